This design comes from an exercise in tuning for small area on the open sky130 flow, not from production work.
In this exercise RTL edits were held to simulation tests only and were not proved equivalent to the original.
Runs are listed by start time; runs that overlapped did not see each other's results, and the first one shown may already differ from the original design.
The series may have gaps, and a smaller design here may also do less where the tests do not look.
No activity file was given, so power comes from the tool's default toggle rates. No driver is modelled on the clock port, so clocking that relies on it looks cheaper here than on a real chip.

$ cat design.v
module frame_detector (
    input  wire         clk,
    input  wire         rst,           
    input  wire [9:0]   w,             
    output reg  [2:0]   outcome,
    output reg  [1:0]   dec,
    output wire [5:0]   frm_len,
    output wire [311:0] frm,           
    output reg          ev_valid,
    output wire [5:0]   ev_len,
    output wire [287:0] ev_id,         
    output reg          diag_valid,
    output reg  [2:0]   diag_code
);
    localparam integer CAP = 40;
    localparam [1:0] OP_IDLE   = 2'd0;
    localparam [1:0] OP_BYTE   = 2'd1;
    localparam [1:0] OP_CLOSED = 2'd2;
    localparam [1:0] OP_ATTACH = 2'd3;
    localparam [7:0] STX = 8'h02;
    localparam [7:0] ETX = 8'h03;
    localparam [7:0] CR  = 8'h0D;
    localparam [7:0] LF  = 8'h0A;
    localparam [2:0] OC_INCOMPLETE = 3'd0;
    localparam [2:0] OC_COMPLETE   = 3'd1;
    localparam [2:0] OC_OVERFLOW   = 3'd2;
    localparam [2:0] OC_CLOSED     = 3'd3;
    localparam [2:0] OC_REJECTED   = 3'd4;
    localparam [1:0] DEC_OK       = 2'd0;
    localparam [1:0] DEC_NO_START = 2'd1;
    localparam [1:0] DEC_NO_TERM  = 2'd2;
    localparam [2:0] DG_OVERFLOW = 3'd1;
    localparam [2:0] DG_NO_START = 3'd2;
    localparam [2:0] DG_NO_TERM  = 3'd3;
    localparam [2:0] DG_CLOSED   = 3'd4;
    localparam [2:0] DG_REJECTED = 3'd5;
    wire [1:0] op = w[9:8];
    wire [7:0] d  = w[7:0];
    reg [8*CAP-1:0] buf_q;        
    reg [5:0] len_q;              
    reg       closed_q;           
    wire full     = (len_q == CAP);
    wire is_byte  = (op == OP_BYTE);
    wire do_store = !rst && is_byte && !closed_q && !full && (d != ETX);
    wire do_reset_buf = rst
                     || (op == OP_ATTACH)
                     || (op == OP_CLOSED && !closed_q)
                     || (is_byte && !closed_q && (full || d == ETX));
    genvar g;
    generate
        for (g = 0; g < CAP; g = g + 1) begin : g_buf
            always @(posedge clk) begin
                if (do_store && len_q == g)
                    buf_q[8*g +: 8] <= d;
            end
        end
    endgenerate
    always @(posedge clk) begin
        if (rst) begin
            len_q    <= 6'd0;
            closed_q <= 1'b0;
        end else begin
            if (do_reset_buf)
                len_q <= 6'd0;
            else if (do_store)
                len_q <= len_q + 6'd1;
            if (op == OP_ATTACH)
                closed_q <= 1'b0;
            else if (op == OP_CLOSED)
                closed_q <= 1'b1;
        end
    end
    assign frm     = buf_q[8*(CAP-1)-1:0];
    assign frm_len = len_q;
    localparam integer NF = CAP - 1;    
    function automatic [NF-1:0] index_bit_mask(input integer b);
        integer p;
        begin
            for (p = 0; p < NF; p = p + 1)
                index_bit_mask[p] = (p >> b) & 1;
        end
    endfunction
    reg [NF-1:0] is_stx;       
    reg [NF-1:0] is_term;      
    integer i;
    always @(*) begin
        for (i = 0; i < NF; i = i + 1) begin
            is_stx[i]  = (i < len_q) && (buf_q[8*i +: 8] == STX);
            is_term[i] = (i + 1 < len_q) && (buf_q[8*i +: 8] == CR)
                         && (buf_q[8*(i+1) +: 8] == LF);
        end
    end
    wire [NF-1:0] first_stx  = is_stx & ~(is_stx - 1'b1);
    wire [NF-1:0] after_stx  = ~(first_stx | (first_stx - 1'b1));
    wire [NF-1:0] term_cand  = is_term & after_stx;
    wire [NF-1:0] first_term = term_cand & ~(term_cand - 1'b1);
    wire s_found = |is_stx;
    wire t_found = s_found && (|term_cand);
    reg [5:0] s_pos, t_pos;
    integer b;
    always @(*) begin
        for (b = 0; b < 6; b = b + 1) begin
            s_pos[b] = |(first_stx  & index_bit_mask(b));
            t_pos[b] = |(first_term & index_bit_mask(b));
        end
    end
    wire [8*CAP-1:0] payload = buf_q >> (8 * (s_pos + 6'd1));
    assign ev_id  = payload[8*(CAP-4)-1:0];
    assign ev_len = t_pos - s_pos - 6'd1;
    always @(*) begin
        outcome    = OC_INCOMPLETE;
        dec        = DEC_OK;
        ev_valid   = 1'b0;
        diag_valid = 1'b0;
        diag_code  = 3'd0;
        if (!rst) begin
            case (op)
                OP_BYTE: begin
                    if (closed_q) begin
                        outcome    = OC_REJECTED;
                        diag_valid = 1'b1;
                        diag_code  = DG_REJECTED;
                    end else if (full) begin
                        outcome    = OC_OVERFLOW;
                        diag_valid = 1'b1;
                        diag_code  = DG_OVERFLOW;
                    end else if (d == ETX) begin
                        outcome = OC_COMPLETE;
                        if (!s_found) begin
                            dec        = DEC_NO_START;
                            diag_valid = 1'b1;
                            diag_code  = DG_NO_START;
                        end else if (!t_found) begin
                            dec        = DEC_NO_TERM;
                            diag_valid = 1'b1;
                            diag_code  = DG_NO_TERM;
                        end else begin
                            ev_valid = 1'b1;
                        end
                    end
                end
                OP_CLOSED: begin
                    diag_valid = 1'b1;
                    if (closed_q) begin
                        outcome   = OC_REJECTED;
                        diag_code = DG_REJECTED;
                    end else begin
                        outcome   = OC_CLOSED;
                        diag_code = DG_CLOSED;
                    end
                end
                default: ;    
            endcase
        end
    end
endmodule
$ cat run.sh
#!/bin/bash
# synth_recipe.tcl (not shown) runs the flow's synth.tcl, then flattens the netlist and writes it again
# the make line also repeats each setting of config.mk as NAME=value (left out here)
make -C /OpenROAD-flow-scripts/flow DESIGN_CONFIG=/design/flow/config.mk WORK_HOME=/design/flow/orfs CLKGATE_MAP_FILE= SYNTH_SCRIPT=/design/flow/synth_recipe.tcl finish
$ cat config.mk
export PLATFORM = sky130hd
export DESIGN_NAME = frame_detector
export DESIGN_NICKNAME = frame_detector
export VERILOG_FILES = /design/flow/design.v
export SDC_FILE = /design/flow/constraint.sdc
export NUM_CORES = 4
export LEC_CHECK = 0
export CAP_MARGIN = 20
export CORE_MARGIN = 2
export CORE_UTILIZATION = 40
export SLEW_MARGIN = 20
$ cat constraint.sdc
create_clock -name core_clock -period 20.0 [get_ports {clk}]
set_input_delay 4.0000 -clock core_clock [delete_from_list [all_inputs] [get_ports {clk}]]
set_output_delay 4.0000 -clock core_clock [all_outputs]
set_load 0.01 [all_outputs]
==> notes.md, run 1 <==
outcome=complete, no violations; Hold Slack=0.516 ns; RSZ-0062 raised after global routing=no; final total negative setup slack=0 ns; clk latency of the worst-skew pair=0.60 ns; Hold-fix buffers, CTS=0; Slew headroom=10.2%; Final min period=13.88 ns; CP required=16.00 ns; maximum number of pins on one net before global-route repair=156; CTS tree=built; CTS max path bufs=3; gr ovfl total=0; fmax=0.0720 GHz; clock sinks=327; DRC=0; site row count=110; die height=305 um; Core Area=0.0897 mm^2; max-capacitance violation count=0; area grow syn2layout=18.9%; Synth Instances=4195; via total after detailed routing=44350; DP Worst Slack=7.31 ns; first-pass GRT wire length=375000 um; # resized after CTS=0; fraction of registers with async set or reset after synthesis=0%; sequential cell area fraction in the yosys report=27.0%; Post-Route WL=287000 um; clock-pin slew on the worst setup and hold paths=0.07 ns; # port buffers=633; initial core utilization=40.3%; Top Ports=634; Final nets=4397; Crit Path Max Fanout=94; layout cell share with drive strength beyond 1=9.62%; CP arrival=9.88 ns; Cell Area, Synth=0.0361 mm^2; Post-CTS Setup Repair Bufs=0; Main synth FF type=edfxtp_1; clk root buf=clkbuf_16; post-synth cell types=106; vias in the first global route=39889; Hold Vio Cnt, Final=0; final period utilization=69.4%; Total GRT Usage=59.3%; die area=0.0928 mm^2; CTS Buf Count=35; drt wl/cell=51.2 um; worst slew pin tran=1.33 ns; placer's final routability congestion estimate=1.16; Iter 0 DRT Violations=9278; Detail Placement HPWL=216000 um; setup ws final=6.12 ns; final setup fails=0; Critical Path Sink Type=output pin; H-tree depth=2; Final Skew=0.0325 ns; Syn Nets=4220; Post-synth EDFFs=320; FILL cells=8680; Slew Limit Fails=0; Post-Syn Area per Cell=8.61 um^2; initial antenna violation count=43; Seq cells post-synth=327; Die Width=305 um; 1st-pass router iterations=11; CP Class=reg -> out; ANT nets after route=0; HP Class=reg -> reg; Via density=7.91; critical path startpoint category=register; Synth warnings=1
-- synth_stat cells (27+ instances only) --
master    count  share of area [%]
nor3_1       55               0.76
nor2_1      227                2.4
nand3_1     121                1.7
a22o_1       45                1.1
and3_1       38               0.66
a31oi_1      30               0.52
nand3b_1     34               0.71
inv_1        29               0.30
a22oi_1      82                1.7
a21oi_1     189                2.6
nor4_1       84                1.5
buf_2       144                2.0
mux2_2       69                2.2
clkbuf_1    158                1.6
a32oi_1      29               0.70
a221o_1      46                1.3
a211oi_1    186                3.9
mux2i_1     572                 16
o22ai_1      37               0.64
o31a_1       31               0.75
nand2_1     454                4.7
and2_1       29               0.50
a221oi_1     27               0.65
o211ai_1     42               0.87
buf_4       342                7.1
edfxtp_1    320                 27
o221ai_1     60                1.5
o21ai_0     156                2.2
nand4_1      31               0.54
-- state kept, by name (all words and copies together) (netlist names) --
name and flops:
buf_q 320, closed_q 1, len_q 6
-- stage by stage --
| step | utilization [%] | instances | area, um^2 |
|---|---|---|---|
| final | 47.9 | 5609 | 43000 |
| after global routing | 47.8 | 5579 | 42900 |
| after CTS | 47.6 | 5565 | 42700 |
| after detailed placement | 46.2 | 5502 | 41500 |
| after global placement | 46.2 | 5501 | 41500 |
| after floorplan | - | 4195 | 36100 |
-- layout by cell type (no fill, tap or decap), types with 35 or more instances in the layout --
cell type	count
mux2i_1	567
o211ai_1	42
edfxtp_1	320
nor2_1	216
a21oi_1	186
buf_4	160
and3_1	37
nor4_1	80
a211oi_1	182
a221o_1	46
nand2_1	451
o21ai_0	152
nand3_1	119
a22o_1	45
diode_2	35
a22oi_1	82
o22ai_1	37
mux2_2	69
clkdlybuf4s50_1	625
o221ai_1	60
nor3_1	44
clkbuf_16	37
-- layer usage --
metal	part of all wire (%)	track usage [%]	up-vias	routed length (um)
li1	-	-	16535	-
met1	34	66.4	21450	96800
met2	38	79.1	4876	109000
met3	17	35.4	1467	49700
met4	11	49.8	22	31500
met5	0.21	2.89	-	607
-- final cells by class --
cell class	count	area, um^2	area share, %
Antenna cell	35	87.6	0.204
Clock buffer	44	952	2.22
Clock inverter	19	255	0.594
Inverter	34	148	0.344
Multi-Input combinational cell	3169	22700	52.8
Sequential cell	327	9750	22.7
Tap cell	1176	1470	3.42
Timing Repair Buffer	805	7630	17.8
-- cells by family (layout without fill, tap and decap cells) --
logic type / count (synthesis) / in the layout / share of synthesized area, %
XOR/XNOR: 8 / 8 / 0.194
AO/OA/AOI/OAI: 1238 / 1238 / 25.3
flip-flops: 327 / 327 / 27.0
adder cells (fa/ha/maj): 13 / 13 / 0.471
other: 0 / 35 / 0
buffers and inverters: 699 / 902 / 11.3
multiplexers: 643 / 643 / 18.1
AND/OR/NAND/NOR: 1267 / 1267 / 17.6
-- final timing paths --
check                                            from                    end  slack, ns  cells after the start
worst max-delay path            len_q[2]$_SDFFE_PP0P_             ev_id[142]       6.12                     18
worst min-delay path            len_q[4]$_SDFFE_PP0P_  len_q[4]$_SDFFE_PP0P_       0.52                      2
worst max register to register  len_q[1]$_SDFFE_PP0P_    buf_q[20]$_DFFE_PP_      15.23                      8
worst min register to register  len_q[4]$_SDFFE_PP0P_  len_q[4]$_SDFFE_PP0P_       0.52                      2
-- critical path, stage by stage, from the launching register on --
cell,delay (ns)
dfxtp_2,0.60
a2111oi_1,0.96
nor4b_1,0.19
o21bai_1,0.35
nor4_4,0.26
buf_4,0.26
nand4_2,0.48
a211o_1,0.51
nand4_1,0.13
buf_4,0.30
nand2_8,0.39
inv_8,0.66
buf_4,0.75
buf_4,0.79
mux2i_1,0.77
a22oi_1,0.45
o22a_1,0.32
o21ai_0,0.26
clkdlybuf4s50_1,0.68
Power of run 1 is not shown: the default activity estimate is doubtful for this run.
==> run 2, diff against run 1 <==
==> design.v (replaced) <==
module frame_detector (
    input  wire         clk,
    input  wire         rst,           
    input  wire [9:0]   w,             
    output reg  [2:0]   outcome,
    output reg  [1:0]   dec,
    output wire [5:0]   frm_len,
    output wire [311:0] frm,           
    output reg          ev_valid,
    output wire [5:0]   ev_len,
    output wire [287:0] ev_id,         
    output reg          diag_valid,
    output reg  [2:0]   diag_code
);
    localparam integer CAP = 40;
    localparam integer NF  = CAP - 1;   
    localparam integer NP  = 32;        
    localparam [1:0] OP_IDLE   = 2'd0;
    localparam [1:0] OP_BYTE   = 2'd1;
    localparam [1:0] OP_CLOSED = 2'd2;
    localparam [1:0] OP_ATTACH = 2'd3;
    localparam [7:0] STX = 8'h02;
    localparam [7:0] ETX = 8'h03;
    localparam [7:0] CR  = 8'h0D;
    localparam [7:0] LF  = 8'h0A;
    localparam [2:0] OC_INCOMPLETE = 3'd0;
    localparam [2:0] OC_COMPLETE   = 3'd1;
    localparam [2:0] OC_OVERFLOW   = 3'd2;
    localparam [2:0] OC_CLOSED     = 3'd3;
    localparam [2:0] OC_REJECTED   = 3'd4;
    localparam [1:0] DEC_OK       = 2'd0;
    localparam [1:0] DEC_NO_START = 2'd1;
    localparam [1:0] DEC_NO_TERM  = 2'd2;
    localparam [2:0] DG_OVERFLOW = 3'd1;
    localparam [2:0] DG_NO_START = 3'd2;
    localparam [2:0] DG_NO_TERM  = 3'd3;
    localparam [2:0] DG_CLOSED   = 3'd4;
    localparam [2:0] DG_REJECTED = 3'd5;
    wire [1:0] op = w[9:8];
    wire [7:0] d  = w[7:0];
    reg [8*NF-1:0] buf_q;     
    reg [8*NP-1:0] pay_q;     
    reg [5:0] len_q;          
    reg       closed_q;       
    reg       stx_q;          
    reg       term_q;         
    reg       cr_q;           
    reg [5:0] plast_q;        
    reg [1:0] spos_q;         
    wire is_byte = (op == OP_BYTE);
    wire full    = len_q[5] & len_q[3];            
    wire is_etx  = (d == ETX);
    wire store   = is_byte && !full && !is_etx;
    wire empty   = rst || op[1] || (is_byte && (full || is_etx));
    wire [5:0] pnext = plast_q + 6'd1;
    genvar g;
    generate
        for (g = 0; g < NF; g = g + 1) begin : g_buf
            always @(posedge clk)
                if (len_q == g)
                    buf_q[8*g +: 8] <= d;
        end
        for (g = 0; g < NP; g = g + 1) begin : g_pay
            always @(posedge clk)
                if (pnext == g)
                    pay_q[8*g +: 8] <= d;
        end
    endgenerate
    always @(posedge clk) begin
        if (empty) begin
            len_q  <= 6'd0;
            stx_q  <= 1'b0;
            term_q <= 1'b0;
            cr_q   <= 1'b0;
        end else if (store) begin
            len_q <= len_q + 6'd1;
            cr_q  <= (d == CR);
            if (!stx_q) begin
                if (d == STX) begin
                    stx_q   <= 1'b1;
                    plast_q <= 6'h3f;
                    spos_q  <= len_q[1:0];
                end
            end else if (!term_q) begin
                if (cr_q && d == LF)
                    term_q <= 1'b1;
                else
                    plast_q <= pnext;
            end
        end
        if (rst || op == OP_ATTACH)
            closed_q <= 1'b0;
        else if (op == OP_CLOSED)
            closed_q <= 1'b1;
    end
    assign frm     = buf_q;
    assign frm_len = len_q;
    assign ev_len  = plast_q;
    wire [7:0] b33 = buf_q[8*33 +: 8];
    wire [7:0] b34 = buf_q[8*34 +: 8];
    wire [7:0] b35 = buf_q[8*35 +: 8];
    wire [7:0] b36 = buf_q[8*36 +: 8];
    assign ev_id[8*NP-1:0] = pay_q;
    assign ev_id[8*32 +: 8] = spos_q[1] ? (spos_q[0] ? b36 : b35)
                                        : (spos_q[0] ? b34 : b33);
    assign ev_id[8*33 +: 8] = spos_q[1] ? b36
                                        : (spos_q[0] ? b35 : b34);
    assign ev_id[8*34 +: 8] = spos_q[0] ? b36 : b35;
    assign ev_id[8*35 +: 8] = b36;
    always @(*) begin
        outcome    = OC_INCOMPLETE;
        dec        = DEC_OK;
        ev_valid   = 1'b0;
        diag_valid = 1'b0;
        diag_code  = 3'd0;
        if (!rst) begin
            case (op)
                OP_BYTE: begin
                    if (closed_q) begin
                        outcome    = OC_REJECTED;
                        diag_valid = 1'b1;
                        diag_code  = DG_REJECTED;
                    end else if (full) begin
                        outcome    = OC_OVERFLOW;
                        diag_valid = 1'b1;
                        diag_code  = DG_OVERFLOW;
                    end else if (is_etx) begin
                        outcome = OC_COMPLETE;
                        if (!stx_q) begin
                            dec        = DEC_NO_START;
                            diag_valid = 1'b1;
                            diag_code  = DG_NO_START;
                        end else if (!term_q) begin
                            dec        = DEC_NO_TERM;
                            diag_valid = 1'b1;
                            diag_code  = DG_NO_TERM;
                        end else begin
                            ev_valid = 1'b1;
                        end
                    end
                end
                OP_CLOSED: begin
                    diag_valid = 1'b1;
                    if (closed_q) begin
                        outcome   = OC_REJECTED;
                        diag_code = DG_REJECTED;
                    end else begin
                        outcome   = OC_CLOSED;
                        diag_code = DG_CLOSED;
                    end
                end
                default: ;    
            endcase
        end
    end
endmodule
==> run 2 against run 1 <==
Sequential share of layout area is 39 points higher. Clock skew down 0.0066 ns. First-iteration DRC count down 91%. Design area shrank 34%. Synthesized cell count is 79% lower. Critical path depth fell by 12. Still clean on timing, DRC and antenna. Register-to-register slack improved by 1.8 ns. Largest cell class is now registers. Synthesized area decreased by 46%. Cell count decreased by 60%. Fmax increased by 32%. Global-route usage decreased by 35 points. Routed wire length is 78% lower.
==> notes.md, run 2 <==
initial antenna violation count=2 (was 43); HP Class=reg -> reg (unchanged); setup ws final=9.47 ns (was 6.12 ns); DP Worst Slack=9.48 ns (was 7.31 ns); Iter 0 DRT Violations=859 (was 9278); Hold Vio Cnt, Final=0 (unchanged); final setup fails=0 (unchanged); Top Ports=634 (unchanged); ANT nets after route=0 (unchanged); fmax=0.0950 GHz (was 0.0720 GHz); H-tree depth=2 (unchanged); DRC=0 (unchanged); worst slew pin tran=1.00 ns (was 1.33 ns); Post-synth EDFFs=576 (was 320); fin util=59.2% (was 47.9%); fin cells=2229 (was 5609); via total after detailed routing=11142 (was 44350); CP cell instances=buf_2 -> or4_1 -> o31ai_1 -> a21oi_1 -> nor3_1 -> clkdlybuf4s50_1 (was a2111oi_1 -> nor4b_1 -> o21bai_1 -> nor4_4 -> buf_4 -> nand4_2 -> a211o_1 -> nand4_1 -> buf_4 -> nand2_8 -> inv_8 -> buf_4 -> buf_4 -> mux2i_1 -> a22oi_1 -> o22a_1 -> o21ai_0 -> clkdlybuf4s50_1); commonest cells in the netlist=576 x edfxtp_1, 40 x and2_1, 33 x nor2_1, 31 x nand2_1, 22 x o21ai_0 (was 572 x mux2i_1, 454 x nand2_1, 342 x buf_4, 320 x edfxtp_1, 227 x nor2_1); area grow syn2layout=46.0% (was 18.9%); Core Area=0.0478 mm^2 (was 0.0897 mm^2); Post-Route WL=62200 um (was 287000 um); initial core utilization=40.5% (was 40.3%); critical path startpoint category=primary input (was register); Reg area=0.0175 mm^2 (was 0.00975 mm^2); Crit path buffers/inverters=2 (was 6); Main synth FF type=edfxtp_1 (unchanged); Final Skew=0.0260 ns (was 0.0325 ns); Total GRT Usage=24.3% (was 59.3%); biggest regs=buf_q: 312 flops, pay_q: 256 flops (was buf_q: 320 flops, len_q: 6 flops, closed_q: 1 flops); CP Class=in -> out (was reg -> out); drt wl/cell=27.9 um (was 51.2 um); first-pass GRT wire length=85900 um (was 375000 um); maximum number of pins on one net before global-route repair=70 (was 156); final total negative setup slack=0 ns (unchanged); Final nets=1594 (was 4397); Tot Pwr=0.00244 W; placer's final routability congestion estimate=0.826 (was 1.16); Detail Placement HPWL=42800 um (was 216000 um); Slew Limit Fails=0 (unchanged); die area=0.0503 mm^2 (was 0.0928 mm^2); Die Width=224 um (was 305 um); Seq cells post-synth=586 (was 327); layout cell share with drive strength beyond 1=7.87% (was 9.62%); Via density=5.00 (was 7.91); die height=224 um (was 305 um); ANT cells=0 (was 35); fraction of registers with async set or reset after synthesis=0% (unchanged); max-capacitance violation count=0 (unchanged); Synth warnings=1 (unchanged); clk latency of the worst-skew pair=0.60 ns (about the same); maximum vdd drop=0.0736 mV; Crit Path Max Fanout=27 (was 94); most common cell after layout, fill and taps aside=clkdlybuf4s50_1 (unchanged); RSZ-0062 raised after global routing=no (unchanged); CP arrival=6.53 ns (was 9.88 ns); Critical Path Sink Type=output pin (unchanged); count leader, synth=edfxtp_1 (was mux2i_1); Post-CTS Setup Repair Bufs=0 (unchanged); Slew headroom=33.0% (was 10.2%); vias in the first global route=11104 (was 39889); power per cell area=86.3 mW/mm^2; multi-input logic area=0.00177 mm^2 (was 0.0227 mm^2); Cell Area, Synth=0.0194 mm^2 (was 0.0361 mm^2); CTS max path bufs=3 (unchanged); most frequent cells in the layout=625 x clkdlybuf4s50_1, 576 x edfxtp_1, 58 x clkbuf_16, 40 x and2_1, 33 x nor2_1 (was 625 x clkdlybuf4s50_1, 567 x mux2i_1, 451 x nand2_1, 320 x edfxtp_1, 216 x nor2_1); Hold-fix buffers, CTS=0 (unchanged); # port buffers=633 (unchanged); Synth Instances=890 (was 4195); placed cells=2126 (was 5502); Max stage delay cell, worst path=or4_1 (was a2111oi_1); Post-Syn Area per Cell=21.8 um^2 (was 8.61 um^2); clock sinks=586 (was 327); top cell type's share of synthesized area=89.2% (was 26.6%); leak pwr=9.44 nW; max incr delay on CP=0.83 ns (was 0.96 ns); Syn Nets=914 (was 4220); FILL cells=3550 (was 8680); site row count=80 (was 110); outcome=complete, no violations (unchanged); sequential cell area fraction in the yosys report=90.2% (was 27.0%); clock-pin slew on the worst setup and hold paths=0.06 ns (was 0.07 ns); 1st-pass router iterations=5 (was 11); number of flip-flops in the largest register=312 (was 320); post-synth cell types=47 (was 106); gr ovfl total=0 (unchanged); largest reg by FF count=buf_q (unchanged); # resized after CTS=0 (unchanged); CP required=16.00 ns (about the same); clk root buf=clkbuf_16 (unchanged); CTS Buf Count=57 (was 35); final period utilization=52.6% (was 69.4%); Final min period=10.53 ns (was 13.88 ns); post-synth top area cell=edfxtp_1 (unchanged); top cells by area, synth=edfxtp_1 89%, and2_1 1.3%, dfxtp_1 1.0% (was edfxtp_1 27%, mux2i_1 16%, buf_4 7.1%); Worst path top cell family by delay=buffers and inverters (unchanged); CTS tree=built (unchanged)
run 2: cell types whose count changed in the layout (fill, tap and decap cells not counted), sizes merged, moves of 179 or more:
cell	previous run	this run
a211oi	186	0
a21oi	190	11
nor2	228	33
nand2	456	31
mux2i	572	18
edfxtp	320	576
run 2: tightest hold or removal path, delay by kind of cell, from the launching register on:
kind,cells,cell delay [ns]
flops,1,0.31
compound gates,1,0.06
simple gates,1,0.05
run 2: metrics by stage:
step                hold slack (ns)  instance area [um^2]
finish                        0.475                 28300
floorplan                     0.429                 19400
global route                  0.493                 28300
CTS                           0.479                 28300
detailed placement            0.469                 26500
global placement              0.449                 26500
run 2: path summary, 6_finish.rpt:
| kind | cells after the start | endpoint | slack (ns) | from |
|---|---|---|---|---|
| max reg2reg | 5 | pay_q[186]$_DFFE_PN_ | 17.01 | plast_q[1]$_SDFFCE_PN1P_ |
| min reg2reg | 2 | cr_q$_SDFFE_PP0P_ | 0.47 | cr_q$_SDFFE_PP0P_ |
| min | 2 | cr_q$_SDFFE_PP0P_ | 0.47 | cr_q$_SDFFE_PP0P_ |
| max | 6 | diag_valid | 9.47 | w[4] |
run 2: routing by layer:
layer  track usage, %  share of wire [%]  vias up
li1                 -                  -     4828
met1             29.7                 38     5645
met2             40.9                 49      583
met3             8.84                9.9       86
met4             6.45                2.7        0
met5                0                  0        -
run 2: cells by family (layout without fill, tap and decap cells):
| kind of cell | after synthesis | after routing | synth area share, % |
|---|---|---|---|
| DFF | 586 | 586 | 90.2 |
| and+or+nand+nor | 174 | 174 | 4.82 |
| AOI/OAI and AO/OA | 50 | 50 | 1.61 |
| buffers and inverters | 38 | 762 | 1.02 |
| muxes | 26 | 26 | 1.39 |
| adders and majority gates | 12 | 12 | 0.774 |
| xor gates and xnor gates | 4 | 4 | 0.181 |
run 2: final cells by class:
cell class                      instances  share of cell area [%]
Sequential cell                       586                    61.8
Timing Repair Buffer                  650                    22.7
Clock buffer                           71                    5.30
Tap cell                              615                    2.72
Inverter                                9                   0.119
Clock inverter                         32                    1.14
Multi-Input combinational cell        266                    6.26
run 2: report_power, final:
group / total (W) / switching [W] / internal (W) / leakage (nW)
sequential: 0.00135 / 0.00000115 / 0.00135 / 5.26
combinational: 0.0000417 / 0.0000332 / 0.00000849 / 3.30
clock: 0.00105 / 0.000443 / 0.000608 / 0.889
total: 0.00244 / 0.000478 / 0.00197 / 9.44
==> run 3, diff against run 2 <==
==> flow/run.sh (new file) <==
#!/bin/bash
# The standard ORFS layout (standard.sh), with two changes:
#  - the port buffers are the smallest buffer, sky130_fd_sc_hd__buf_1;
#  - the clock tree uses larger sink clusters and no dummy loads.
set -euo pipefail
cd "$(dirname "$0")/.."
bash standard.sh \
  BUFFER_PORTS_ARGS="-buffer_cell sky130_fd_sc_hd__buf_1" \
  CTS_ARGS="-sink_clustering_enable -repair_clock_nets -dont_use_dummy_load -sink_clustering_size 30 -sink_clustering_max_diameter 100" \
  finish > standard.log 2>&1
==> standard.sh (new file) <==
#!/bin/bash
# synth_recipe.tcl (not shown) runs the flow's synth.tcl, then flattens the netlist and writes it again
# the make line also repeats each setting of config.mk as NAME=value (left out here)
make -C /OpenROAD-flow-scripts/flow DESIGN_CONFIG=/design/flow/config.mk WORK_HOME=/design/flow/orfs CLKGATE_MAP_FILE= SYNTH_SCRIPT=/design/flow/synth_recipe.tcl "${@:-finish}"
removed: run.sh
==> run 3 against run 2 <==
Still clean. Clock-buffer cell count fell by 48. Via count fell by 2.5%. Critical path depth rose by 1. First-iteration DRC count rose by 6.2%. Power fell by 21%. Flip-flop and latch count did not move. Largest power group unchanged.
==> notes.md, run 3 <==
outcome=complete, no violations (unchanged); most common cell after layout, fill and taps aside=buf_1 (was clkdlybuf4s50_1); Post-Syn Area per Cell=21.8 um^2 (unchanged); Slew headroom=29.1% (was 33.0%); CP required=16.00 ns (about the same); Detail Placement HPWL=38100 um (was 42800 um); most frequent cells in the layout=625 x buf_1, 576 x edfxtp_1, 40 x and2_1, 33 x nor2_1, 31 x nand2_1 (was 625 x clkdlybuf4s50_1, 576 x edfxtp_1, 58 x clkbuf_16, 40 x and2_1, 33 x nor2_1); clock-pin slew on the worst setup and hold paths=0.12 ns (was 0.06 ns); Final nets=1566 (was 1594); CP Launch Point=w[1] (was w[4]); post-synth cell types=47 (unchanged); DP Worst Slack=9.62 ns (was 9.48 ns); 1st-pass router iterations=5 (unchanged); layout cell share with drive strength beyond 1=4.94% (was 7.87%); drt wl/cell=25.8 um (was 27.9 um); FF-to-FF setup slack=17.04 ns (was 17.01 ns); vias in the first global route=10501 (was 11104); cell count of the worst reg-to-reg path=5 (unchanged); Worst Setup EP=diag_valid (unchanged); Iter 0 DRT Violations=912 (was 859); Seq cells post-synth=586 (unchanged); max incr delay on CP=0.64 ns (was 0.83 ns); DRC=0 (unchanged); Crit Path Max Fanout=75 (was 27); Hold Vio Cnt, Final=0 (unchanged); initial core utilization=40.5% (unchanged); Final min period=10.34 ns (was 10.53 ns); Syn Nets=914 (unchanged); CP arrival=6.34 ns (was 6.53 ns); largest reg by FF count=buf_q (unchanged); clk root buf=clkbuf_16 (unchanged); worst slew pin tran=1.06 ns (was 1.00 ns); Top Ports=634 (unchanged); Synth Instances=890 (unchanged); CTS Buf Count=23 (was 57); setup ws final=9.66 ns (was 9.47 ns); critical path startpoint category=primary input (unchanged); Die Width=224 um (unchanged); commonest cells in the netlist=576 x edfxtp_1, 40 x and2_1, 33 x nor2_1, 31 x nand2_1, 22 x o21ai_0 (unchanged); number of flip-flops in the largest register=312 (unchanged); placed cells=2132 (was 2126); # port buffers=633 (unchanged); placer's final routability congestion estimate=0.814 (was 0.826); CP cell instances=buf_2 -> buf_4 -> nand4bb_1 -> o31ai_1 -> a21oi_1 -> nor3_1 -> buf_1 (was buf_2 -> or4_1 -> o31ai_1 -> a21oi_1 -> nor3_1 -> clkdlybuf4s50_1); power per cell area=83.4 mW/mm^2 (was 86.3 mW/mm^2); count leader, synth=edfxtp_1 (unchanged); gr ovfl total=0 (unchanged); first-pass GRT wire length=76200 um (was 85900 um); Crit path buffers/inverters=3 (was 2); Reg2Reg Launch Point=plast_q[0]$_SDFFCE_PN1P_ (was plast_q[1]$_SDFFCE_PN1P_); clock sinks=586 (unchanged); maximum number of pins on one net before global-route repair=76 (was 70); top cell type's share of synthesized area=89.2% (unchanged); Total GRT Usage=21.0% (was 24.3%); sequential cell area fraction in the yosys report=90.2% (unchanged); die height=224 um (unchanged); Cell Area, Synth=0.0194 mm^2 (unchanged); Max stage delay cell, worst path=buf_4 (was or4_1); Core Area=0.0478 mm^2 (unchanged); biggest regs=buf_q: 312 flops, pay_q: 256 flops (unchanged); Synth warnings=1 (unchanged); via total after detailed routing=10862 (was 11142); die area=0.0503 mm^2 (unchanged); Main synth FF type=edfxtp_1 (unchanged); CTS max path bufs=3 (unchanged); Post-CTS Setup Repair Bufs=0 (unchanged); area grow syn2layout=19.5% (was 46.0%); H-tree depth=1 (was 2); maximum vdd drop=0.105 mV (was 0.0736 mV); clk latency of the worst-skew pair=0.59 ns (was 0.60 ns); max-capacitance violation count=0 (unchanged); leak pwr=7.16 nW (was 9.44 nW); CP Class=in -> out (unchanged); initial antenna violation count=4 (was 2); post-synth top area cell=edfxtp_1 (unchanged); multi-input logic area=0.00175 mm^2 (was 0.00177 mm^2); Crit path depth=7 (was 6); # resized after CTS=0 (unchanged); final setup fails=0 (unchanged); Reg area=0.0175 mm^2 (unchanged); Worst R2R End=pay_q[174]$_DFFE_PN_ (was pay_q[186]$_DFFE_PN_); fin cells=2156 (was 2229); FILL cells=4101 (was 3550); Via density=5.04 (was 5.00); site row count=80 (unchanged); fmax=0.0967 GHz (was 0.0950 GHz); Post-synth EDFFs=576 (unchanged); final total negative setup slack=0 ns (unchanged); Slew Limit Fails=0 (unchanged); HP Class=reg -> reg (unchanged); CTS tree=built (unchanged); fraction of registers with async set or reset after synthesis=0% (unchanged); RSZ-0062 raised after global routing=no (unchanged); Worst path top cell family by delay=buffers and inverters (unchanged); Critical Path Sink Type=output pin (unchanged); final period utilization=51.7% (was 52.6%); top cells by area, synth=edfxtp_1 89%, and2_1 1.3%, dfxtp_1 1.0% (unchanged); Post-Route WL=55500 um (was 62200 um); Hold-fix buffers, CTS=0 (unchanged); Final Skew=0.0553 ns (was 0.0260 ns); ANT nets after route=0 (unchanged)
==> run 3: cell counts after synthesis <==
No cell type changed its count.
==> run 3: per-stage QoR <==
| stage | instance area [um^2] | hold WS, ns | utilization, % | total power (W) |
|---|---|---|---|---|
| detailed placement | 22600 | 0.465 | 47.2 | 0.00142 |
| finish | 23200 | 0.494 | 48.5 | 0.00193 |
| global route | 23200 | 0.522 | 48.5 | 0.00198 |
| global placement | 22600 | 0.461 | 47.2 | 0.00141 |
| CTS | 23200 | 0.488 | 48.4 | 0.00195 |
| floorplan | 19400 | 0.429 | - | 0.00138 |
==> run 3: power breakdown <==
group          internal [W]  switching [W]
Combinational    0.00000524      0.0000321
Clock              0.000208       0.000338
Sequential          0.00135     0.00000116
Total               0.00156       0.000371
==> run 3: worst min path at each step <==
stage                     slack (ns)         startpoint           endpoint  cells after the start
after floorplan                 0.43  cr_q$_SDFFE_PP0P_  cr_q$_SDFFE_PP0P_                      2
after global placement          0.46  cr_q$_SDFFE_PP0P_  cr_q$_SDFFE_PP0P_                      2
after detailed placement        0.47  cr_q$_SDFFE_PP0P_  cr_q$_SDFFE_PP0P_                      2
after CTS                       0.49  cr_q$_SDFFE_PP0P_  cr_q$_SDFFE_PP0P_                      2
after global routing            0.52  cr_q$_SDFFE_PP0P_  cr_q$_SDFFE_PP0P_                      2
final                           0.49  cr_q$_SDFFE_PP0P_  cr_q$_SDFFE_PP0P_                      2
==> run 3: routing by layer <==
layer / GRT usage (%) / routed length, um
met1: 26.5 / 21500
met2: 36.0 / 28000
met3: 6.13 / 5150
met4: 4.27 / 965
met5: 0 / 0
==> run 3: area by class of cell <==
type	instances	share of cell area [%]
antenna	1	0.0108
clock buffer	23	2.48
inverter	9	0.146
multi-input combinational	266	7.55
sequential	586	75.5
tap	615	3.32
timing repair buffer	656	11.0
==> run 3: cells by family (layout without fill, tap and decap cells) <==
kind of cell,after synthesis,after routing,synth area share [%]
AOI/OAI and AO/OA,50,50,1.61
buffers and inverters,38,688,1.02
adders and majority gates,12,12,0.774
DFF,586,586,90.2
muxes,26,26,1.39
xor gates and xnor gates,4,4,0.181
other,0,1,0
and+or+nand+nor,174,174,4.82
==> run 3: worst reg2reg max path, stage by stage, from the launching register on <==
cell      delay [ns]
edfxtp_1        0.59
ha_1            0.38
nand3_1         0.14
xnor2_1         0.37
nand4_1         0.34
nor2_1          0.78
==> run 4, diff against run 3 <==
--- a/flow/run.sh
+++ b/flow/run.sh
@@ -6,5 +6,5 @@
 cd "$(dirname "$0")/.."
 bash standard.sh \
   BUFFER_PORTS_ARGS="-buffer_cell sky130_fd_sc_hd__buf_1" \
-  CTS_ARGS="-sink_clustering_enable -repair_clock_nets -dont_use_dummy_load -sink_clustering_size 30 -sink_clustering_max_diameter 100" \
+  CTS_ARGS="-sink_clustering_enable -repair_clock_nets -dont_use_dummy_load -sink_clustering_size 24 -sink_clustering_max_diameter 80" \
   finish > standard.log 2>&1
==> run 4 against run 3 <==
Synthesized area unchanged. Global-route usage unchanged. Clock-buffer cell count up 7. Power up 3.7%. Sequential power about the same. Cell count up 0.42%. Critical path depth unchanged. Worst setup slack worse by 0.042 ns. Flip-flop and latch count unchanged. Critical endpoint is now diag_code[0]. Largest cell class unchanged.
==> notes.md, run 4 <==
drt wl/cell=25.7 um (was 25.8 um); sequential cell area fraction in the yosys report=90.2% (unchanged); placer's final routability congestion estimate=0.814 (unchanged); initial antenna violation count=4 (unchanged); number of flip-flops in the largest register=312 (unchanged); die height=224 um (unchanged); Crit path depth=7 (unchanged); Synth warnings=1 (unchanged); Post-Route WL=55600 um (was 55500 um); Final min period=10.38 ns (was 10.34 ns); clock-pin slew on the worst setup and hold paths=0.06 ns (was 0.12 ns); die area=0.0503 mm^2 (unchanged); Worst path top cell family by delay=buffers and inverters (unchanged); RSZ-0062 raised after global routing=no (unchanged); Via density=5.07 (was 5.04); CP cell instances=buf_2 -> buf_4 -> nand4bb_1 -> o31ai_1 -> a22oi_1 -> nor3_1 -> buf_1 (was buf_2 -> buf_4 -> nand4bb_1 -> o31ai_1 -> a21oi_1 -> nor3_1 -> buf_1); count leader, synth=edfxtp_1 (unchanged); Post-CTS Setup Repair Bufs=0 (unchanged); Core Area=0.0478 mm^2 (unchanged); worst slew pin tran=1.05 ns (was 1.06 ns); fraction of registers with async set or reset after synthesis=0% (unchanged); outcome=complete, no violations (unchanged); CTS max path bufs=3 (unchanged); leak pwr=7.25 nW (was 7.16 nW); vias in the first global route=10574 (was 10501); Hold-fix buffers, CTS=0 (unchanged); CP arrival=6.38 ns (was 6.34 ns); clock sinks=586 (unchanged); Final nets=1573 (was 1566); HP Class=reg -> reg (unchanged); DRC=0 (unchanged); Synth Instances=890 (unchanged); Cell Area, Synth=0.0194 mm^2 (unchanged); Detail Placement HPWL=38100 um (unchanged); final period utilization=51.9% (was 51.7%); most common cell after layout, fill and taps aside=buf_1 (unchanged); Syn Nets=914 (unchanged); Crit path buffers/inverters=3 (unchanged); power per cell area=85.8 mW/mm^2 (was 83.4 mW/mm^2); GR Util met2=34.9% (was 36.0%); site row count=80 (unchanged); post-synth top area cell=edfxtp_1 (unchanged); largest reg by FF count=buf_q (unchanged); gr ovfl total=0 (unchanged); hold path depth=2 (unchanged); GRT met3 Usage=6.70% (was 6.13%); final setup fails=0 (unchanged); maximum number of pins on one net before global-route repair=76 (unchanged); via total after detailed routing=10976 (was 10862); CTS tree=built (unchanged); # resized after CTS=0 (unchanged); Slew headroom=29.4% (was 29.1%); max incr delay on CP=0.63 ns (was 0.64 ns); biggest regs=buf_q: 312 flops, pay_q: 256 flops (unchanged); Iter 0 DRT Violations=1006 (was 912); post-synth cell types=47 (unchanged); 1st-pass router iterations=5 (unchanged); Crit Path Max Fanout=75 (unchanged); top cell type's share of synthesized area=89.2% (unchanged); Slew Limit Fails=0 (unchanged); met1 Track Usage GR=26.0% (was 26.5%); critical path startpoint category=primary input (unchanged); FF-to-FF setup slack=17.02 ns (was 17.04 ns); # port buffers=633 (unchanged); clk latency of the worst-skew pair=0.62 ns (was 0.59 ns); most frequent cells in the layout=625 x buf_1, 576 x edfxtp_1, 40 x and2_1, 33 x nor2_1, 31 x nand2_1 (unchanged); H-tree depth=1 (unchanged); Main synth FF type=edfxtp_1 (unchanged); layout cell share with drive strength beyond 1=5.37% (was 4.94%); Final Skew=0.0753 ns (was 0.0553 ns); Top Ports=634 (unchanged); Total GRT Usage=21.0% (unchanged); Seq cells post-synth=586 (unchanged); Max stage delay cell, worst path=buf_4 (unchanged); first-pass GRT wire length=76100 um (was 76200 um); cell count of the worst reg-to-reg path=5 (unchanged); placed cells=2132 (unchanged); max-capacitance violation count=0 (unchanged); initial core utilization=40.5% (unchanged); maximum vdd drop=0.0944 mV (was 0.105 mV); fin cells=2165 (was 2156); CP required=16.00 ns (about the same); top cells by area, synth=edfxtp_1 89%, and2_1 1.3%, dfxtp_1 1.0% (unchanged); Top Usage Layer GRT=met2 (unchanged); CP Class=in -> out (unchanged); CTS Buf Count=30 (was 23); area grow syn2layout=20.5% (was 19.5%); Die Width=224 um (unchanged); final total negative setup slack=0 ns (unchanged); Hold Vio Cnt, Final=0 (unchanged); Post-Syn Area per Cell=21.8 um^2 (unchanged); setup ws final=9.62 ns (was 9.66 ns); DP Worst Slack=9.62 ns (unchanged); commonest cells in the netlist=576 x edfxtp_1, 40 x and2_1, 33 x nor2_1, 31 x nand2_1, 22 x o21ai_0 (unchanged); Post-synth EDFFs=576 (unchanged); clk root buf=clkbuf_16 (unchanged); fmax=0.0963 GHz (was 0.0967 GHz); Critical Path Sink Type=output pin (unchanged); ANT nets after route=0 (unchanged)
run 4: cell counts after synthesis:
Identical to the previous run, type by type.
run 4: final cells by class:
class,count,area [um^2]
fillers,4088,24500
flip-flops and latches,586,17500
repair buffers,656,2560
multi-input cells,266,1750
well taps,615,769
clock buffers,30,751
inverters,9,33.8
diodes,3,7.51
run 4: power by group:
| group | switching [W] | total, W | internal, W | leakage (nW) |
|---|---|---|---|---|
| clock network | 0.000352 | 0.000617 | 0.000266 | 0.370 |
| logic | 0.0000320 | 0.0000372 | 0.00000524 | 1.62 |
| registers | 0.00000115 | 0.00135 | 0.00135 | 5.26 |
run 4: cells by family (layout without fill, tap and decap cells):
logic type,Yosys count,count (layout),synth area share (%)
xor+xnor,4,4,0.181
buf+inv,38,695,1.02
compound gates,50,50,1.61
flops,586,586,90.2
mux,26,26,1.39
other cells,0,3,0
simple gates,174,174,4.82
fa+ha+maj,12,12,0.774
run 4: layer usage:
layer,vias up,routed length (um)
met1,5581,20900
met2,587,27200
met3,82,5450
met5,-,0
met4,0,1970
li1,4726,-
run 4: through the flow:
step                      instance area, um^2  utilization (%)  hold WS (ns)  power, W
after floorplan                         19400                -         0.429   0.00138
after global placement                  22600             47.2         0.461   0.00141
after detailed placement                22600             47.2         0.465   0.00142
after CTS                               23300             48.8         0.481   0.00202
after global routing                    23400             48.8         0.514   0.00206
final                                   23400             48.8         0.489   0.00200
run 4: worst register-to-register path: cells and delay by family (launching register included):
kind	cells	cell delay, ns
flip-flops	1	0.59
XOR/XNOR	1	0.37
adder cells (fa/ha/maj)	1	0.39
AND/OR/NAND/NOR	3	1.26
run 4: final timing paths:
kind                                  from                   end
setup / recovery                      w[1]          diag_code[0]
hold / removal           cr_q$_SDFFE_PP0P_     cr_q$_SDFFE_PP0P_
setup reg to reg  plast_q[0]$_SDFFCE_PN1P_  pay_q[186]$_DFFE_PN_
hold reg to reg          cr_q$_SDFFE_PP0P_     cr_q$_SDFFE_PP0P_
==> run 5, diff against run 4 <==
--- a/config.mk
+++ b/config.mk
@@ -5,6 +5,7 @@
 export SDC_FILE = /design/flow/constraint.sdc
 export NUM_CORES = 4
 export LEC_CHECK = 0
+export ABC_AREA = 1
 export CAP_MARGIN = 20
 export CORE_MARGIN = 2
 export CORE_UTILIZATION = 40
==> run 5 against run 4 <==
Via count rose by 0.98%. Design area fell by 0.78%. Critical path depth rose by 2. Clock skew fell by 0.053 ns. Synthesized cell count rose by 9.1%. Non-clock buffer count fell by 11. Critical endpoint is now diag_valid.
==> notes.md, run 5 <==
Seq cells post-synth=586 (unchanged); die area=0.0501 mm^2 (was 0.0503 mm^2); biggest regs=buf_q: 312 flops, pay_q: 256 flops (unchanged); placed cells=2209 (was 2132); commonest cells in the netlist=576 x edfxtp_1, 104 x nor2_1, 85 x nand2_1, 58 x inv_1, 27 x nand3_1 (was 576 x edfxtp_1, 40 x and2_1, 33 x nor2_1, 31 x nand2_1, 22 x o21ai_0); cell count of the worst reg-to-reg path=6 (was 5); CTS Buf Count=29 (was 30); ANT nets after route=0 (unchanged); area grow syn2layout=19.8% (was 20.5%); Final nets=1649 (was 1573); top cell type's share of synthesized area=89.4% (was 89.2%); first-pass GRT wire length=75800 um (was 76100 um); maximum number of pins on one net before global-route repair=75 (was 76); Final Skew=0.0226 ns (was 0.0753 ns); Synth warnings=1 (unchanged); ANT cells=0 (was 3); Core Area=0.0477 mm^2 (was 0.0478 mm^2); site row count=80 (unchanged); critical path startpoint category=primary input (unchanged); clock sinks=586 (unchanged); clk latency of the worst-skew pair=0.59 ns (was 0.62 ns); vias in the first global route=10686 (was 10574); drt wl/cell=24.5 um (was 25.7 um); Cell Area, Synth=0.0193 mm^2 (was 0.0194 mm^2); leak pwr=7.28 nW (was 7.25 nW); via total after detailed routing=11084 (was 10976); post-synth cell types=28 (was 47); sequential cell area fraction in the yosys report=90.4% (was 90.2%); DP Worst Slack=10.00 ns (was 9.62 ns); CP Class=in -> out (unchanged); Critical Path Sink Type=output pin (unchanged); Hold-fix buffers, CTS=0 (unchanged); initial core utilization=40.5% (about the same); fraction of registers with async set or reset after synthesis=0% (unchanged); count leader, synth=edfxtp_1 (unchanged); fin cells=2238 (was 2165); HP Class=reg -> reg (unchanged); DRC=0 (unchanged); # resized after CTS=0 (unchanged); fmax=0.0999 GHz (was 0.0963 GHz); placer's final routability congestion estimate=0.895 (was 0.814); FILL cells=4131 (was 4088); hold path depth=2 (unchanged); largest reg by FF count=buf_q (unchanged); power per cell area=86.0 mW/mm^2 (was 85.8 mW/mm^2); initial antenna violation count=2 (was 4); Synth Instances=971 (was 890); clock-pin slew on the worst setup and hold paths=0.07 ns (was 0.06 ns); Post-synth EDFFs=576 (unchanged); Slew headroom=27.8% (was 29.4%); Hold Vio Cnt, Final=0 (unchanged); CP arrival=6.01 ns (was 6.38 ns); outcome=complete, no violations (unchanged); Die Width=224 um (about the same); top cells by area, synth=edfxtp_1 89%, nor2_1 2.0%, nand2_1 1.6% (was edfxtp_1 89%, and2_1 1.3%, dfxtp_1 1.0%); CTS max path bufs=3 (unchanged); worst slew pin tran=1.08 ns (was 1.05 ns); number of flip-flops in the largest register=312 (unchanged); Final min period=10.01 ns (was 10.38 ns); gr ovfl total=0 (unchanged); Iter 0 DRT Violations=851 (was 1006); max-capacitance violation count=0 (unchanged); maximum vdd drop=0.0596 mV (was 0.0944 mV); final setup fails=0 (unchanged); H-tree depth=1 (unchanged); setup ws final=9.99 ns (was 9.62 ns); final period utilization=50.1% (was 51.9%); most common cell after layout, fill and taps aside=buf_1 (unchanged); Syn Nets=995 (was 914); 1st-pass router iterations=5 (unchanged); Top Ports=634 (unchanged); Crit Path Max Fanout=74 (was 75); Main synth FF type=edfxtp_1 (unchanged); Post-Syn Area per Cell=19.9 um^2 (was 21.8 um^2); most frequent cells in the layout=625 x buf_1, 576 x edfxtp_1, 104 x nor2_1, 85 x nand2_1, 58 x inv_1 (was 625 x buf_1, 576 x edfxtp_1, 40 x and2_1, 33 x nor2_1, 31 x nand2_1); Detail Placement HPWL=37100 um (was 38100 um); Post-CTS Setup Repair Bufs=0 (unchanged); # port buffers=633 (unchanged); RSZ-0062 raised after global routing=no (unchanged); CP required=16.00 ns (about the same); Slew Limit Fails=0 (unchanged); layout cell share with drive strength beyond 1=3.70% (was 5.37%); Via density=4.95 (was 5.07); Total GRT Usage=20.7% (was 21.0%); die height=224 um (about the same); post-synth top area cell=edfxtp_1 (unchanged); final total negative setup slack=0 ns (unchanged); Post-Route WL=54900 um (was 55600 um); clk root buf=clkbuf_16 (unchanged); CTS tree=built (unchanged)
## run 5: cell count changes in the layout (fill, tap and decap cells not counted), sizes merged, moves of 11 or more
cell	before	now
and2	40	0
mux2i	18	0
nor3	18	4
nor2	33	106
nand2	31	88
nand3	6	29
buf	656	645
inv	9	59
## run 5: cell families (layout without fill, tap and decap cells)
| family | count (synthesis) | count (layout) | synth area share [%] |
|---|---|---|---|
| AOI/OAI and AO/OA | 57 | 57 | 1.77 |
| xor gates and xnor gates | 4 | 4 | 0.181 |
| adders and majority gates | 12 | 12 | 0.776 |
| buffers and inverters | 81 | 733 | 1.83 |
| DFF | 586 | 586 | 90.4 |
| and+or+nand+nor | 231 | 231 | 5.00 |
## run 5: where the power goes
part / total (W) / switching [W] / internal, W
sequential: 0.00135 / 0.000000986 / 0.00135
clock: 0.000609 / 0.000351 / 0.000258
combinational: 0.0000368 / 0.0000325 / 0.00000435
total: 0.00199 / 0.000384 / 0.00161
## run 5: area by class of cell
cell class,instances,area (um^2),area share (%)
clock buffers,29,726,3.13
inverters,59,221,0.955
multi-input cells,304,1490,6.44
flip-flops and latches,586,17500,75.5
well taps,615,769,3.32
repair buffers,645,2480,10.7
## run 5: worst paths after layout
kind                                               start                   end  slack (ns)
worst max-delay path                                w[1]            diag_valid        9.99
worst min-delay path                   cr_q$_SDFFE_PP0P_     cr_q$_SDFFE_PP0P_        0.51
worst min register to register         cr_q$_SDFFE_PP0P_     cr_q$_SDFFE_PP0P_        0.51
worst max register to register  plast_q[0]$_SDFFCE_PN1P_  pay_q[119]$_DFFE_PN_       17.35
## run 5: metal layers
metal	global-route usage (%)	wire length, um	vias to the layer above
li1	-	-	4852
met1	26.0	21500	5611
met5	0	7	-
met4	4.45	1010	2
met3	5.80	4930	65
met2	35.9	27500	554
## run 5: metrics by stage
stage                     instance area (um^2)  utilization [%]  total power (W)  hold slack (ns)
after floorplan                          19300                -          0.00138            0.441
after global placement                   22500             47.0          0.00141            0.455
after detailed placement                 22500             47.0          0.00141            0.498
after CTS                                23200             48.6          0.00201            0.508
after global routing                     23200             48.6          0.00204            0.520
final                                    23200             48.6          0.00199            0.508
## run 5: worst max-delay path: stages
cell and delay [ns]:
buf_2 0.07, buf_4 0.69, nand2_1 0.14, nor2_2 0.25, nand3_1 0.16, nand2_1 0.16
nand2_1 0.07, a21oi_1 0.24, buf_1 0.20
==> run 6, diff against run 5 <==
--- a/flow/run.sh
+++ b/flow/run.sh
@@ -6,5 +6,5 @@
 cd "$(dirname "$0")/.."
 bash standard.sh \
   BUFFER_PORTS_ARGS="-buffer_cell sky130_fd_sc_hd__buf_1" \
-  CTS_ARGS="-sink_clustering_enable -repair_clock_nets -dont_use_dummy_load -sink_clustering_size 24 -sink_clustering_max_diameter 80" \
+  CTS_ARGS="-sink_clustering_enable -repair_clock_nets -dont_use_dummy_load -sink_clustering_size 30 -sink_clustering_max_diameter 100" \
   finish > standard.log 2>&1
==> run 6 against run 5 <==
First-iteration DRC count is 13% higher. Clock skew is 0.0096 ns higher. Combinational power hardly changed. Via count is 0.41% higher. Utilization is 0.31 points lower. Clock-buffer cell count is 6 lower.
==> notes.md, run 6 <==
CP cell instances=buf_2 -> buf_4 -> nand2_1 -> nor2_2 -> nand3_1 -> nand2_1 -> nand2_1 -> a21oi_1 -> buf_1 (unchanged); Hold Vio Cnt, Final=0 (unchanged); max-capacitance violation count=0 (unchanged); # port buffers=633 (unchanged); Synth warnings=1 (unchanged); CP Class=in -> out (unchanged); max incr delay on CP=0.69 ns (about the same); number of flip-flops in the largest register=312 (unchanged); CTS tree=built (unchanged); Core Area=0.0477 mm^2 (unchanged); GR Util met2=35.7% (was 35.9%); sequential cell area fraction in the yosys report=90.4% (unchanged); GRT met3 Usage=5.77% (was 5.80%); count leader, synth=edfxtp_1 (unchanged); Clk pwr share=28.2% (was 30.5%); Max stage delay cell, worst path=buf_4 (unchanged); Post-Syn Area per Cell=19.9 um^2 (unchanged); Top Ports=634 (unchanged); Synth Instances=971 (unchanged); biggest regs=buf_q: 312 flops, pay_q: 256 flops (unchanged); clock sinks=586 (unchanged); Main synth FF type=edfxtp_1 (unchanged); Final nets=1643 (was 1649); largest reg by FF count=buf_q (unchanged); top cell type's share of synthesized area=89.4% (unchanged); Post-CTS Setup Repair Bufs=0 (unchanged); CP arrival=6.01 ns (about the same); commonest cells in the netlist=576 x edfxtp_1, 104 x nor2_1, 85 x nand2_1, 58 x inv_1, 27 x nand3_1 (unchanged); # resized after CTS=0 (unchanged); Post-synth EDFFs=576 (unchanged); Post-Route WL=54800 um (was 54900 um); fraction of registers with async set or reset after synthesis=0% (unchanged); ANT cells=0 (unchanged); site row count=80 (unchanged); sw power=0.000370 W (was 0.000384 W); Crit path buffers/inverters=3 (unchanged); met1 Track Usage GR=26.1% (was 26.0%); die height=224 um (unchanged); drt wl/cell=24.5 um (about the same); CTS max path bufs=3 (unchanged); FILL cells=4150 (was 4131); clk root buf=clkbuf_16 (unchanged); DRC=0 (unchanged); share of power burned in registers=69.9% (was 67.6%); power per cell area=83.8 mW/mm^2 (was 86.0 mW/mm^2); Worst path most repeated cell=nand2_1 (unchanged); Cell Area, Synth=0.0193 mm^2 (unchanged); Seq cells post-synth=586 (unchanged); Slew headroom=27.9% (was 27.8%); area grow syn2layout=19.1% (was 19.8%); placer's final routability congestion estimate=0.895 (unchanged); clock-pin slew on the worst setup and hold paths=0.10 ns (was 0.07 ns); via total after detailed routing=11129 (was 11084); maximum vdd drop=0.0650 mV (was 0.0596 mV); Power Internal=0.00156 W (was 0.00161 W); worst slew pin tran=1.08 ns (about the same); initial antenna violation count=2 (unchanged); Tot Pwr=0.00193 W (was 0.00199 W); most common cell after layout, fill and taps aside=buf_1 (unchanged); final setup fails=0 (unchanged); fmax=0.0999 GHz (about the same); outcome=complete, no violations (unchanged); H-tree depth=1 (unchanged); vias in the first global route=10653 (was 10686); layout cell share with drive strength beyond 1=3.34% (was 3.70%); Slew Limit Fails=0 (unchanged); RSZ-0062 raised after global routing=no (unchanged); Syn Nets=995 (unchanged); CTS Buf Count=23 (was 29); initial core utilization=40.5% (unchanged); clk latency of the worst-skew pair=0.57 ns (was 0.59 ns); Die Width=224 um (unchanged); Hold Slack=0.506 ns (was 0.508 ns); first-pass GRT wire length=75500 um (was 75800 um); Hold-fix buffers, CTS=0 (unchanged); switching part of the total power=19.1% (was 19.3%); Iter 0 DRT Violations=958 (was 851); HP Class=reg -> reg (unchanged); most frequent cells in the layout=625 x buf_1, 576 x edfxtp_1, 104 x nor2_1, 85 x nand2_1, 58 x inv_1 (unchanged); Final min period=10.01 ns (about the same); critical path startpoint category=primary input (unchanged); CP required=16.00 ns (about the same); final total negative setup slack=0 ns (unchanged); ANT nets after route=0 (unchanged); Top Usage Layer GRT=met2 (unchanged); post-synth cell types=28 (unchanged); top cells by area, synth=edfxtp_1 89%, nor2_1 2.0%, nand2_1 1.6% (unchanged); post-synth top area cell=edfxtp_1 (unchanged); Final Skew=0.0322 ns (was 0.0226 ns); final period utilization=50.0% (was 50.1%); 1st-pass router iterations=6 (was 5); Comb pwr share=1.9% (was 1.8%); die area=0.0501 mm^2 (unchanged); leak pwr=7.21 nW (was 7.28 nW); gr ovfl total=0 (unchanged); maximum number of pins on one net before global-route repair=75 (unchanged); Worst path top cell family by delay=buffers and inverters (unchanged); Total GRT Usage=20.6% (was 20.7%); Crit Path Max Fanout=74 (unchanged); Detail Placement HPWL=37100 um (unchanged); Via density=4.99 (was 4.95); Critical Path Sink Type=output pin (unchanged)
-- run 6: cell counts after synthesis --
No cell type changed its count.
-- run 6: metrics by stage --
stage	cells	worst slack (ns)	util (%)	cell area, um^2
floorplan	971	11.03	-	19300
global placement	2209	10.03	47.0	22500
detailed placement	2209	10.00	47.0	22500
CTS	2232	10.00	48.2	23000
global route	2232	9.86	48.2	23000
finish	2232	9.99	48.2	23000
-- run 6: power groups by stage --
stage | registers, W | clock network (W) | logic (W)
floorplan | 0.00138 | 0 | 0.00000495
global placement | 0.00138 | 0 | 0.0000364
detailed placement | 0.00138 | 0 | 0.0000372
CTS | 0.00135 | 0.000558 | 0.0000373
global route | 0.00135 | 0.000593 | 0.0000396
finish | 0.00135 | 0.000544 | 0.0000368
-- run 6: cells by family (layout without fill, tap and decap cells) --
family,count (synthesis),count (layout),synth area share [%]
AND/OR/NAND/NOR,231,231,5.00
buffers and inverters,81,727,1.83
AO/OA/AOI/OAI,57,57,1.77
XOR/XNOR,4,4,0.181
adder cells (fa/ha/maj),12,12,0.776
flip-flops,586,586,90.4
-- run 6: final timing paths --
path	startpoint	slack (ns)	endpoint	depth (start not counted)
setup / recovery	w[1]	9.99	diag_valid	9
hold reg to reg	cr_q$_SDFFE_PP0P_	0.51	cr_q$_SDFFE_PP0P_	2
hold / removal	cr_q$_SDFFE_PP0P_	0.51	cr_q$_SDFFE_PP0P_	2
setup reg to reg	plast_q[0]$_SDFFCE_PN1P_	17.35	pay_q[116]$_DFFE_PN_	6
-- run 6: per-layer routing --
metal / routed length, um / vias to the layer above / part of all wire (%)
met5: 7 / - / 0.013
met4: 1080 / 2 / 2.0
met3: 4820 / 58 / 8.8
met2: 27400 / 580 / 50
met1: 21500 / 5654 / 39
li1: - / 4835 / -
-- run 6: area by class of cell --
type	count	area (um^2)	share of cell area, %
Timing Repair Buffer	645	2480	10.8
Inverter	59	221	0.961
Clock buffer	23	576	2.50
Sequential cell	586	17500	76.0
Tap cell	615	769	3.34
Multi-Input combinational cell	304	1490	6.49
-- run 6: worst min-delay path, stage by stage (launching register included) --
cell,delay [ns]
dfxtp_1,0.33
nand2_1,0.07
a21oi_1,0.07
==> run 7, diff against run 6 <==
--- a/flow/run.sh
+++ b/flow/run.sh
@@ -6,5 +6,5 @@
 cd "$(dirname "$0")/.."
 bash standard.sh \
   BUFFER_PORTS_ARGS="-buffer_cell sky130_fd_sc_hd__buf_1" \
-  CTS_ARGS="-sink_clustering_enable -repair_clock_nets -dont_use_dummy_load -sink_clustering_size 30 -sink_clustering_max_diameter 100" \
+  CTS_ARGS="-sink_clustering_enable -repair_clock_nets -dont_use_dummy_load -sink_clustering_size 16 -sink_clustering_max_diameter 60 -buf_list sky130_fd_sc_hd__clkbuf_8" \
   finish > standard.log 2>&1
==> run 7 against run 6 <==
Sequential share of layout area shrank 0.14 points. Synthesized area is the same. First-iteration DRC count shrank 15%. Largest cell class unchanged. Sequential power is essentially flat. Flip-flop and latch count is the same. Global-route usage grew 0.35 points. Fmax grew 0.24%. Highest routed layer unchanged. Clock power grew 1%. Still clean. Critical endpoint unchanged.
==> notes.md, run 7 <==
fmax=0.100 GHz (was 0.0999 GHz); Core Area=0.0477 mm^2 (unchanged); final total negative setup slack=0 ns (unchanged); CTS tree=built (unchanged); HP Class=reg -> reg (unchanged); drt wl/cell=24.5 um (about the same); clk latency of the worst-skew pair=0.62 ns (was 0.57 ns); die area=0.0501 mm^2 (unchanged); top cell type's share of synthesized area=89.4% (unchanged); HP Start=cr_q$_SDFFE_PP0P_ (unchanged); clock sinks=586 (unchanged); largest reg by FF count=buf_q (unchanged); top cells by area, synth=edfxtp_1 89%, nor2_1 2.0%, nand2_1 1.6% (unchanged); Final Skew=0.0407 ns (was 0.0322 ns); leak pwr=7.25 nW (was 7.21 nW); area grow syn2layout=19.3% (was 19.1%); CTS Buf Count=45 (was 23); ANT nets after route=0 (unchanged); Final min period=9.99 ns (was 10.01 ns); Reg2Reg Launch Point=plast_q[0]$_SDFFCE_PN1P_ (unchanged); Crit path buffers/inverters=3 (unchanged); Post-Route WL=55200 um (was 54800 um); clock-pin slew on the worst setup and hold paths=0.08 ns (was 0.10 ns); Hold-fix buffers, CTS=0 (unchanged); maximum number of pins on one net before global-route repair=75 (unchanged); DP Worst Slack=10.00 ns (unchanged); max-capacitance violation count=0 (unchanged); via total after detailed routing=11217 (was 11129); worst slew pin tran=1.10 ns (was 1.08 ns); layout cell share with drive strength beyond 1=4.64% (was 3.34%); hold path depth=2 (unchanged); Post-synth EDFFs=576 (unchanged); Syn Nets=995 (unchanged); cell count of the worst reg-to-reg path=6 (unchanged); post-synth top area cell=edfxtp_1 (unchanged); Via density=4.98 (was 4.99); ANT cells=0 (unchanged); initial antenna violation count=1 (was 2); Hold Vio Cnt, Final=0 (unchanged); Seq cells post-synth=586 (unchanged); die height=224 um (unchanged); Post-CTS Setup Repair Bufs=0 (unchanged); # port buffers=633 (unchanged); Slew headroom=26.4% (was 27.9%); gr ovfl total=0 (unchanged); CP arrival=5.99 ns (was 6.01 ns); Iter 0 DRT Violations=814 (was 958); H-tree depth=2 (was 1); Final nets=1665 (was 1643); max incr delay on CP=0.67 ns (was 0.69 ns); CP Class=in -> out (unchanged); Endpoint, Worst Hold=cr_q$_SDFFE_PP0P_ (unchanged); final period utilization=49.9% (was 50.0%); sequential cell area fraction in the yosys report=90.4% (unchanged); Worst path top cell family by delay=buffers and inverters (unchanged); setup ws final=10.01 ns (was 9.99 ns); Synth warnings=1 (unchanged); CP cell instances=buf_2 -> buf_4 -> nand2_1 -> nor2_2 -> nand3_1 -> nand2_1 -> nand2_1 -> a21oi_1 -> buf_1 (unchanged); final setup fails=0 (unchanged); Detail Placement HPWL=37100 um (unchanged); CTS max path bufs=3 (unchanged); outcome=complete, no violations (unchanged); initial core utilization=40.5% (unchanged); most frequent cells in the layout=625 x buf_1, 576 x edfxtp_1, 104 x nor2_1, 85 x nand2_1, 58 x inv_1 (unchanged); number of flip-flops in the largest register=312 (unchanged); critical path startpoint category=primary input (unchanged); biggest regs=buf_q: 312 flops, pay_q: 256 flops (unchanged); fraction of registers with async set or reset after synthesis=0% (unchanged); count leader, synth=edfxtp_1 (unchanged); Slew Limit Fails=0 (unchanged); vias in the first global route=10871 (was 10653); most common cell after layout, fill and taps aside=buf_1 (unchanged); Max stage delay cell, worst path=buf_4 (unchanged); Synth Instances=971 (unchanged); placer's final routability congestion estimate=0.895 (unchanged); fin cells=2254 (was 2232); Die Width=224 um (unchanged); Main synth FF type=edfxtp_1 (unchanged); # resized after CTS=0 (unchanged); FF-to-FF setup slack=17.36 ns (was 17.35 ns); CP required=16.00 ns (about the same); Tot Pwr=0.00194 W (was 0.00193 W); Critical Path Sink Type=output pin (unchanged); Top Ports=634 (unchanged); placed cells=2209 (unchanged); Total GRT Usage=21.0% (was 20.6%); Worst R2R End=pay_q[112]$_DFFE_PN_ (was pay_q[116]$_DFFE_PN_); power per cell area=84.0 mW/mm^2 (was 83.8 mW/mm^2); DRC=0 (unchanged); post-synth cell types=28 (unchanged); 1st-pass router iterations=5 (was 6); first-pass GRT wire length=76200 um (was 75500 um); clk root buf=clkbuf_8 (was clkbuf_16); Crit Path Max Fanout=74 (unchanged); maximum vdd drop=0.0606 mV (was 0.0650 mV); Cell Area, Synth=0.0193 mm^2 (unchanged); site row count=80 (unchanged); Worst path most repeated cell=nand2_1 (unchanged); Post-Syn Area per Cell=19.9 um^2 (unchanged); commonest cells in the netlist=576 x edfxtp_1, 104 x nor2_1, 85 x nand2_1, 58 x inv_1, 27 x nand3_1 (unchanged); RSZ-0062 raised after global routing=no (unchanged)
==> run 7: cell counts after synthesis <==
No cell type changed its count.
==> run 7: how the worst max path moves through the flow <==
stage | start | to | slack, ns | cells after the start
2_1_floorplan | w[9] | dec[0] | 11.03 | 6
3_3_place_gp | w[1] | diag_code[0] | 10.03 | 9
3_5_place_dp | w[1] | diag_valid | 10.00 | 9
4_1_cts | w[1] | diag_valid | 10.01 | 9
5_1_grt | w[1] | diag_valid | 9.87 | 9
6_report | w[1] | diag_valid | 10.01 | 9
==> run 7: routing by layer <==
| layer | vias to the layer above | GRT usage, % | part of all wire, % |
|---|---|---|---|
| met4 | 2 | 6.43 | 2.6 |
| met2 | 573 | 35.6 | 49 |
| li1 | 4881 | - | - |
| met1 | 5670 | 26.1 | 39 |
| met5 | - | 0 | 0.013 |
| met3 | 91 | 6.16 | 8.8 |
==> run 7: final cells by class <==
type,instances,area [um^2]
Clock buffer,45,619
Fill cell,4155,24700
Inverter,59,221
Multi-Input combinational cell,304,1490
Sequential cell,586,17500
Tap cell,615,769
Timing Repair Buffer,645,2480
==> run 7: stage by stage <==
stage / hold WS [ns] / utilization [%] / cell area [um^2]
2_1_floorplan: 0.441 / - / 19300
3_3_place_gp: 0.455 / 47.0 / 22500
3_5_place_dp: 0.498 / 47.0 / 22500
4_1_cts: 0.509 / 48.3 / 23100
5_1_grt: 0.521 / 48.3 / 23100
6_report: 0.520 / 48.3 / 23100
==> run 7: kinds of logic (layout without fill, tap and decap cells) <==
| group | Yosys count | after routing | synth area share (%) |
|---|---|---|---|
| buffers and inverters | 81 | 749 | 1.83 |
| AND/OR/NAND/NOR | 231 | 231 | 5.00 |
| AO/OA/AOI/OAI | 57 | 57 | 1.77 |
| adder cells (fa/ha/maj) | 12 | 12 | 0.776 |
| flip-flops | 586 | 586 | 90.4 |
| XOR/XNOR | 4 | 4 | 0.181 |
==> run 7: worst min-delay path, stage by stage, from the launching register on <==
cell	delay [ns]
dfxtp_1	0.32
nand2_1	0.08
a21oi_1	0.07
==> run 7: report_power, final <==
group | internal [W] | switching, W | total (W)
Clock | 0.000202 | 0.000350 | 0.000552
Combinational | 0.00000435 | 0.0000325 | 0.0000368
Sequential | 0.00135 | 0.000000992 | 0.00135
==> run 8, diff against run 7 <==
--- a/design.v
+++ b/design.v
@@ -53,11 +53,17 @@
     wire store   = is_byte && !full && !is_etx;
     wire empty   = rst || op[1] || (is_byte && (full || is_etx));
     wire [5:0] pnext = plast_q + 6'd1;
+    wire [4:0] len_hi = { len_q[5],
+                          len_q[4] &  len_q[3],
+                          len_q[4] & ~len_q[3],
+                         ~len_q[4] &  len_q[3],
+                         ~len_q[5] & ~len_q[4] & ~len_q[3] };
+    wire [7:0] len_lo = 8'd1 << len_q[2:0];
     genvar g;
     generate
         for (g = 0; g < NF; g = g + 1) begin : g_buf
             always @(posedge clk)
-                if (len_q == g)
+                if (len_hi[g/8] && len_lo[g%8])
                     buf_q[8*g +: 8] <= d;
         end
         for (g = 0; g < NP; g = g + 1) begin : g_pay
==> flow/run.sh (replaced) <==
#!/bin/bash
# The standard ORFS layout (standard.sh), with two changes:
#  - the port buffers are the smallest buffer, sky130_fd_sc_hd__buf_1;
#  - the clock tree uses larger sink clusters and no dummy loads.
set -euo pipefail
cd "$(dirname "$0")/.."
bash standard.sh \
  BUFFER_PORTS_ARGS="-buffer_cell sky130_fd_sc_hd__buf_1" \
  CTS_ARGS="-sink_clustering_enable -repair_clock_nets -dont_use_dummy_load -sink_clustering_size 30 -sink_clustering_max_diameter 100" \
  finish > standard.log 2>&1
==> run 8 against run 7 <==
Global-route usage decreased by 0.86 points. Worst setup slack improved by 0.057 ns. Power about the same. Clock-buffer cell count shrank 21. Combinational power is 6.8% lower. Largest cell class unchanged. Still clean on timing, DRC and antenna. First-iteration DRC count rose by 5.4%. Routed wire length is 3.6% lower.
==> notes.md, run 8 <==
outcome=complete, no violations (unchanged); Max stage delay cell, worst path=buf_4 (unchanged); hold path depth=2 (unchanged); routed length on met1=20700 um (was 21600 um); Seq cells post-synth=586 (unchanged); Main synth FF type=edfxtp_1 (unchanged); final setup fails=0 (unchanged); max-capacitance violation count=0 (unchanged); Hold Vio Cnt, Final=0 (unchanged); post-synthesis mux area share=0% (unchanged); Post-CTS Setup Repair Bufs=0 (unchanged); leak pwr=7.19 nW (was 7.25 nW); clock-pin slew on the worst setup and hold paths=0.10 ns (was 0.08 ns); Post-Route WL=53200 um (was 55200 um); Tot Pwr=0.00194 W (about the same); fmax=0.101 GHz (was 0.100 GHz); RSZ-0062 raised after global routing=no (unchanged); ANT nets after route=0 (unchanged); DR top layer=met4 (was met5); XOR/XNOR Fraction of Synth Area=0.0907% (was 0.181%); initial antenna violation count=0 (was 1); number of flip-flops in the largest register=312 (unchanged); commonest cells in the netlist=576 x edfxtp_1, 102 x nor2_1, 87 x nand2_1, 61 x inv_1, 21 x o21ai_0 (was 576 x edfxtp_1, 104 x nor2_1, 85 x nand2_1, 58 x inv_1, 27 x nand3_1); final period utilization=49.6% (was 49.9%); Hold-fix buffers, CTS=0 (unchanged); Top Ports=634 (unchanged); fin cells=2221 (was 2254); critical path startpoint category=primary input (unchanged); setup ws final=10.07 ns (was 10.01 ns); worst slew pin tran=1.00 ns (was 1.10 ns); most common cell after layout, fill and taps aside=buf_1 (unchanged); drt wl/cell=24.0 um (was 24.5 um); Worst path top cell family by delay=simple AND/OR/NAND/NOR gates (was buffers and inverters); Synth Instances=959 (was 971); die area=0.0500 mm^2 (was 0.0501 mm^2); Detail Placement HPWL=36400 um (was 37100 um); metal3 WL=3640 um (was 4880 um); vias in the first global route=10669 (was 10871); Final Skew=0.0510 ns (was 0.0407 ns); Syn Nets=985 (was 995); Post-synth EDFFs=576 (unchanged); top cells by area, synth=edfxtp_1 90%, nor2_1 2.0%, nand2_1 1.7% (was edfxtp_1 89%, nor2_1 2.0%, nand2_1 1.6%); DP Worst Slack=10.09 ns (was 10.00 ns); max incr delay on CP=0.39 ns (was 0.67 ns); power per cell area=84.3 mW/mm^2 (was 84.0 mW/mm^2); cell count of the worst reg-to-reg path=6 (unchanged); first-pass GRT wire length=73400 um (was 76200 um); CP arrival=5.93 ns (was 5.99 ns); simple-gate share of the synthesized area=4.64% (was 5.00%); count leader, synth=edfxtp_1 (unchanged); Reg2Reg Launch Point=plast_q[0]$_SDFFCE_PN1P_ (unchanged); Cell Area, Synth=0.0193 mm^2 (about the same); Worst R2R End=pay_q[36]$_DFFE_PN_ (was pay_q[112]$_DFFE_PN_); post-synth cell types=29 (was 28); Final min period=9.93 ns (was 9.99 ns); Core Area=0.0476 mm^2 (was 0.0477 mm^2); Crit path buffers/inverters=4 (was 3); Crit Path Max Fanout=74 (unchanged); CTS Buf Count=24 (was 45); CP cell instances=buf_2 -> buf_4 -> inv_1 -> nand2_1 -> nor2_1 -> nand2_2 -> nor2_1 -> nand2_1 -> nor3_1 -> buf_1 (was buf_2 -> buf_4 -> nand2_1 -> nor2_2 -> nand3_1 -> nand2_1 -> nand2_1 -> a21oi_1 -> buf_1); sequential cell area fraction in the yosys report=90.6% (was 90.4%); Die Width=224 um (about the same); area grow syn2layout=19.2% (was 19.3%); gr ovfl total=0 (unchanged); maximum number of pins on one net before global-route repair=76 (was 75); Post-Syn Area per Cell=20.1 um^2 (was 19.9 um^2); initial core utilization=40.5% (about the same); Synth warnings=1 (unchanged); DRC=0 (unchanged); HP Class=reg -> reg (unchanged); CP Class=in -> out (unchanged); top cell type's share of synthesized area=89.6% (was 89.4%); fraction of registers with async set or reset after synthesis=0% (unchanged); final total negative setup slack=0 ns (unchanged); largest reg by FF count=buf_q (unchanged); Via density=4.91 (was 4.98); site row count=80 (unchanged); clk latency of the worst-skew pair=0.58 ns (was 0.62 ns); Final nets=1634 (was 1665); # resized after CTS=0 (unchanged); Slew Limit Fails=0 (unchanged); layout cell share with drive strength beyond 1=3.24% (was 4.64%); # port buffers=633 (unchanged); placed cells=2196 (was 2209); clock sinks=586 (unchanged); Endpoint, Worst Hold=cr_q$_SDFFE_PP0P_ (unchanged); Total GRT Usage=20.1% (was 21.0%); Iter 0 DRT Violations=858 (was 814); CP required=16.00 ns (about the same); ANT cells=0 (unchanged); biggest regs=buf_q: 312 flops, pay_q: 256 flops (unchanged); largest family of logic cells by synthesized area=simple AND/OR/NAND/NOR gates (unchanged); die height=224 um (about the same); H-tree depth=1 (was 2); Met2 Wirelength=27500 um (was 27300 um); CTS max path bufs=3 (unchanged); clk root buf=clkbuf_16 (was clkbuf_8); most frequent cells in the layout=625 x buf_1, 576 x edfxtp_1, 102 x nor2_1, 87 x nand2_1, 61 x inv_1 (was 625 x buf_1, 576 x edfxtp_1, 104 x nor2_1, 85 x nand2_1, 58 x inv_1); Critical Path Sink Type=output pin (unchanged); Slew headroom=33.0% (was 26.4%); Compound-Gate Fraction of Synth Area=1.83% (was 1.77%); HP Start=cr_q$_SDFFE_PP0P_ (unchanged); maximum vdd drop=0.0673 mV (was 0.0606 mV); adder-cell share of the synthesized area=0.907% (was 0.776%); placer's final routability congestion estimate=0.849 (was 0.895); post-synth top area cell=edfxtp_1 (unchanged); FF-to-FF setup slack=17.25 ns (was 17.36 ns); CTS tree=built (unchanged); 1st-pass router iterations=7 (was 5); via total after detailed routing=10908 (was 11217)
run 8: cell count changes in the layout (fill, tap and decap cells not counted), sizes merged, moves of 2 or more:
cell	delta
inv	+3
clkbuf	-20
o21ai	+2
nand3	-15
nand4	+2
ha	+2
xor2	-2
nor3	-2
nand2	+2
nor2	-3
buf	-3
run 8: layer usage:
| metal | vias to the layer above | track usage [%] |
|---|---|---|
| li1 | 4799 | - |
| met4 | 0 | 5.94 |
| met3 | 73 | 4.01 |
| met1 | 5562 | 25.2 |
| met5 | - | 0 |
| met2 | 474 | 35.6 |
run 8: through the flow:
stage          util (%)  hold WS [ns]  area [um^2]
3_3_place_gp       47.0         0.463        22400
6_report           48.3         0.501        23000
3_5_place_dp       47.0         0.483        22400
5_1_grt            48.3         0.529        23000
4_1_cts            48.3         0.499        23000
2_1_floorplan         -         0.441        19300
run 8: power by group:
part	internal [W]	switching (W)
Clock	0.000216	0.000340
Combinational	0.00000431	0.0000300
Sequential	0.00135	0.000000883
run 8: final cells by class:
class / instances / area [um^2]
Fill cell: 4100 / 24600
Multi-Input combinational cell: 291 / 1440
Inverter: 62 / 233
Timing Repair Buffer: 643 / 2470
Clock buffer: 24 / 601
Sequential cell: 586 / 17500
Tap cell: 615 / 769
run 8: tightest hold or removal path: stages, from the launching register on:
cell	delay [ns]
dfxtp_1	0.34
nand2_1	0.07
a21oi_1	0.05
run 8: cells by family (layout without fill, tap and decap cells):
logic type	Yosys count	in the layout
fa+ha+maj	14	14
simple gates	216	216
flops	586	586
buf+inv	82	729
compound gates	59	59
xor+xnor	2	2
run 8: how the worst max path moves through the flow:
stage               cells past startpoint  slack [ns]  from  endpoint
global placement                       10       10.20  w[5]    dec[1]
global route                           10        9.94  w[2]    dec[1]
finish                                 10       10.07  w[2]    dec[1]
detailed placement                     10       10.09  w[2]    dec[1]
floorplan                               6       11.07  w[9]    dec[1]
CTS                                    10       10.08  w[2]    dec[1]
==> run 9, diff against run 8 <==
--- a/design.v
+++ b/design.v
@@ -53,6 +53,8 @@
     wire store   = is_byte && !full && !is_etx;
     wire empty   = rst || op[1] || (is_byte && (full || is_etx));
     wire [5:0] pnext = plast_q + 6'd1;
+    wire [3:0] pnext_hi = pnext[5] ? 4'd0 : (4'd1 << pnext[4:3]);
+    wire [7:0] pnext_lo = 8'd1 << pnext[2:0];
     wire [4:0] len_hi = { len_q[5],
                           len_q[4] &  len_q[3],
                           len_q[4] & ~len_q[3],
@@ -68,7 +70,7 @@
         end
         for (g = 0; g < NP; g = g + 1) begin : g_pay
             always @(posedge clk)
-                if (pnext == g)
+                if (pnext_hi[g/8] && pnext_lo[g%8])
                     pay_q[8*g +: 8] <= d;
         end
     endgenerate
==> run 9 against run 8 <==
Synthesized cell count down 1.0%. Utilization down 0.095 points. Fmax down 3.3%. Combinational power up 5.8%. Design area down 0.20%. Largest cell class unchanged. Non-clock buffer count up 3. Still clean. Flip-flop and latch count unchanged. Synthesized area down 0.38%.
==> notes.md, run 9 <==
outcome=complete, no violations (unchanged); Critical Path Sink Type=output pin (unchanged); post-synth cell types=27 (was 29); Hold Slack=0.487 ns (was 0.501 ns); Detail Placement HPWL=37600 um (was 36400 um); Worst path top cell family by delay=simple AND/OR/NAND/NOR gates (unchanged); site row count=80 (unchanged); clock-pin slew on the worst setup and hold paths=0.11 ns (was 0.10 ns); top cell type's share of synthesized area=89.9% (was 89.6%); final setup fails=0 (unchanged); layout cell share with drive strength beyond 1=3.44% (was 3.24%); Hold Vio Cnt, Final=0 (unchanged); # resized after CTS=0 (unchanged); placer's final routability congestion estimate=0.876 (was 0.849); max-capacitance violation count=0 (unchanged); Worst path most repeated cell=nand2_1; die area=0.0498 mm^2 (was 0.0500 mm^2); CTS Buf Count=23 (was 24); initial core utilization=40.4% (was 40.5%); CP cell instances=buf_2 -> buf_4 -> nand2_1 -> inv_1 -> nand2_1 -> nor2_4 -> nand4_2 -> nor3_1 -> buf_1 (was buf_2 -> buf_4 -> inv_1 -> nand2_1 -> nor2_1 -> nand2_2 -> nor2_1 -> nand2_1 -> nor3_1 -> buf_1); Max stage delay cell, worst path=buf_4 (unchanged); # port buffers=633 (unchanged); multi-input logic area=0.00139 mm^2 (was 0.00144 mm^2); DRC=0 (unchanged); DP Worst Slack=9.75 ns (was 10.09 ns); Via density=4.92 (was 4.91); Cell Area, Synth=0.0192 mm^2 (was 0.0193 mm^2); worst slew pin tran=1.03 ns (was 1.00 ns); Hold-fix buffers, CTS=0 (unchanged); top cells by area, synth=edfxtp_1 90%, nor2_1 1.9%, nand2_1 1.5% (was edfxtp_1 90%, nor2_1 2.0%, nand2_1 1.7%); max incr delay on CP=0.72 ns (was 0.39 ns); post-synth top area cell=edfxtp_1 (unchanged); commonest cells in the netlist=576 x edfxtp_1, 97 x nor2_1, 75 x nand2_1, 63 x inv_1, 22 x o21ai_0 (was 576 x edfxtp_1, 102 x nor2_1, 87 x nand2_1, 61 x inv_1, 21 x o21ai_0); final total negative setup slack=0 ns (unchanged); most common cell after layout, fill and taps aside=buf_1 (unchanged); Slew headroom=31.2% (was 33.0%); Crit path buffers/inverters=4 (unchanged); FILL cells=4099 (was 4100); switching part of the total power=19.3% (was 19.1%); Main synth FF type=edfxtp_1 (unchanged); Final min period=10.26 ns (was 9.93 ns); maximum number of pins on one net before global-route repair=75 (was 76); ANT nets after route=0 (unchanged); Post-synth EDFFs=576 (unchanged); Syn Nets=975 (was 985); Final Skew=0.0520 ns (was 0.0510 ns); Crit Path Max Fanout=74 (unchanged); final period utilization=51.3% (was 49.6%); setup ws final=9.74 ns (was 10.07 ns); Post-Route WL=54300 um (was 53200 um); fmax=0.0974 GHz (was 0.101 GHz); fraction of registers with async set or reset after synthesis=0% (unchanged); Clk pwr share=28.4% (was 28.7%); number of flip-flops in the largest register=312 (unchanged); vias in the first global route=10251 (was 10669); CP arrival=6.26 ns (was 5.93 ns); clk latency of the worst-skew pair=0.59 ns (was 0.58 ns); 1st-pass router iterations=5 (was 7); Power Internal=0.00156 W (was 0.00157 W); Post-CTS Setup Repair Bufs=0 (unchanged); ANT cells=0 (unchanged); Reg area=0.0175 mm^2 (unchanged); Post-Syn Area per Cell=20.3 um^2 (was 20.1 um^2); count leader, synth=edfxtp_1 (unchanged); biggest regs=buf_q: 312 flops, pay_q: 256 flops (unchanged); H-tree depth=1 (unchanged); fin cells=2216 (was 2221); die height=223 um (was 224 um); Comb pwr share=1.9% (was 1.8%); placed cells=2193 (was 2196); sw power=0.000373 W (was 0.000371 W); clock sinks=586 (unchanged); maximum vdd drop=0.0815 mV (was 0.0673 mV); largest reg by FF count=buf_q (unchanged); CTS max path bufs=3 (unchanged); Seq cells post-synth=586 (unchanged); gr ovfl total=0 (unchanged); most frequent cells in the layout=625 x buf_1, 576 x edfxtp_1, 96 x nor2_1, 75 x nand2_1, 63 x inv_1 (was 625 x buf_1, 576 x edfxtp_1, 102 x nor2_1, 87 x nand2_1, 61 x inv_1); leak pwr=7.19 nW (about the same); HP Class=reg -> reg (unchanged); first-pass GRT wire length=74100 um (was 73400 um); share of power burned in registers=69.7% (was 69.5%); area grow syn2layout=19.4% (was 19.2%); Top Ports=634 (unchanged); Synth warnings=1 (unchanged); sequential cell area fraction in the yosys report=91.0% (was 90.6%); Total GRT Usage=20.7% (was 20.1%); CP required=16.00 ns (about the same); via total after detailed routing=10898 (was 10908); Slew Limit Fails=0 (unchanged); Iter 0 DRT Violations=889 (was 858); Synth Instances=949 (was 959); RSZ-0062 raised after global routing=no (unchanged); Die Width=223 um (was 224 um); Final nets=1629 (was 1634); drt wl/cell=24.5 um (was 24.0 um); clk root buf=clkbuf_16 (unchanged); Core Area=0.0476 mm^2 (unchanged); CP Class=in -> out (unchanged); power per cell area=84.2 mW/mm^2 (was 84.3 mW/mm^2); initial antenna violation count=0 (unchanged); CTS tree=built (unchanged); critical path startpoint category=primary input (unchanged)
[run 9: kinds of logic after synthesis]
family / Yosys count / share of synthesized area (%)
AOI/OAI and AO/OA: 58 / 1.73
xor gates and xnor gates: 5 / 0.228
adders and majority gates: 14 / 0.911
buffers and inverters: 83 / 1.80
DFF: 586 / 91.0
and+or+nand+nor: 203 / 4.35
[run 9: layout make-up]
| class | count | area share, % |
|---|---|---|
| Clock buffer | 23 | 2.51 |
| Sequential cell | 586 | 76.2 |
| Timing Repair Buffer | 646 | 10.8 |
| Tap cell | 615 | 3.35 |
| Multi-Input combinational cell | 280 | 6.06 |
| Inverter | 66 | 1.08 |
[run 9: path summary, 6_finish.rpt]
kind / to / start / depth (start not counted) / slack (ns)
worst min-delay path: cr_q$_SDFFE_PP0P_ / cr_q$_SDFFE_PP0P_ / 2 / 0.49
worst max register to register: pay_q[192]$_DFFE_PP_ / plast_q[0]$_SDFFCE_PN1P_ / 5 / 17.14
worst min register to register: cr_q$_SDFFE_PP0P_ / cr_q$_SDFFE_PP0P_ / 2 / 0.49
worst max-delay path: dec[1] / w[1] / 9 / 9.74
[run 9: worst reg2reg max path: cells and delay by family (launching register included)]
family / cells / cell delay, ns
AND/OR/NAND/NOR: 3 / 1.46
flip-flops: 1 / 0.53
adder cells (fa/ha/maj): 1 / 0.28
XOR/XNOR: 1 / 0.19
[run 9: power by group through the flow]
stage	logic [W]	clock network [W]	registers (W)
after detailed placement	0.0000368	0	0.00138
after global routing	0.0000389	0.000595	0.00135
after global placement	0.0000356	0	0.00138
after CTS	0.0000369	0.000559	0.00135
final	0.0000363	0.000549	0.00135
after floorplan	0.00000534	0	0.00138
[run 9: per-layer routing]
layer	track usage, %	vias to the layer above	part of all wire [%]
met1	26.6	5523	39
li1	-	4778	-
met3	4.17	59	7.1
met2	35.7	538	51
met4	5.72	0	2.4
met5	0	-	0
[run 9: stage by stage]
step | utilization (%) | cell area (um^2) | total power (W)
after CTS | 48.2 | 23000 | 0.00194
after global routing | 48.2 | 23000 | 0.00198
after global placement | 47.0 | 22400 | 0.00141
final | 48.2 | 23000 | 0.00193
after floorplan | - | 19200 | 0.00138
after detailed placement | 47.0 | 22400 | 0.00141
==> run 10, diff against run 9 <==
--- a/flow/run.sh
+++ b/flow/run.sh
@@ -6,5 +6,5 @@
 cd "$(dirname "$0")/.."
 bash standard.sh \
   BUFFER_PORTS_ARGS="-buffer_cell sky130_fd_sc_hd__buf_1" \
-  CTS_ARGS="-sink_clustering_enable -repair_clock_nets -dont_use_dummy_load -sink_clustering_size 30 -sink_clustering_max_diameter 100" \
+  CTS_ARGS="-sink_clustering_enable -repair_clock_nets -dont_use_dummy_load -sink_clustering_size 34 -sink_clustering_max_diameter 70" \
   finish > standard.log 2>&1
==> run 10 against run 9 <==
Critical path type unchanged. Design area increased by 0.88%. Critical path depth stayed put. Still clean on timing, DRC and antenna. Worst setup slack gained 0.025 ns. Clock skew rose by 0.014 ns.
==> notes.md, run 10 <==
Hold-fix buffers, CTS=0 (unchanged); Total GRT Usage=20.7% (about the same); Synth warnings=1 (unchanged); layout cell share with drive strength beyond 1=3.92% (was 3.44%); Crit Path Max Fanout=74 (unchanged); DP Worst Slack=9.75 ns (unchanged); Die Width=223 um (unchanged); fraction of registers with async set or reset after synthesis=0% (unchanged); # port buffers=633 (unchanged); fin cells=2225 (was 2216); post-synthesis mux area share=0% (unchanged); placer's final routability congestion estimate=0.876 (unchanged); site row count=80 (unchanged); placed instance area=0.0224 mm^2 (unchanged); power per cell area=86.8 mW/mm^2 (was 84.2 mW/mm^2); CP required=16.00 ns (about the same); Compound-Gate Fraction of Synth Area=1.73% (unchanged); final setup fails=0 (unchanged); setup ws final=9.76 ns (was 9.74 ns); Final Cell Area=0.0232 mm^2 (was 0.0230 mm^2); ANT nets after route=0 (unchanged); Max stage delay cell, worst path=buf_4 (unchanged); final total negative setup slack=0 ns (unchanged); clock sinks=586 (unchanged); critical path startpoint category=primary input (unchanged); Worst path most repeated cell=nand2_1 (unchanged); Crit path buffers/inverters=4 (unchanged); clock-pin slew on the worst setup and hold paths=0.05 ns (was 0.11 ns); fmax=0.0977 GHz (was 0.0974 GHz); Crit path depth=9 (unchanged); CTS max path bufs=3 (unchanged); DRC=0 (unchanged); most common cell after layout, fill and taps aside=buf_1 (unchanged); largest reg by FF count=buf_q (unchanged); FILL cells=4076 (was 4099); Seq cells post-synth=586 (unchanged); leak pwr=7.29 nW (was 7.19 nW); Cell Area, Synth=0.0192 mm^2 (unchanged); via total after detailed routing=10852 (was 10898); Post-synth EDFFs=576 (unchanged); area grow syn2layout=20.5% (was 19.4%); Post-Syn Area per Cell=20.3 um^2 (unchanged); CP arrival=6.24 ns (was 6.26 ns); Critical Path Sink Type=output pin (unchanged); Post-Route WL=54500 um (was 54300 um); Hold Vio Cnt, Final=0 (unchanged); routed length on met1=21300 um (about the same); CP Class=in -> out (unchanged); Core Area=0.0476 mm^2 (unchanged); top cells by area, synth=edfxtp_1 90%, nor2_1 1.9%, nand2_1 1.5% (unchanged); simple-gate share of the synthesized area=4.35% (unchanged); post-synth cell types=27 (unchanged); max-capacitance violation count=0 (unchanged); CTS tree=built (unchanged); Worst Setup EP=dec[1] (unchanged); H-tree depth=1 (unchanged); max incr delay on CP=0.70 ns (was 0.72 ns); HP Class=reg -> reg (unchanged); 1st-pass router iterations=7 (was 5); maximum vdd drop=0.0810 mV (was 0.0815 mV); gr ovfl total=0 (unchanged); placed cells=2193 (unchanged); top cell type's share of synthesized area=89.9% (unchanged); Worst path top cell family by delay=simple AND/OR/NAND/NOR gates (unchanged); metal3 WL=3830 um (was 3840 um); Final min period=10.24 ns (was 10.26 ns); final period utilization=51.2% (was 51.3%); Post-CTS Setup Repair Bufs=0 (unchanged); biggest regs=buf_q: 312 flops, pay_q: 256 flops (unchanged); post-synth top area cell=edfxtp_1 (unchanged); Final nets=1637 (was 1629); Via density=4.88 (was 4.92); FF-to-FF setup slack=17.18 ns (was 17.14 ns); die area=0.0498 mm^2 (unchanged); Reg2Reg Launch Point=plast_q[0]$_SDFFCE_PN1P_ (unchanged); clk root buf=clkbuf_16 (unchanged); initial antenna violation count=0 (unchanged); Met2 Wirelength=28000 um (was 27900 um); adder-cell share of the synthesized area=0.911% (unchanged); Syn Nets=975 (unchanged); sequential cell area fraction in the yosys report=91.0% (unchanged); worst slew pin tran=0.994 ns (was 1.03 ns); largest family of logic cells by synthesized area=simple AND/OR/NAND/NOR gates (unchanged); Worst R2R End=pay_q[66]$_DFFE_PP_ (was pay_q[192]$_DFFE_PP_); outcome=complete, no violations (unchanged); Final Skew=0.0658 ns (was 0.0520 ns); Top Ports=634 (unchanged); clk latency of the worst-skew pair=0.62 ns (was 0.59 ns); Slew headroom=33.5% (was 31.2%); drt wl/cell=24.5 um (about the same); DR top layer=met4 (unchanged); die height=223 um (unchanged); CP cell instances=buf_2 -> buf_4 -> nand2_1 -> inv_1 -> nand2_1 -> nor2_4 -> nand4_2 -> nor3_1 -> buf_1 (unchanged); CP Launch Point=w[1] (unchanged); vias in the first global route=10324 (was 10251); cell count of the worst reg-to-reg path=5 (unchanged); # resized after CTS=0 (unchanged); number of flip-flops in the largest register=312 (unchanged); CTS Buf Count=31 (was 23); Iter 0 DRT Violations=849 (was 889); maximum number of pins on one net before global-route repair=75 (unchanged); Tot Pwr=0.00201 W (was 0.00193 W); most frequent cells in the layout=625 x buf_1, 576 x edfxtp_1, 96 x nor2_1, 75 x nand2_1, 63 x inv_1 (unchanged); initial core utilization=40.4% (unchanged); Detail Placement HPWL=37600 um (unchanged); RSZ-0062 raised after global routing=no (unchanged); XOR/XNOR Fraction of Synth Area=0.228% (unchanged); commonest cells in the netlist=576 x edfxtp_1, 97 x nor2_1, 75 x nand2_1, 63 x inv_1, 22 x o21ai_0 (unchanged); Main synth FF type=edfxtp_1 (unchanged); Synth Instances=949 (unchanged); first-pass GRT wire length=74300 um (was 74100 um); Slew Limit Fails=0 (unchanged); count leader, synth=edfxtp_1 (unchanged)
[run 10: changes by cell type in the layout (fill, tap and decap cells not counted)]
| cell | change |
|---|---|
| diode_2 | +1 |
| clkbuf_16 | +8 |
[run 10: kinds of logic (layout without fill, tap and decap cells)]
| family | after synthesis | count (layout) |
|---|---|---|
| flip-flops | 586 | 586 |
| adder cells (fa/ha/maj) | 14 | 14 |
| XOR/XNOR | 5 | 5 |
| AO/OA/AOI/OAI | 58 | 58 |
| AND/OR/NAND/NOR | 203 | 203 |
| other | 0 | 1 |
| buffers and inverters | 83 | 743 |
[run 10: through the flow]
stage	util, %	hold WS, ns
2_1_floorplan	-	0.446
3_3_place_gp	47.0	0.461
3_5_place_dp	47.0	0.465
4_1_cts	48.6	0.477
5_1_grt	48.6	0.529
6_report	48.6	0.481
[run 10: tightest hold or removal path, cell delays in order (launching register included)]
cell     delay, ns
dfxtp_1       0.31
nand2_1       0.06
a21oi_1       0.06
[run 10: layout make-up]
type                       count  area, um^2  share of cell area (%)
tap                          615         769                    3.32
clock buffer                  31         776                    3.35
inverter                      66         248                    1.07
antenna                        1        2.50                  0.0108
multi-input combinational    280        1390                    6.01
sequential                   586       17500                    75.5
timing repair buffer         646        2480                    10.7
[run 10: where the power goes]
group	internal, W	total [W]	switching, W
clock	0.000274	0.000627	0.000353
sequential	0.00135	0.00135	0.000000828
combinational	0.00000477	0.0000363	0.0000316
total	0.00163	0.00201	0.000385
[run 10: worst min path at each step]
stage                       from                 to  cells after the start  slack [ns]
3_5_place_dp   cr_q$_SDFFE_PP0P_  cr_q$_SDFFE_PP0P_                      2        0.46
6_report       cr_q$_SDFFE_PP0P_  cr_q$_SDFFE_PP0P_                      2        0.48
5_1_grt        cr_q$_SDFFE_PP0P_  cr_q$_SDFFE_PP0P_                      2        0.53
2_1_floorplan  cr_q$_SDFFE_PP0P_  cr_q$_SDFFE_PP0P_                      2        0.45
3_3_place_gp   cr_q$_SDFFE_PP0P_  cr_q$_SDFFE_PP0P_                      2        0.46
4_1_cts        cr_q$_SDFFE_PP0P_  cr_q$_SDFFE_PP0P_                      2        0.48
[run 10: metal layers]
metal  vias to the layer above  GRT usage [%]
li1                       4794              -
met1                      5503           26.6
met2                       488           35.8
met3                        67           4.54
met4                         0           5.33
met5                         -              0
==> run 11, diff against run 10 <==
--- a/flow/run.sh
+++ b/flow/run.sh
@@ -6,5 +6,5 @@
 cd "$(dirname "$0")/.."
 bash standard.sh \
   BUFFER_PORTS_ARGS="-buffer_cell sky130_fd_sc_hd__buf_1" \
-  CTS_ARGS="-sink_clustering_enable -repair_clock_nets -dont_use_dummy_load -sink_clustering_size 34 -sink_clustering_max_diameter 70" \
+  CTS_ARGS="-sink_clustering_enable -repair_clock_nets -dont_use_dummy_load -sink_clustering_size 30 -sink_clustering_max_diameter 100" \
   finish > standard.log 2>&1
--- a/config.mk
+++ b/config.mk
@@ -8,5 +8,5 @@
 export ABC_AREA = 1
 export CAP_MARGIN = 20
 export CORE_MARGIN = 2
-export CORE_UTILIZATION = 40
+export CORE_UTILIZATION = 60
 export SLEW_MARGIN = 20
==> run 11 against run 10 <==
Die area down 33%. Critical path depth fell by 1. Sequential share of layout area rose by 1.6 points. Utilization up 23 points. Clock-buffer cell count fell by 8. Design area is 2.1% lower. Largest cell class unchanged. Critical path type unchanged. Clock power fell by 14%. Largest power group unchanged. Still clean.
==> notes.md, run 11 <==
post-synth cell types=27 (unchanged); Final Cell Area=0.0227 mm^2 (was 0.0232 mm^2); critical path startpoint category=primary input (unchanged); Top Ports=634 (unchanged); Post-synth EDFFs=576 (unchanged); number of flip-flops in the largest register=312 (unchanged); Die Width=183 um (was 223 um); top cell type's share of synthesized area=89.9% (unchanged); Hold Vio Cnt, Final=0 (unchanged); H-tree depth=1 (unchanged); post-synth top area cell=edfxtp_1 (unchanged); Core Area=0.0316 mm^2 (was 0.0476 mm^2); Detail Placement HPWL=40300 um (was 37600 um); HP Class=reg -> reg (unchanged); Synth Instances=949 (unchanged); CTS max path bufs=3 (unchanged); placed instance area=0.0221 mm^2 (was 0.0224 mm^2); worst slew pin tran=0.987 ns (was 0.994 ns); top cells by area, synth=edfxtp_1 90%, nor2_1 1.9%, nand2_1 1.5% (unchanged); clk root buf=clkbuf_16 (unchanged); initial core utilization=60.9% (was 40.4%); Power Internal=0.00156 W (was 0.00163 W); fmax=0.100 GHz (was 0.0977 GHz); final period utilization=49.9% (was 51.2%); CP arrival=5.98 ns (was 6.24 ns); initial antenna violation count=1 (was 0); Hold-fix buffers, CTS=0 (unchanged); largest reg by FF count=buf_q (unchanged); first-pass GRT wire length=78000 um (was 74300 um); Hold Slack=0.486 ns (was 0.481 ns); DRC=0 (unchanged); Crit Path Max Fanout=72 (was 74); ANT nets after route=0 (unchanged); most frequent cells in the layout=625 x buf_1, 576 x edfxtp_1, 97 x nor2_1, 75 x nand2_1, 63 x inv_1 (was 625 x buf_1, 576 x edfxtp_1, 96 x nor2_1, 75 x nand2_1, 63 x inv_1); Critical Path Sink Type=output pin (unchanged); max-capacitance violation count=0 (unchanged); CTS tree=built (unchanged); Via density=5.58 (was 4.88); CTS Buf Count=23 (was 31); # resized after CTS=0 (unchanged); layout cell share with drive strength beyond 1=3.19% (was 3.92%); Cell Area, Synth=0.0192 mm^2 (unchanged); leak pwr=7.18 nW (was 7.29 nW); share of power burned in registers=70.1% (was 67.0%); RSZ-0062 raised after global routing=no (unchanged); clock sinks=586 (unchanged); Tot Pwr=0.00193 W (was 0.00201 W); vias in the first global route=10759 (was 10324); power per cell area=84.9 mW/mm^2 (was 86.8 mW/mm^2); CP Class=in -> out (unchanged); Final nets=1626 (was 1637); Clk pwr share=28.1% (was 31.1%); Slew Limit Fails=0 (unchanged); most common cell after layout, fill and taps aside=buf_1 (unchanged); sw power=0.000365 W (was 0.000385 W); Final min period=9.98 ns (was 10.24 ns); # port buffers=633 (unchanged); Slew headroom=33.9% (was 33.5%); fraction of registers with async set or reset after synthesis=0% (unchanged); Reg area=0.0175 mm^2 (unchanged); clock-pin slew on the worst setup and hold paths=0.12 ns (was 0.05 ns); outcome=complete, no violations (unchanged); die height=183 um (was 223 um); FILL cells=2080 (was 4076); commonest cells in the netlist=576 x edfxtp_1, 97 x nor2_1, 75 x nand2_1, 63 x inv_1, 22 x o21ai_0 (unchanged); switching part of the total power=19.0% (was 19.1%); drt wl/cell=28.3 um (was 24.5 um); Post-Syn Area per Cell=20.3 um^2 (unchanged); Main synth FF type=edfxtp_1 (unchanged); via total after detailed routing=11173 (was 10852); die area=0.0335 mm^2 (was 0.0498 mm^2); final total negative setup slack=0 ns (unchanged); Post-CTS Setup Repair Bufs=0 (unchanged); Synth warnings=1 (unchanged); Total GRT Usage=33.1% (was 20.7%); gr ovfl total=0 (unchanged); count leader, synth=edfxtp_1 (unchanged); placer's final routability congestion estimate=0.928 (was 0.876); final setup fails=0 (unchanged); Seq cells post-synth=586 (unchanged); 1st-pass router iterations=5 (was 7); maximum number of pins on one net before global-route repair=74 (was 75); maximum vdd drop=0.0667 mV (was 0.0810 mV); Post-Route WL=56500 um (was 54500 um); site row count=65 (was 80); Syn Nets=975 (unchanged); Final Skew=0.0365 ns (was 0.0658 ns); multi-input logic area=0.00139 mm^2 (about the same); sequential cell area fraction in the yosys report=91.0% (unchanged); biggest regs=buf_q: 312 flops, pay_q: 256 flops (unchanged); Iter 0 DRT Violations=1104 (was 849); CP required=16.00 ns (about the same); clk latency of the worst-skew pair=0.57 ns (was 0.62 ns); area grow syn2layout=17.9% (was 20.5%); Comb pwr share=1.8% (about the same)
==> run 11: path summary, 6_finish.rpt <==
path,startpoint,end,slack [ns],cells past startpoint
min,cr_q$_SDFFE_PP0P_,cr_q$_SDFFE_PP0P_,0.49,2
min reg2reg,cr_q$_SDFFE_PP0P_,cr_q$_SDFFE_PP0P_,0.49,2
max reg2reg,plast_q[1]$_SDFFCE_PN1P_,pay_q[94]$_DFFE_PP_,17.20,5
max,w[4],diag_code[1],10.02,8
==> run 11: kinds of logic (layout without fill, tap and decap cells) <==
family,after synthesis,in the layout,share of synthesized area [%]
buf+inv,83,732,1.80
other cells,0,1,0
simple gates,203,203,4.35
fa+ha+maj,14,14,0.911
flops,586,586,91.0
compound gates,58,58,1.73
xor+xnor,5,5,0.228
==> run 11: cell type report <==
class | count | share of cell area [%]
inverters | 66 | 1.09
well taps | 402 | 2.22
clock buffers | 23 | 2.54
repair buffers | 643 | 10.9
flip-flops and latches | 586 | 77.2
multi-input cells | 280 | 6.12
diodes | 1 | 0.0110
==> run 11: power groups by stage <==
stage	logic (W)	clock network (W)	registers [W]
5_1_grt	0.0000370	0.000580	0.00135
3_3_place_gp	0.0000343	0	0.00138
4_1_cts	0.0000352	0.000544	0.00135
3_5_place_dp	0.0000351	0	0.00138
2_1_floorplan	0.00000534	0	0.00138
6_report	0.0000350	0.000542	0.00135
==> run 11: layer usage <==
metal | track usage, % | wire, um | part of all wire (%) | vias to the layer above
met3 | 10.1 | 5690 | 10 | 106
met2 | 55.2 | 28400 | 50 | 672
met1 | 41.1 | 19900 | 35 | 5622
met4 | 13.2 | 2570 | 4.6 | 0
li1 | - | - | - | 4773
met5 | 0 | 0 | 0 | -
==> run 11: per-stage QoR <==
| step | cells | util [%] | worst slack (ns) |
|---|---|---|---|
| 5_1_grt | 2001 | 71.9 | 9.88 |
| 3_3_place_gp | 1977 | 70.0 | 10.15 |
| 3_5_place_dp | 1977 | 70.0 | 10.06 |
| 6_report | 2001 | 71.9 | 10.02 |
| 2_1_floorplan | 949 | - | 11.07 |
| 4_1_cts | 2000 | 71.9 | 10.04 |
==> run 11: worst max-delay path, stage by stage <==
cell	delay, ns
clkbuf_2	0.08
buf_4	0.36
nor2_1	0.25
nand2_1	0.19
nor2_4	0.29
nand4_2	0.22
nor3_1	0.35
buf_1	0.20
==> run 12, diff against run 11 <==
--- a/design.v
+++ b/design.v
@@ -76,17 +76,17 @@
     endgenerate
     always @(posedge clk) begin
         if (empty) begin
-            len_q  <= 6'd0;
-            stx_q  <= 1'b0;
-            term_q <= 1'b0;
-            cr_q   <= 1'b0;
+            len_q   <= 6'd0;
+            stx_q   <= 1'b0;
+            term_q  <= 1'b0;
+            cr_q    <= 1'b0;
+            plast_q <= 6'h3f;
         end else if (store) begin
             len_q <= len_q + 6'd1;
             cr_q  <= (d == CR);
             if (!stx_q) begin
                 if (d == STX) begin
                     stx_q   <= 1'b1;
-                    plast_q <= 6'h3f;
                     spos_q  <= len_q[1:0];
                 end
             end else if (!term_q) begin
==> run 12 against run 11 <==
Fmax increased by 3.6%. Synthesized cell count is 0.63% higher. Design area about the same. Global-route usage decreased by 0.42 points. Flip-flop and latch count unchanged. Critical path type unchanged. Critical endpoint unchanged. Register-to-register slack improved by 0.11 ns. Utilization about the same. Non-clock buffer count did not move. Clock-buffer cell count is the same. Die area barely moved.
==> notes.md, run 12 <==
placed cells=1984 (was 1977); Iter 0 DRT Violations=1116 (was 1104); most frequent cells in the layout=625 x buf_1, 570 x edfxtp_1, 101 x nor2_1, 80 x nand2_1, 55 x inv_1 (was 625 x buf_1, 576 x edfxtp_1, 97 x nor2_1, 75 x nand2_1, 63 x inv_1); Final nets=1633 (was 1626); site row count=65 (unchanged); fin util=71.8% (was 71.9%); layout cell share with drive strength beyond 1=3.61% (was 3.19%); CTS Buf Count=23 (unchanged); Core Area=0.0316 mm^2 (unchanged); largest family of logic cells by synthesized area=simple AND/OR/NAND/NOR gates (unchanged); gr ovfl total=0 (unchanged); commonest cells in the netlist=570 x edfxtp_1, 101 x nor2_1, 80 x nand2_1, 55 x inv_1, 21 x o21ai_0 (was 576 x edfxtp_1, 97 x nor2_1, 75 x nand2_1, 63 x inv_1, 22 x o21ai_0); Hold Vio Cnt, Final=0 (unchanged); max incr delay on CP=0.35 ns (was 0.36 ns); Top Ports=634 (unchanged); area grow syn2layout=17.9% (about the same); simple-gate share of the synthesized area=4.88% (was 4.35%); maximum number of pins on one net before global-route repair=73 (was 74); CTS tree=built (unchanged); Crit Path Max Fanout=72 (unchanged); Post-Syn Area per Cell=20.1 um^2 (was 20.3 um^2); Die Width=183 um (about the same); power per cell area=84.9 mW/mm^2 (about the same); most common cell after layout, fill and taps aside=buf_1 (unchanged); Seq cells post-synth=586 (unchanged); Synth Instances=955 (was 949); clk root buf=clkbuf_16 (unchanged); fmax=0.104 GHz (was 0.100 GHz); count leader, synth=edfxtp_1 (unchanged); drt wl/cell=27.8 um (was 28.3 um); post-synth cell types=31 (was 27); Hold-fix buffers, CTS=0 (unchanged); Via density=5.59 (was 5.58); first-pass GRT wire length=77600 um (was 78000 um); CTS max path bufs=3 (unchanged); CP Class=in -> out (unchanged); clock-pin slew on the worst setup and hold paths=0.11 ns (was 0.12 ns); HP Class=reg -> reg (unchanged); Final Skew=0.0385 ns (was 0.0365 ns); top cells by area, synth=edfxtp_1 89%, nor2_1 2.0%, dfxtp_1 1.7% (was edfxtp_1 90%, nor2_1 1.9%, nand2_1 1.5%); Final min period=9.63 ns (was 9.98 ns); initial antenna violation count=0 (was 1); Slew Limit Fails=0 (unchanged); via total after detailed routing=11229 (was 11173); critical path startpoint category=primary input (unchanged); Post-CTS Setup Repair Bufs=0 (unchanged); ANT nets after route=0 (unchanged); vias in the first global route=10732 (was 10759); Total GRT Usage=32.7% (was 33.1%); clk latency of the worst-skew pair=0.56 ns (was 0.57 ns); Hold Slack=0.535 ns (was 0.486 ns); CP required=16.00 ns (about the same); Slew headroom=32.5% (was 33.9%); final period utilization=48.2% (was 49.9%); final total negative setup slack=0 ns (unchanged); largest reg by FF count=buf_q (unchanged); Synth warnings=1 (unchanged); die area=0.0335 mm^2 (about the same); Final Cell Area=0.0227 mm^2 (about the same); DRC=0 (unchanged); maximum vdd drop=0.0794 mV (was 0.0667 mV); CP cell instances=clkbuf_2 -> buf_4 -> nor2_1 -> nand2_1 -> nor2_4 -> nand3_1 -> nor3b_1 -> buf_1 (was clkbuf_2 -> buf_4 -> nor2_1 -> nand2_1 -> nor2_4 -> nand4_2 -> nor3_1 -> buf_1); leak pwr=7.23 nW (was 7.18 nW); CP arrival=5.63 ns (was 5.98 ns); Main synth FF type=edfxtp_1 (unchanged); clock sinks=586 (unchanged); Cell Area, Synth=0.0192 mm^2 (about the same); # resized after CTS=0 (unchanged); fraction of registers with async set or reset after synthesis=0% (unchanged); top cell type's share of synthesized area=89.1% (was 89.9%); adder-cell share of the synthesized area=0.911% (about the same); initial core utilization=60.9% (about the same); Max stage delay cell, worst path=buf_4 (unchanged); outcome=complete, no violations (unchanged); placed instance area=0.0221 mm^2 (about the same); Detail Placement HPWL=39400 um (was 40300 um); Post-Route WL=55800 um (was 56500 um); 1st-pass router iterations=5 (unchanged); fin cells=2007 (was 2001); XOR/XNOR Fraction of Synth Area=0.0456% (was 0.228%); ANT cells=0 (was 1); Critical Path Sink Type=output pin (unchanged); Compound-Gate Fraction of Synth Area=1.75% (was 1.73%); final setup fails=0 (unchanged); H-tree depth=1 (unchanged); RSZ-0062 raised after global routing=no (unchanged); worst slew pin tran=1.01 ns (was 0.987 ns); post-synthesis mux area share=0% (unchanged); Post-synth EDFFs=570 (was 576); # port buffers=633 (unchanged); placer's final routability congestion estimate=0.877 (was 0.928); sequential cell area fraction in the yosys report=90.7% (was 91.0%); max-capacitance violation count=0 (unchanged); number of flip-flops in the largest register=312 (unchanged); post-synth top area cell=edfxtp_1 (unchanged); Syn Nets=981 (was 975); die height=183 um (about the same); biggest regs=buf_q: 312 flops, pay_q: 256 flops (unchanged)
## run 12: per-stage QoR
stage	total power (W)	setup slack [ns]
floorplan	0.00138	11.00
global placement	0.00141	10.42
detailed placement	0.00141	10.36
CTS	0.00193	10.36
global route	0.00197	10.19
finish	0.00192	10.37
## run 12: power by group
group | leakage, nW | total, W | switching [W] | internal, W
registers | 5.27 | 0.00135 | 0.00000134 | 0.00135
logic | 1.67 | 0.0000372 | 0.0000322 | 0.00000497
clock network | 0.283 | 0.000537 | 0.000329 | 0.000208
total | 7.23 | 0.00192 | 0.000363 | 0.00156
## run 12: final timing paths
check,slack [ns],startpoint,to,cells past startpoint
worst max-delay path,10.37,w[5],diag_code[1],8
worst min-delay path,0.53,plast_q[4]$_SDFFE_PP1P_,plast_q[4]$_SDFFE_PP1P_,2
worst max register to register,17.31,plast_q[1]$_SDFFE_PP1P_,pay_q[91]$_DFFE_PP_,7
worst min register to register,0.53,plast_q[4]$_SDFFE_PP1P_,plast_q[4]$_SDFFE_PP1P_,2
## run 12: per-layer routing
metal	vias to the layer above	share of wire (%)	GRT usage, %
met3	107	10	9.33
li1	4806	-	-
met2	686	51	56.4
met4	0	4.7	12.8
met1	5630	34	39.4
met5	-	0	0
## run 12: critical path, delay by kind of cell
family,cells,cell delay (ns)
simple gates,5,1.02
buf+inv,3,0.60
## run 12: kinds of logic after synthesis
kind of cell,after synthesis
and+or+nand+nor,221
DFF,586
xor gates and xnor gates,1
buffers and inverters,76
adders and majority gates,14
AOI/OAI and AO/OA,57
## run 12: final cells by class
type / instances / area (um^2)
Clock buffer: 23 / 576
Fill cell: 2067 / 8890
Inverter: 60 / 225
Multi-Input combinational cell: 293 / 1460
Sequential cell: 586 / 17400
Tap cell: 402 / 503
Timing Repair Buffer: 643 / 2460

## static timing again, ports no longer ideal
The results above use ideal ports. As a check the final layouts listed here were re-extracted and re-timed, cells and wires unchanged. Step 1 assumes that a clkbuf_16 drives the clock port and a buf_2 every other input. Step 2 adds t to the input delays and takes it off the output delays; t is the mean of the earliest and latest rising clock arrival at the registers after step 1. Input paths then give back, and output paths get back, about the clock's delay inside the block. Slacks: ideal ports / drivers / drivers and shift; pairs: ideal ports / drivers.
run	t, ns	slack for setup (ns)	hold slack, ns	worst setup path after step 2	worst register clock-pin slew, ns
run 1	0.659	6.120 / 6.048 / 6.707	0.516 / 0.516 / 0.516	register to output	0.07 / 0.07
run 2	0.643	9.475 / 9.454 / 9.454	0.475 / 0.475 / 0.475	input to output	0.06 / 0.06
run 3	0.613	9.662 / 9.631 / 9.631	0.494 / 0.494 / 0.494	input to output	0.12 / 0.12
run 4	0.631	9.620 / 9.589 / 9.589	0.489 / 0.489 / 0.489	input to output	0.10 / 0.10
run 5	0.637	9.987 / 9.966 / 9.966	0.508 / 0.508 / 0.508	input to output	0.09 / 0.09
run 6	0.610	9.990 / 9.969 / 9.969	0.506 / 0.506 / 0.506	input to output	0.11 / 0.11
run 7	0.643	10.014 / 9.993 / 9.993	0.520 / 0.520 / 0.520	input to output	0.10 / 0.10
run 8	0.605	10.072 / 10.049 / 10.049	0.501 / 0.501 / 0.501	input to output	0.11 / 0.11
run 9	0.617	9.737 / 9.715 / 9.715	0.487 / 0.487 / 0.487	input to output	0.11 / 0.11
run 10	0.637	9.762 / 9.741 / 9.741	0.481 / 0.481 / 0.481	input to output	0.12 / 0.12
run 11	0.607	10.019 / 9.994 / 9.994	0.486 / 0.486 / 0.486	input to output	0.12 / 0.12
run 12	0.597	10.368 / 10.339 / 10.339	0.535 / 0.535 / 0.535	input to output	0.11 / 0.11
After both steps every run listed still meets setup and hold.
